Context: an optimization exercise on an open-source flow, tuned for a short achievable clock period and few clock cycles. The choices shown serve that exercise and are no tape-out recipe. Where RTL was checked, it was by simulation tests only, not by an equivalence proof against the original. The runs stand in the order in which they began. Some may have run side by side, so a run need not build on the results above it, and the first need not be the original design. Some runs may be left out. An edit can pass the tests and still lose a function that they never use. Only the layout flow was run in runs 2, 4 and 6; the RTL was not checked for function there. Power and IR drop assume default switching activity.

File: design/flow/config.mk
export PLATFORM = sky130hd
export DESIGN_NAME = ntag215_dispatch
export DESIGN_NICKNAME = ntag215_dispatch
export VERILOG_FILES = /design/flow/design.v
export SDC_FILE = /design/flow/constraint.sdc
export NUM_CORES = 4
export LEC_CHECK = 0
export CAP_MARGIN = 20
export CORE_MARGIN = 2
export CORE_UTILIZATION = 40
export SLEW_MARGIN = 20
File: design/flow/constraint.sdc
create_clock -name core_clock -period 8.0 [get_ports {clk}]
set_input_delay 1.6000 -clock core_clock [delete_from_list [all_inputs] [get_ports {clk}]]
set_output_delay 1.6000 -clock core_clock [all_outputs]
set_load 0.01 [all_outputs]
File: design/flow/design.v
module ntag215_dispatch (
    input  wire        clk,
    input  wire        rst,
    input  wire        ev_valid,
    output wire        ev_ready,
    input  wire [1:0]  ev_kind,
    input  wire [7:0]  ev_data,
    input  wire        ev_last,
    output wire        out_valid,
    input  wire        out_ready,
    output wire [2:0]  out_kind,
    output wire [7:0]  out_data,
    output wire        out_last,
    output reg         mem_en,
    output reg  [3:0]  mem_we,
    output reg  [7:0]  mem_addr,
    output reg  [31:0] mem_wdata,
    input  wire [31:0] mem_rdata
);
    localparam EV_FRAME  = 2'd0;
    localparam EV_DEACT  = 2'd1;
    localparam EV_LOAD   = 2'd2;
    localparam EV_HREAD  = 2'd3;
    localparam OK_RESP    = 3'd0;
    localparam OK_EMPTY   = 3'd1;
    localparam OK_PERSIST = 3'd2;
    localparam OK_HDATA   = 3'd3;
    localparam OK_RESTART = 3'd4;
    localparam K_NAK     = 3'd0;
    localparam K_ACK     = 3'd1;
    localparam K_VERSION = 3'd2;
    localparam K_UNLOCK  = 3'd3;
    localparam K_DEAUTH  = 3'd4;
    localparam K_EMPTY   = 3'd5;
    localparam K_RESTART = 3'd6;
    localparam C_IDLE    = 3'd0;
    localparam C_DEACT   = 3'd1;
    localparam C_RESTART = 3'd2;
    localparam C_PACK    = 3'd3;
    localparam C_DEAUTH  = 3'd4;
    localparam S_IDLE     = 5'd0;
    localparam S_DECODE   = 5'd1;
    localparam S_CONST    = 5'd2;
    localparam S_ST_RD    = 5'd3;
    localparam S_ST_WAIT  = 5'd4;
    localparam S_ST_SEND  = 5'd5;
    localparam S_REP_RD0  = 5'd6;
    localparam S_REP_W0   = 5'd7;
    localparam S_REP_RD1  = 5'd8;
    localparam S_REP_W1   = 5'd9;
    localparam S_LK_RD2   = 5'd10;
    localparam S_LK_W2    = 5'd11;
    localparam S_LK_RD130 = 5'd12;
    localparam S_LK_W130  = 5'd13;
    localparam S_PWD_RD   = 5'd14;
    localparam S_PWD_CMP  = 5'd15;
    localparam S_WR_RD    = 5'd16;
    localparam S_WR_DO    = 5'd17;
    localparam S_CONT     = 5'd18;
    reg [4:0]   state;
    reg         auth;
    reg         bd;
    reg         dirty;
    reg [142:0] lp;
    reg [7:0]   fb0, fb1, fb2, fb3, fb4, fb5;
    reg [2:0]   flen;           
    reg [9:0]   lcnt;           
    reg [2:0]   kid;
    reg [2:0]   kidx;
    reg         k_then_persist;
    reg [7:0]   pg;
    reg [7:0]   pe;
    reg [1:0]   bidx;
    reg [1:0]   lastb;
    reg         smask;
    reg [2:0]   skind;
    reg [31:0]  pbuf;
    reg [7:0]   lk10, lk11;
    reg [2:0]   cont;
    function [7:0] kbyte;
        input [2:0] id;
        input [2:0] idx;
        begin
            kbyte = 8'h00;
            case (id)
                K_ACK: kbyte = 8'h0A;
                K_VERSION:
                    case (idx)
                        3'd0: kbyte = 8'h00;
                        3'd1: kbyte = 8'h04;
                        3'd2: kbyte = 8'h04;
                        3'd3: kbyte = 8'h02;
                        3'd4: kbyte = 8'h01;
                        3'd5: kbyte = 8'h00;
                        3'd6: kbyte = 8'h11;
                        default: kbyte = 8'h03;
                    endcase
                K_UNLOCK:
                    case (idx)
                        3'd0: kbyte = 8'h55;
                        3'd1: kbyte = 8'h4E;
                        3'd2: kbyte = 8'h4C;
                        default: kbyte = 8'h4B;
                    endcase
                K_DEAUTH:
                    case (idx)
                        3'd0: kbyte = 8'h44;
                        3'd1: kbyte = 8'h45;
                        3'd2: kbyte = 8'h41;
                        default: kbyte = 8'h55;
                    endcase
                default: kbyte = 8'h00;
            endcase
        end
    endfunction
    function [2:0] klast;
        input [2:0] id;
        begin
            case (id)
                K_VERSION: klast = 3'd7;
                K_UNLOCK:  klast = 3'd3;
                K_DEAUTH:  klast = 3'd3;
                default:   klast = 3'd0;
            endcase
        end
    endfunction
    function [2:0] kkind;
        input [2:0] id;
        begin
            case (id)
                K_EMPTY:   kkind = OK_EMPTY;
                K_RESTART: kkind = OK_RESTART;
                default:   kkind = OK_RESP;
            endcase
        end
    endfunction
    function [142:0] locks;
        input [7:0] b10;
        input [7:0] b11;
        input [7:0] b520;
        input       a;
        integer b, q;
        begin
            locks = 143'd0;
            locks[0] = 1'b1;
            locks[1] = 1'b1;
            for (b = 0; b < 8; b = b + 1) begin
                if (b11[b]) locks[8 + b] = 1'b1;
                if (b >= 4 && b10[b]) locks[4 + b] = 1'b1;
            end
            if (!a) begin
                for (b = 0; b < 7; b = b + 1)
                    if (b520[b])
                        for (q = 0; q < 16; q = q + 1)
                            locks[16 + 16 * b + q] = 1'b1;
                if (b520[7]) begin
                    locks[128] = 1'b1;
                    locks[129] = 1'b1;
                end
            end
        end
    endfunction
    wire [7:0] code = fb0;
    reg  [2:0] need;
    reg        known;
    always @(*) begin
        known = 1'b1;
        case (code)
            8'h30, 8'h3C:                need = 3'd2;
            8'hA2:                       need = 3'd6;
            8'h60, 8'h88, 8'h1A, 8'h93:  need = 3'd1;
            8'h3A:                       need = 3'd3;
            8'h1B:                       need = 3'd5;
            default: begin
                need  = 3'd1;
                known = 1'b0;
            end
        endcase
    end
    wire short_frame = (flen < need);
    wire [7:0] rd_ceil = bd ? 8'd142 : 8'd134;
    wire [7:0] wr_ceil = bd ? 8'd142 : 8'd134;
    wire       is_toggle = (fb1 == 8'd133) && (fb2 == 8'd134);
    wire       wr_locked = !bd && lp[fb1];
    reg [7:0] sbyte;
    always @(*) begin
        case (bidx)
            2'd0: sbyte = pbuf[7:0];
            2'd1: sbyte = pbuf[15:8];
            2'd2: sbyte = pbuf[23:16];
            default: sbyte = pbuf[31:24];
        endcase
    end
    assign ev_ready  = (state == S_IDLE);
    assign out_valid = (state == S_CONST) || (state == S_ST_SEND);
    assign out_kind  = (state == S_CONST) ? kkind(kid) : skind;
    assign out_data  = (state == S_CONST) ? kbyte(kid, kidx) : sbyte;
    assign out_last  = (state == S_CONST) ? (kidx == klast(kid))
                                          : ((pg == pe) && (bidx == lastb));
    wire ev_fire  = ev_valid && ev_ready;
    wire out_fire = out_valid && out_ready;
    always @(*) begin
        mem_en    = 1'b0;
        mem_we    = 4'd0;
        mem_addr  = 8'd0;
        mem_wdata = 32'd0;
        case (state)
            S_IDLE: begin
                if (ev_fire && ev_kind == EV_LOAD) begin
                    mem_en    = 1'b1;
                    mem_we    = 4'd1 << lcnt[1:0];
                    mem_addr  = lcnt[9:2];
                    mem_wdata = {4{ev_data}};
                end
            end
            S_ST_RD: begin
                mem_en   = 1'b1;
                mem_addr = pg;
            end
            S_REP_RD0: begin
                mem_en   = 1'b1;
                mem_addr = 8'd0;
            end
            S_REP_W0: begin
                mem_en    = 1'b1;
                mem_we    = 4'b1000;
                mem_addr  = 8'd0;
                mem_wdata = {mem_rdata[7:0] ^ mem_rdata[15:8] ^ mem_rdata[23:16] ^ 8'h88, 24'd0};
            end
            S_REP_RD1: begin
                mem_en   = 1'b1;
                mem_addr = 8'd1;
            end
            S_REP_W1: begin
                mem_en    = 1'b1;
                mem_we    = 4'b0001;
                mem_addr  = 8'd2;
                mem_wdata = {24'd0, mem_rdata[7:0] ^ mem_rdata[15:8] ^ mem_rdata[23:16] ^ mem_rdata[31:24]};
            end
            S_LK_RD2: begin
                mem_en   = 1'b1;
                mem_addr = 8'd2;
            end
            S_LK_RD130: begin
                mem_en   = 1'b1;
                mem_addr = 8'd130;
            end
            S_PWD_RD: begin
                mem_en   = 1'b1;
                mem_addr = 8'd133;
            end
            S_WR_RD: begin
                mem_en   = 1'b1;
                mem_addr = fb1;
            end
            S_WR_DO: begin
                mem_en   = 1'b1;
                mem_addr = fb1;
                if (!bd && fb1 == 8'd2) begin
                    mem_we    = 4'b1100;
                    mem_wdata = {mem_rdata[31:24] | fb5, mem_rdata[23:16] | fb4, 16'd0};
                end else if (!bd && fb1 == 8'd3) begin
                    mem_we    = 4'b1111;
                    mem_wdata = mem_rdata | {fb5, fb4, fb3, fb2};
                end else begin
                    mem_we    = 4'b1111;
                    mem_wdata = {fb5, fb4, fb3, fb2};
                end
            end
            default: ;
        endcase
    end
    task send_const;
        input [2:0] id;
        input       then_persist;
        begin
            kid            <= id;
            kidx           <= 3'd0;
            k_then_persist <= then_persist;
            state          <= S_CONST;
        end
    endtask
    task start_stream;
        input [7:0] first;
        input [7:0] final_pg;
        input [1:0] final_b;
        input       mask;
        input [2:0] kind;
        begin
            pg    <= first;
            pe    <= final_pg;
            bidx  <= 2'd0;
            lastb <= final_b;
            smask <= mask;
            skind <= kind;
            state <= S_ST_RD;
        end
    endtask
    always @(posedge clk) begin
        if (rst) begin
            state          <= S_IDLE;
            auth           <= 1'b0;
            bd             <= 1'b0;
            dirty          <= 1'b0;
            flen           <= 3'd0;
            lcnt           <= 10'd0;
            cont           <= C_IDLE;
            k_then_persist <= 1'b0;
        end else begin
            case (state)
                S_IDLE: begin
                    if (ev_fire) begin
                        case (ev_kind)
                            EV_FRAME: begin
                                case (flen)
                                    3'd0: fb0 <= ev_data;
                                    3'd1: fb1 <= ev_data;
                                    3'd2: fb2 <= ev_data;
                                    3'd3: fb3 <= ev_data;
                                    3'd4: fb4 <= ev_data;
                                    3'd5: fb5 <= ev_data;
                                    default: ;
                                endcase
                                if (flen != 3'd7) flen <= flen + 3'd1;
                                if (ev_last) state <= S_DECODE;
                            end
                            EV_DEACT: begin
                                auth  <= 1'b0;
                                bd    <= 1'b0;
                                cont  <= C_DEACT;
                                state <= S_LK_RD2;
                            end
                            EV_LOAD: begin
                                lcnt <= lcnt + 10'd1;
                                if (ev_last) begin
                                    lcnt  <= 10'd0;
                                    auth  <= 1'b0;
                                    bd    <= 1'b0;
                                    dirty <= 1'b0;
                                    cont  <= C_IDLE;
                                    state <= S_REP_RD0;
                                end
                            end
                            default: begin  
                                start_stream(8'd0, 8'd142, 2'd3, 1'b0, OK_HDATA);
                            end
                        endcase
                    end
                end
                S_DECODE: begin
                    flen <= 3'd0;
                    if (!known || short_frame) begin
                        send_const(K_NAK, 1'b0);
                    end else begin
                        case (code)
                            8'h30: begin  
                                if (fb1 > rd_ceil)
                                    send_const(K_NAK, 1'b0);
                                else
                                    start_stream(fb1, fb1 + 8'd3, 2'd3, !bd, OK_RESP);
                            end
                            8'h3A: begin  
                                if (is_toggle) begin
                                    if (!bd) begin
                                        bd <= 1'b1;
                                        send_const(K_UNLOCK, 1'b0);
                                    end else begin
                                        auth  <= 1'b0;
                                        bd    <= 1'b0;
                                        cont  <= C_DEAUTH;
                                        state <= S_REP_RD0;
                                    end
                                end else if (fb1 > fb2 || fb2 > 8'd134) begin
                                    send_const(K_NAK, 1'b0);
                                end else begin
                                    start_stream(fb1, fb2, 2'd3, !bd, OK_RESP);
                                end
                            end
                            8'h3C: begin  
                                start_stream(8'd135, 8'd142, 2'd3, 1'b0, OK_RESP);
                            end
                            8'h60: begin  
                                send_const(K_VERSION, 1'b0);
                            end
                            8'h1B: begin  
                                state <= S_PWD_RD;
                            end
                            8'hA2: begin  
                                if (fb1 > wr_ceil || wr_locked)
                                    send_const(K_NAK, 1'b0);
                                else if (!bd && (fb1 == 8'd2 || fb1 == 8'd3))
                                    state <= S_WR_RD;
                                else
                                    state <= S_WR_DO;
                            end
                            8'h88: begin  
                                auth  <= 1'b0;
                                bd    <= 1'b0;
                                cont  <= C_RESTART;
                                state <= S_REP_RD0;
                            end
                            default: begin  
                                send_const(K_EMPTY, 1'b0);
                            end
                        endcase
                    end
                end
                S_CONST: begin
                    if (out_fire) begin
                        if (kidx == klast(kid)) begin
                            if (k_then_persist) begin
                                dirty <= 1'b0;
                                start_stream(8'd0, 8'd142, 2'd3, 1'b0, OK_PERSIST);
                            end else begin
                                state <= S_IDLE;
                            end
                        end else begin
                            kidx <= kidx + 3'd1;
                        end
                    end
                end
                S_ST_RD: state <= S_ST_WAIT;
                S_ST_WAIT: begin
                    if (pg > 8'd142 || (smask && (pg == 8'd133 || pg == 8'd134)))
                        pbuf <= 32'd0;
                    else
                        pbuf <= mem_rdata;
                    state <= S_ST_SEND;
                end
                S_ST_SEND: begin
                    if (out_fire) begin
                        if (pg == pe && bidx == lastb) begin
                            state <= S_IDLE;
                        end else if (bidx == 2'd3) begin
                            bidx  <= 2'd0;
                            pg    <= pg + 8'd1;
                            state <= S_ST_RD;
                        end else begin
                            bidx <= bidx + 2'd1;
                        end
                    end
                end
                S_REP_RD0: state <= S_REP_W0;
                S_REP_W0:  state <= S_REP_RD1;
                S_REP_RD1: state <= S_REP_W1;
                S_REP_W1:  state <= S_LK_RD2;
                S_LK_RD2: state <= S_LK_W2;
                S_LK_W2: begin
                    lk10  <= mem_rdata[23:16];
                    lk11  <= mem_rdata[31:24];
                    state <= S_LK_RD130;
                end
                S_LK_RD130: state <= S_LK_W130;
                S_LK_W130: begin
                    lp    <= locks(lk10, lk11, mem_rdata[7:0], auth);
                    state <= S_CONT;
                end
                S_CONT: begin
                    case (cont)
                        C_DEACT: begin
                            if (dirty) begin
                                dirty <= 1'b0;
                                start_stream(8'd0, 8'd142, 2'd3, 1'b0, OK_PERSIST);
                            end else begin
                                state <= S_IDLE;
                            end
                        end
                        C_RESTART: send_const(K_RESTART, 1'b0);
                        C_PACK:    start_stream(8'd134, 8'd134, 2'd1, 1'b0, OK_RESP);
                        C_DEAUTH:  send_const(K_DEAUTH, 1'b1);
                        default:   state <= S_IDLE;
                    endcase
                end
                S_PWD_RD: state <= S_PWD_CMP;
                S_PWD_CMP: begin
                    if (mem_rdata == {fb4, fb3, fb2, fb1}) begin
                        auth  <= 1'b1;
                        cont  <= C_PACK;
                        state <= S_LK_RD2;
                    end else begin
                        send_const(K_NAK, 1'b0);
                    end
                end
                S_WR_RD: state <= S_WR_DO;
                S_WR_DO: begin
                    dirty <= 1'b1;
                    send_const(K_ACK, 1'b0);
                end
                default: state <= S_IDLE;
            endcase
        end
    end
endmodule
File: design/flow/run.sh
#!/bin/bash
# synth_recipe.tcl (not shown) runs the flow's synth.tcl, then flattens the netlist and writes it again
# the make line also repeats each setting of config.mk as NAME=value (left out here)
make -C /OpenROAD-flow-scripts/flow DESIGN_CONFIG=/design/flow/config.mk WORK_HOME=/design/flow/orfs CLKGATE_MAP_FILE= SYNTH_SCRIPT=/design/flow/synth_recipe.tcl finish
==> metrics.md, run 1 <==
| Metric | Value |
|---|---|
| Initial core utilization | `40.90%` |
| DRC marker count from the first detailed-route iteration | `1001` |
| CTS clock-pin slew for the worst setup and hold paths | `0.07 ns` |
| CTS root buffer | `clkbuf_16` |
| Depth of the most critical reg-to-reg path | `7` |
| Antenna diode count | `0` |
| Pwr per Cell Area | `236.5 mW/mm^2` |
| Final wirelength | `32260 um` |
| CP cell instances | `clkdlybuf4s50_1 > inv_1 > ha_1 > and3_2 > nand2_1 > o21ai_0 > clkdlybuf4s50_1` |
| Number of nets in the synthesized netlist | `1106` |
| Max incr delay on CP | `0.64 ns` |
| FF+latch count, synth | `161` |
| Capture instance of the worst register-to-register path | `kidx[1]$_SDFFCE_PN0P_` |
| Dominant cell type by count on the critical path | `clkdlybuf4s50_1` |
| # nets final | `1187` |
| Crit share post-route | `70.31%` |
| Die Y-Extent | `161.9 um` |
| Setup repair after global routing missed its margin | `no` |
| Filler cell count in the final layout | `2293` |
| Gpl congestion | `0.9391` |
| Detailed Routing Iterations Pass 1 | `8` |
| Crit path launch type | `primary input` |
| Required time worst endpoint | `6.40 ns` |
| CP max stage cell | `clkdlybuf4s50_1` |
| Leakage component of the power | `4.146 nW` |
| Buffer count from post-CTS setup fixing | `0` |
| H-tree depth | `4` |
| Die Span X | `161.9 um` |
| Vias per std cell | `5.973` |
| Via count of the routed design | `8571` |
| Yosys top cell by area | `edfxtp_1` |
| Die Area | `0.02622 mm^2` |
| Core Area | `0.02439 mm^2` |
| Share of synthesized area occupied by flip-flops and latches | `45.96%` |
| Post-synth EDFFs | `136` |
| R2R Path Start | `fb1[0]$_DFFE_PP_` |
| Hold Fails Final Rpt | `0` |
| Vias in the first global route | `7874` |
| Worst setup slack after placement | `1.949 ns` |
| Cell count after synthesis | `1017` |
| Hold Crit Class | `register to register` |
| Overflow after GRT | `0` |
| Detail Route Antenna Nets | `0` |
| Overall fraction of global-route tracks in use | `24.37%` |
| Boundary pin count | `106` |
| Total of hold buffers inserted after clock tree synthesis | `0` |
| Area growth from synthesis to final layout | `19.29%` |
| Synth Warn # | `1` |
| Area contributors post-synth | `edfxtp_1, ha_1, dfxtp_1` |
| Critical path capture point | `mem_wdata[15]` |
| Average size of a mapped cell | `9.809 um^2` |
| Residual DRC count | `0` |
| Outcome | `no timing/DRC/antenna violations` |
| Clock latency on the worst-skew pair | `0.44 ns` |
| Critical path launch point | `ev_kind[0]` |
| Count of distinct cell types in the synthesized netlist | `74` |
| Setup_tns | `0 ns` |
| Clock buffers created by TritonCTS | `17` |
| Worst Setup Path Type | `primary input to output pin` |
| Register area | `0.004584 mm^2` |
| Rel. slew slack | `28.26%` |
| Final Max Tran Viols | `0` |
| Share of layout cells above drive strength 1 | `6.571%` |
| Pin count of the biggest net entering global routing | `33` |
| Wire length of the first global-routing pass | `48100 um` |
| Highest clock rate | `177.8 MHz` |
| Maximum count of clock buffers along a single path | `2` |
| Antenna violations before repair | `0` |
| Most common cell in the netlist | `edfxtp_1` |
| Leading register cell type out of synthesis | `edfxtp_1` |
| Clock Skews | `0.01161 ns` |
| Worst-case vdd ir drop | `0.1260 mV` |
| Num Clock Sinks | `161` |
| Highest net fanout along the worst path | `26` |
| Commonest cells in the synthesized netlist | `edfxtp_1, nand2_1, a21oi_1` |
| Max cap viols | `0` |
| Resized cells post-CTS | `0` |
| Final setup fails | `0` |
| Final worst setup slack | `2.375 ns` |
| Portion of synthesized cell area occupied by the leading cell type | `40.94%` |
| Routed wirelength normalized by instance count | `22.48 um` |
| Share of flip-flops with an asynchronous set or reset after synthesis | `0%` |
| CTS tree | `done` |
| Multi-input gate area in the final layout | `0.005022 mm^2` |
| Post-Syn Area | `0.009976 mm^2` |
| Transition time at the pin with the least slew margin | `1.066 ns` |
| Site Rows | `57` |
| DPL Wire Length | `24100 um` |
| FF-to-FF setup slack | `3.87 ns` |
| Tmin final | `5.625 ns` |
| Input/output buffers | `105` |
| Arrival time reported for the critical path endpoint | `4.02 ns` |
| Endpoint kind of the worst setup timing path | `output pin` |
[flip-flops by register name, indices dropped and copies added, names as in the netlist, 4 cells and up]
signal,flops
fb4,8
lp,16
fb2,8
fb5,8
pe,8
state,5
lk10,4
fb0,8
fb1,8
lk11,8
pbuf,32
lcnt,10
pg,8
fb3,8
[layer usage]
| layer | global-route usage (%) | up-vias | share of wire, % |
|---|---|---|---|
| met5 | 0 | - | 0 |
| met4 | 7.965 | 0 | 2.5 |
| met3 | 2.988 | 55 | 6.2 |
| met2 | 38.82 | 350 | 47 |
| met1 | 34.64 | 4219 | 45 |
| li1 | - | 3947 | - |
[worst min-delay path by stage]
| stage | cells past startpoint | slack (ns) | startpoint | to |
|---|---|---|---|---|
| after CTS | 0 | 0.42 | lk11[6]$_DFFE_PP_ | lp[14]$_DFFE_PP_ |
| after global routing | 0 | 0.42 | lk11[6]$_DFFE_PP_ | lp[14]$_DFFE_PP_ |
| after floorplan | 0 | 0.40 | lk11[4]$_DFFE_PP_ | lp[12]$_DFFE_PP_ |
| final | 0 | 0.42 | lk11[4]$_DFFE_PP_ | lp[12]$_DFFE_PP_ |
| after detailed placement | 0 | 0.41 | lk11[6]$_DFFE_PP_ | lp[14]$_DFFE_PP_ |
| after global placement | 0 | 0.40 | lk11[6]$_DFFE_PP_ | lp[14]$_DFFE_PP_ |
[cell type report]
class / count / area share (%)
Timing Repair Buffer: 117 / 9.589
Sequential cell: 161 / 38.52
Multi-Input combinational cell: 760 / 42.20
Inverter: 41 / 1.293
Clock buffer: 17 / 3.575
Tap cell: 324 / 3.407
Clock inverter: 15 / 1.409
[report_power, final]
part           internal, W  switching (W)
registers          0.00101       0.000111
clock network     0.000419       0.000401
logic             0.000370       0.000504
total              0.00180        0.00102
[worst max-delay path, delay by kind of cell]
family,cells,cell delay (ns)
fa+ha+maj,1,0.25
compound gates,1,0.13
simple gates,2,0.82
buf+inv,3,1.22
[cells by family after synthesis]
family                     count (synthesis)  synth area share [%]
AOI/OAI and AO/OA                        244                 16.02
xor gates and xnor gates                  87                 7.638
adders and majority gates                 42                 5.268
buffers and inverters                     96                 3.938
DFF                                      161                 45.96
muxes                                     11                 1.154
and+or+nand+nor                          376                 20.03
[cell usage in the layout (no fill, tap or decap), drive strengths merged, types with 24 or more instances in the layout]
master	count
a21oi	74
and2	44
clkdlybuf4s50	105
dfxtp	25
edfxtp	136
ha	42
inv	48
nand2	88
nand4	24
nor2	61
nor3	31
o21ai	60
xnor2	56
xor2	31
[through the flow]
stage	std cells	hold WS [ns]	instance area [um^2]	power, W	utilization, %
after detailed placement	1403	0.4057	11310	0.002002	46.35
after floorplan	1017	0.4003	9976	0.001639	-
after global routing	1435	0.4247	11900	0.002947	48.79
final	1435	0.4225	11900	0.002814	48.79
after CTS	1435	0.4224	11900	0.002817	48.78
after global placement	1403	0.4032	11310	0.001996	46.35
Testbench counts, summed over its fixed seeds: cycles 97,291.
==> run 2: changes to the inputs <==
==> design/flow/design.v (replaced) <==
module ntag215_dispatch (
    input  wire        clk,
    input  wire        rst,
    input  wire        ev_valid,
    output wire        ev_ready,
    input  wire [1:0]  ev_kind,
    input  wire [7:0]  ev_data,
    input  wire        ev_last,
    output reg         out_valid,
    input  wire        out_ready,
    output reg  [2:0]  out_kind,
    output reg  [7:0]  out_data,
    output reg         out_last,
    output reg         mem_en,
    output reg  [3:0]  mem_we,
    output reg  [7:0]  mem_addr,
    output reg  [31:0] mem_wdata,
    input  wire [31:0] mem_rdata
);
    localparam EV_FRAME  = 2'd0;
    localparam EV_DEACT  = 2'd1;
    localparam EV_LOAD   = 2'd2;
    localparam EV_HREAD  = 2'd3;
    localparam OK_RESP    = 3'd0;
    localparam OK_EMPTY   = 3'd1;
    localparam OK_PERSIST = 3'd2;
    localparam OK_HDATA   = 3'd3;
    localparam OK_RESTART = 3'd4;
    localparam OP_LOADB   = 4'd0;    
    localparam OP_DEACT   = 4'd1;
    localparam OP_HREAD   = 4'd2;
    localparam OP_READ    = 4'd3;
    localparam OP_FREAD   = 4'd4;
    localparam OP_SIG     = 4'd5;
    localparam OP_NAK     = 4'd6;
    localparam OP_VER     = 4'd7;
    localparam OP_KEEP    = 4'd8;
    localparam OP_TOGGLE  = 4'd9;
    localparam OP_PWD     = 4'd10;
    localparam OP_WRITE   = 4'd11;
    localparam OP_RESTART = 4'd12;
    localparam CID_ZERO   = 3'd0;
    localparam CID_ACK    = 3'd1;
    localparam CID_VER1   = 3'd2;
    localparam CID_VER2   = 3'd3;
    localparam CID_UNLOCK = 3'd4;
    localparam CID_DEAUTH = 3'd5;
    localparam E_CMD    = 5'd0;
    localparam E_STREAM = 5'd1;
    localparam E_VER2   = 5'd2;
    localparam E_WR     = 5'd3;
    localparam E_RMW1   = 5'd4;
    localparam E_RMW2   = 5'd5;
    localparam E_PWD1   = 5'd6;
    localparam E_PWD2   = 5'd7;
    localparam E_PWD3   = 5'd8;
    localparam E_PACK   = 5'd9;
    localparam E_R1     = 5'd10;    
    localparam E_R2     = 5'd11;
    localparam E_R3     = 5'd12;
    localparam E_R4     = 5'd13;
    localparam E_R5     = 5'd14;
    localparam E_L1     = 5'd15;    
    localparam E_L2     = 5'd16;
    localparam E_L3     = 5'd17;
    localparam C_NONE    = 2'd0;
    localparam C_DEACT   = 2'd1;
    localparam C_PERSIST = 2'd2;
    localparam C_PACK    = 2'd3;
    localparam QD = 8;      
    localparam FQ = 4;      
    integer i;
    reg        rdy_q;
    reg        iv;
    reg [1:0]  ik;
    reg [7:0]  id;
    reg        il;
    assign ev_ready = rdy_q;
    always @(posedge clk) begin
        ik <= ev_kind;
        id <= ev_data;
        il <= ev_last;
        if (rst) iv <= 1'b0;
        else     iv <= ev_valid & rdy_q;
    end
    reg [7:0]  fb0, fb1, fb2, fb3, fb4, fb5;
    reg [2:0]  flen;            
    reg [2:0]  flen2;           
    reg        e2v;
    reg [1:0]  e2k;
    reg [7:0]  e2d;
    reg        e2l;
    always @(posedge clk) begin
        if (iv && ik == EV_FRAME) begin
            case (flen)
                3'd0: fb0 <= id;
                3'd1: fb1 <= id;
                3'd2: fb2 <= id;
                3'd3: fb3 <= id;
                3'd4: fb4 <= id;
                3'd5: fb5 <= id;
                default: ;
            endcase
        end
        e2k   <= ik;
        e2d   <= id;
        e2l   <= il;
        flen2 <= (flen == 3'd7) ? 3'd7 : flen + 3'd1;
        if (rst) begin
            flen <= 3'd0;
            e2v  <= 1'b0;
        end else begin
            e2v <= iv && (ik != EV_FRAME || il);
            if (iv && ik == EV_FRAME) begin
                if (il)                flen <= 3'd0;
                else if (flen != 3'd7) flen <= flen + 3'd1;
            end
        end
    end
    reg [3:0]  c_op;
    reg [7:0]  c_a;         
    reg [31:0] c_d;         
    reg [2:0]  need;
    reg        known;
    always @(*) begin
        known = 1'b1;
        case (fb0)
            8'h30, 8'h3C:                need = 3'd2;
            8'hA2:                       need = 3'd6;
            8'h60, 8'h88, 8'h1A, 8'h93:  need = 3'd1;
            8'h3A:                       need = 3'd3;
            8'h1B:                       need = 3'd5;
            default: begin
                need  = 3'd1;
                known = 1'b0;
            end
        endcase
    end
    always @(*) begin
        c_op = OP_NAK;
        c_a  = fb1;
        c_d  = {fb5, fb4, fb3, fb2};
        case (e2k)
            EV_LOAD: begin
                c_op = OP_LOADB;
                c_a  = e2d;
            end
            EV_DEACT: c_op = OP_DEACT;
            EV_HREAD: c_op = OP_HREAD;
            default: begin
                if (!known || flen2 < need) begin
                    c_op = OP_NAK;
                end else begin
                    case (fb0)
                        8'h30: c_op = OP_READ;
                        8'h3A: begin
                            if (fb1 == 8'd133 && fb2 == 8'd134)
                                c_op = OP_TOGGLE;
                            else if (fb1 > fb2 || fb2 > 8'd134)
                                c_op = OP_NAK;
                            else
                                c_op = OP_FREAD;
                        end
                        8'h3C: c_op = OP_SIG;
                        8'h60: c_op = OP_VER;
                        8'h1B: c_op = OP_PWD;
                        8'hA2: c_op = OP_WRITE;
                        8'h88: c_op = OP_RESTART;
                        default: c_op = OP_KEEP;
                    endcase
                end
            end
        endcase
    end
    localparam CW = 4 + 8 + 32 + 1 + 1 + 1;
    wire [CW-1:0] c_ent = {c_op, c_a, c_d, c_a > 8'd134, c_a > 8'd142, e2l};
    reg [CW-1:0] qe [0:QD-1];
    reg [3:0]    qcnt;
    wire         qpush = e2v;
    wire         qpop;
    always @(posedge clk) begin
        for (i = 0; i < QD; i = i + 1) begin
            if (qpop) begin
                if (qpush && qcnt == i + 1)
                    qe[i] <= c_ent;
                else if (i < QD - 1)
                    qe[i] <= qe[(i < QD - 1) ? i + 1 : i];
            end else if (qpush && qcnt == i) begin
                qe[i] <= c_ent;
            end
        end
        if (rst) qcnt <= 4'd0;
        else     qcnt <= qcnt + qpush - qpop;
    end
    wire [CW-1:0] h = qe[0];
    wire          hv = (qcnt != 4'd0);
    wire [3:0]    h_op    = h[CW-1 -: 4];
    wire [7:0]    h_a     = h[CW-5 -: 8];
    wire [31:0]   h_d     = h[CW-13 -: 32];
    wire          h_gt134 = h[2];
    wire          h_gt142 = h[1];
    wire          h_last  = h[0];
    wire [5:0] ypend = qcnt + e2v + iv + rdy_q;
    always @(posedge clk) begin
        if (rst) rdy_q <= 1'b1;
        else     rdy_q <= (ypend <= QD - 1);
    end
    reg [4:0]  es;
    reg [7:0]  pg, pe;
    reg [2:0]  sk;
    reg        smask;
    reg [1:0]  cont;
    reg [9:0]  lcnt;
    reg [7:0]  x3, x8;              
    reg [7:0]  w_a;                 
    reg [31:0] w_d;
    reg        w_rmw, w_p2, wbad;
    reg        pweq;
    reg        auth, bd, dirty;
    reg [3:0]  lk10h;               
    reg [7:0]  lk11, lk520;         
    reg        p0v, p0mem, p0l;
    reg [2:0]  p0c;
    reg [1:0]  p0nb;
    reg [2:0]  p0k;
    reg        p1v, p1mem, p1l;
    reg [2:0]  p1c;
    reg [1:0]  p1nb;
    reg [2:0]  p1k;
    reg [2:0]  ocnt;                
    wire       room = (ocnt + p0v) <= FQ - 1;
    wire [7:0] pa = h_a;
    wire locked = (pa < 8'd2)
                | ((pa[7:2] == 6'd2) && (lk10h[pa[1:0]] || lk11[pa[1:0]]))
                | ((pa[7:2] == 6'd3) && lk11[{1'b1, pa[1:0]}])
                | ((pa[7:4] != 4'd0) && (pa[7] == 1'b0) && lk520[pa[6:4] - 3'd1])
                | ((pa[7:1] == 7'd64) && lk520[7]);
    wire rd_nak = bd ? h_gt142 : h_gt134;
    wire is_load = (h_op == OP_LOADB);
    assign qpop = (es == E_CMD) && hv && (is_load || room);
    wire s_zero = (pg > 8'd142) || (smask && (pg == 8'd133 || pg == 8'd134));
    wire [7:0] lbyte = (lcnt == 10'd3) ? (x3 ^ 8'h88) : (lcnt == 10'd8) ? x8 : h_a;
    task push_const;
        input [2:0] cid;
        input [1:0] nb;
        input [2:0] k;
        input       l;
        begin
            p0v   <= 1'b1;
            p0mem <= 1'b0;
            p0c   <= cid;
            p0nb  <= nb;
            p0k   <= k;
            p0l   <= l;
        end
    endtask
    task mem_read;
        input [7:0] a;
        begin
            mem_en   <= 1'b1;
            mem_we   <= 4'd0;
            mem_addr <= a;
        end
    endtask
    task start_stream;
        input [7:0] first;
        input [7:0] final_pg;
        input       mask;
        input [2:0] kind;
        begin
            pg    <= first;
            pe    <= final_pg;
            smask <= mask;
            sk    <= kind;
            es    <= E_STREAM;
        end
    endtask
    task do_cont;
        begin
            case (cont)
                C_DEACT: begin
                    if (dirty) begin
                        dirty <= 1'b0;
                        start_stream(8'd0, 8'd142, 1'b0, OK_PERSIST);
                    end else begin
                        es <= E_CMD;
                    end
                end
                C_PERSIST: start_stream(8'd0, 8'd142, 1'b0, OK_PERSIST);
                C_PACK:    es <= E_PACK;
                default:   es <= E_CMD;
            endcase
        end
    endtask
    always @(posedge clk) begin
        p0v    <= 1'b0;
        mem_en <= 1'b0;
        if (rst) begin
            es    <= E_CMD;
            lcnt  <= 10'd0;
            auth  <= 1'b0;
            bd    <= 1'b0;
            dirty <= 1'b0;
        end else begin
            case (es)
                E_CMD: begin
                    w_a   <= h_a;
                    w_d   <= h_d;
                    w_p2  <= (h_a == 8'd2);
                    w_rmw <= !bd && (h_a == 8'd2 || h_a == 8'd3);
                    wbad  <= rd_nak || (!bd && locked);
                    if (qpop) begin
                        case (h_op)
                            OP_LOADB: begin
                                mem_en    <= 1'b1;
                                mem_addr  <= lcnt[9:2];
                                mem_we    <= 4'd1 << lcnt[1:0];
                                mem_wdata <= {4{lbyte}};
                                case (lcnt)
                                    10'd0:   x3 <= h_a;
                                    10'd1:   x3 <= x3 ^ h_a;
                                    10'd2:   x3 <= x3 ^ h_a;
                                    10'd4:   x8 <= h_a;
                                    10'd5:   x8 <= x8 ^ h_a;
                                    10'd6:   x8 <= x8 ^ h_a;
                                    10'd7:   x8 <= x8 ^ h_a;
                                    10'd10:  lk10h <= h_a[7:4];
                                    10'd11:  lk11  <= h_a;
                                    10'd520: lk520 <= h_a;
                                    default: ;
                                endcase
                                if (h_last) begin
                                    lcnt  <= 10'd0;
                                    auth  <= 1'b0;
                                    bd    <= 1'b0;
                                    dirty <= 1'b0;
                                end else begin
                                    lcnt <= lcnt + 10'd1;
                                end
                            end
                            OP_DEACT: begin
                                auth <= 1'b0;
                                bd   <= 1'b0;
                                cont <= C_DEACT;
                                mem_read(8'd2);
                                es   <= E_L1;
                            end
                            OP_HREAD: start_stream(8'd0, 8'd142, 1'b0, OK_HDATA);
                            OP_READ: begin
                                if (rd_nak)
                                    push_const(CID_ZERO, 2'd0, OK_RESP, 1'b1);
                                else
                                    start_stream(h_a, h_a + 8'd3, !bd, OK_RESP);
                            end
                            OP_FREAD:   start_stream(h_a, h_d[7:0], !bd, OK_RESP);
                            OP_SIG:     start_stream(8'd135, 8'd142, 1'b0, OK_RESP);
                            OP_KEEP:    push_const(CID_ZERO, 2'd0, OK_EMPTY, 1'b1);
                            OP_VER: begin
                                push_const(CID_VER1, 2'd3, OK_RESP, 1'b0);
                                es <= E_VER2;
                            end
                            OP_TOGGLE: begin
                                if (!bd) begin
                                    bd <= 1'b1;
                                    push_const(CID_UNLOCK, 2'd3, OK_RESP, 1'b1);
                                end else begin
                                    push_const(CID_DEAUTH, 2'd3, OK_RESP, 1'b1);
                                    auth  <= 1'b0;
                                    bd    <= 1'b0;
                                    dirty <= 1'b0;
                                    cont  <= C_PERSIST;
                                    mem_read(8'd0);
                                    es    <= E_R1;
                                end
                            end
                            OP_RESTART: begin
                                push_const(CID_ZERO, 2'd0, OK_RESTART, 1'b1);
                                auth <= 1'b0;
                                bd   <= 1'b0;
                                cont <= C_NONE;
                                mem_read(8'd0);
                                es   <= E_R1;
                            end
                            OP_PWD: begin
                                mem_read(8'd133);
                                es <= E_PWD1;
                            end
                            OP_WRITE: es <= E_WR;
                            default: push_const(CID_ZERO, 2'd0, OK_RESP, 1'b1);
                        endcase
                    end
                end
                E_VER2: begin
                    if (room) begin
                        push_const(CID_VER2, 2'd3, OK_RESP, 1'b1);
                        es <= E_CMD;
                    end
                end
                E_WR: begin
                    if (wbad) begin
                        push_const(CID_ZERO, 2'd0, OK_RESP, 1'b1);
                        es <= E_CMD;
                    end else begin
                        push_const(CID_ACK, 2'd0, OK_RESP, 1'b1);
                        dirty <= 1'b1;
                        if (w_rmw) begin
                            mem_read(w_a);
                            es <= E_RMW1;
                        end else begin
                            mem_en    <= 1'b1;
                            mem_addr  <= w_a;
                            mem_we    <= 4'b1111;
                            mem_wdata <= w_d;
                            es        <= E_CMD;
                        end
                    end
                end
                E_RMW1: es <= E_RMW2;
                E_RMW2: begin
                    mem_en    <= 1'b1;
                    mem_addr  <= w_a;
                    mem_we    <= w_p2 ? 4'b1100 : 4'b1111;
                    mem_wdata <= mem_rdata | w_d;
                    es        <= E_CMD;
                end
                E_PWD1: es <= E_PWD2;
                E_PWD2: begin
                    pweq <= (mem_rdata == {w_d[23:0], w_a});
                    es   <= E_PWD3;
                end
                E_PWD3: begin
                    if (pweq) begin
                        auth <= 1'b1;
                        cont <= C_PACK;
                        mem_read(8'd2);
                        es   <= E_L1;
                    end else begin
                        push_const(CID_ZERO, 2'd0, OK_RESP, 1'b1);
                        es <= E_CMD;
                    end
                end
                E_PACK: begin
                    p0v   <= 1'b1;
                    p0mem <= 1'b1;
                    p0nb  <= 2'd1;
                    p0k   <= OK_RESP;
                    p0l   <= 1'b1;
                    mem_read(8'd134);
                    es    <= E_CMD;
                end
                E_R1: begin
                    mem_read(8'd1);
                    es <= E_R2;
                end
                E_R2: begin    
                    mem_read(8'd2);
                    x3 <= mem_rdata[7:0] ^ mem_rdata[15:8] ^ mem_rdata[23:16] ^ 8'h88;
                    es <= E_R3;
                end
                E_R3: begin    
                    mem_read(8'd130);
                    x8 <= mem_rdata[7:0] ^ mem_rdata[15:8] ^ mem_rdata[23:16] ^ mem_rdata[31:24];
                    es <= E_R4;
                end
                E_R4: begin    
                    mem_en    <= 1'b1;
                    mem_addr  <= 8'd0;
                    mem_we    <= 4'b1000;
                    mem_wdata <= {x3, 24'd0};
                    lk10h     <= mem_rdata[23:20];
                    lk11      <= mem_rdata[31:24];
                    es        <= E_R5;
                end
                E_R5: begin    
                    mem_en    <= 1'b1;
                    mem_addr  <= 8'd2;
                    mem_we    <= 4'b0001;
                    mem_wdata <= {24'd0, x8};
                    lk520     <= auth ? 8'd0 : mem_rdata[7:0];
                    do_cont;
                end
                E_L1: begin
                    mem_read(8'd130);
                    es <= E_L2;
                end
                E_L2: begin    
                    lk10h <= mem_rdata[23:20];
                    lk11  <= mem_rdata[31:24];
                    es    <= E_L3;
                end
                E_L3: begin    
                    lk520 <= auth ? 8'd0 : mem_rdata[7:0];
                    do_cont;
                end
                default: begin  
                    if (room) begin
                        p0v   <= 1'b1;
                        p0mem <= !s_zero;
                        p0c   <= CID_ZERO;
                        p0nb  <= 2'd3;
                        p0k   <= sk;
                        p0l   <= (pg == pe);
                        if (!s_zero) mem_read(pg);
                        pg <= pg + 8'd1;
                        if (pg == pe) es <= E_CMD;
                    end
                end
            endcase
        end
    end
    always @(posedge clk) begin
        p1mem <= p0mem;
        p1c   <= p0c;
        p1nb  <= p0nb;
        p1k   <= p0k;
        p1l   <= p0l;
        if (rst) p1v <= 1'b0;
        else     p1v <= p0v;
    end
    reg [31:0] cword;
    always @(*) begin
        case (p1c)
            CID_ACK:    cword = 32'h0000000A;
            CID_VER1:   cword = 32'h02040400;
            CID_VER2:   cword = 32'h03110001;
            CID_UNLOCK: cword = 32'h4B4C4E55;
            CID_DEAUTH: cword = 32'h55414544;
            default:    cword = 32'h00000000;
        endcase
    end
    reg [37:0] fm [0:FQ-1];
    reg [2:0]  fw, fr;
    wire       fne = (fw != fr);
    wire [37:0] fh = fm[fr[1:0]];
    reg [31:0] cw;
    reg [1:0]  cidx, cnb;
    reg        clast;
    wire more = out_valid && (cidx != cnb);
    wire adv  = !out_valid || out_ready;
    wire fpop = adv && !more && fne;
    always @(posedge clk) begin
        if (p1v) fm[fw[1:0]] <= {p1mem ? mem_rdata : cword, p1nb, p1k, p1l};
        if (rst) begin
            fw        <= 3'd0;
            fr        <= 3'd0;
            ocnt      <= 3'd0;
            out_valid <= 1'b0;
        end else begin
            if (p1v) fw <= fw + 3'd1;
            ocnt <= ocnt + p0v - fpop;
            if (adv) begin
                if (more) begin
                    out_data <= cw[15:8];
                    cw       <= {8'd0, cw[31:8]};
                    cidx     <= cidx + 2'd1;
                    out_last <= clast && (cidx + 2'd1 == cnb);
                end else if (fne) begin
                    out_valid <= 1'b1;
                    out_data  <= fh[13:6];
                    cw        <= fh[37:6];
                    cidx      <= 2'd0;
                    cnb       <= fh[5:4];
                    out_kind  <= fh[3:1];
                    clast     <= fh[0];
                    out_last  <= fh[0] && (fh[5:4] == 2'd0);
                    fr        <= fr + 3'd1;
                end else begin
                    out_valid <= 1'b0;
                end
            end
        end
    end
endmodule
--- a/design/flow/config.mk
+++ b/design/flow/config.mk
@@ -6,6 +6,8 @@
 export NUM_CORES = 4
 export LEC_CHECK = 0
+export ABC_CLOCK_PERIOD_IN_PS = 2500
 export CAP_MARGIN = 20
 export CORE_MARGIN = 2
 export CORE_UTILIZATION = 40
+export SETUP_SLACK_MARGIN = 5
 export SLEW_MARGIN = 20
==> run 2 against run 1 <==
Still clean on timing, DRC and antenna; utilization decreased by 2.1 points; total power increased to 6.2 times the previous value; critical path type is now register to register; area after synthesis increased to 3.7 times the previous value; sequential share of layout area increased by 14 points; critical path depth increased by 5; flip-flop and latch count increased by 689; worst hold slack got worse by 0.088 ns; final cell count increased to 3.3 times the previous value; count of clock-buffer cells in the layout increased by 100; die area increased to 3.6 times the previous value.
==> metrics.md, run 2 <==
| Metric | Value |
|---|---|
| Outcome | `no timing/DRC/antenna violations (unchanged)` |
| Area contributors post-synth | `edfxtp_1, dfxtp_1, nor2_1 (was edfxtp_1, ha_1, dfxtp_1)` |
| CP cell instances | `or3b_4 > or3_4 > and3_4 > ha_4 > nor3_1 > and3_2 > a211oi_4 > buf_6 > a311oi_4 > buf_6 > nor2_2 > o32ai_1 (was clkdlybuf4s50_1 > inv_1 > ha_1 > and3_2 > nand2_1 > o21ai_0 > clkdlybuf4s50_1)` |
| Num Clock Sinks | `850 (was 161)` |
| Vias per std cell | `5.402 (was 5.973)` |
| Synth Warn # | `2 (was 1)` |
| Highest net fanout along the worst path | `7 (was 26)` |
| Post-synthesis share of cell area spent on full adders, half adders and majority gates | `1.936% (was 5.268%)` |
| Capture instance of the worst register-to-register path | `qe[5][44]$_DFF_P_ (was kidx[1]$_SDFFCE_PN0P_)` |
| Wire length of the first global-routing pass | `142400 um (was 48100 um)` |
| Clock latency on the worst-skew pair | `0.66 ns (was 0.44 ns)` |
| Input/output buffers | `105 (unchanged)` |
| Pin count of the biggest net entering global routing | `65 (was 33)` |
| Core Area | `0.09015 mm^2 (was 0.02439 mm^2)` |
| CTS root buffer | `clkbuf_16 (unchanged)` |
| Share of flip-flops with an asynchronous set or reset after synthesis | `0% (unchanged)` |
| Sw Ratio | `35.78% (was 36.10%)` |
| Worst Setup Path Type | `register to register (was primary input to output pin)` |
| Final setup fails | `0 (unchanged)` |
| Max incr delay on CP | `0.42 ns (was 0.64 ns)` |
| Required time worst endpoint | `8.56 ns (was 6.40 ns)` |
| Portion of synthesized cell area occupied by the leading cell type | `40.36% (was 40.94%)` |
| Die Span X | `305.9 um (was 161.9 um)` |
| Worst-case vdd ir drop | `0.2950 mV (was 0.1260 mV)` |
| Rel. slew slack | `40.82% (was 28.26%)` |
| Vias in the first global route | `23700 (was 7874)` |
| Die Area | `0.09357 mm^2 (was 0.02622 mm^2)` |
| Setup_tns | `0 ns (unchanged)` |
| H-tree depth | `3 (was 4)` |
| CTS clock-pin slew for the worst setup and hold paths | `0.06 ns (was 0.07 ns)` |
| Max reg flops | `376 (was 32)` |
| Filler cell count in the final layout | `8145 (was 2293)` |
| Dominant cell type by count on the critical path | `buf_6 (was clkdlybuf4s50_1)` |
| Pwr per Cell Area | `413.3 mW/mm^2 (was 236.5 mW/mm^2)` |
| Hold WS | `0.3345 ns (was 0.4225 ns)` |
| Post-synthesis mux area share | `5.611% (was 1.154%)` |
| FF-to-FF setup slack | `4.96 ns (was 3.87 ns)` |
| Via count of the routed design | `25370 (was 8571)` |
| CTS tree | `done (unchanged)` |
| Residual DRC count | `0 (unchanged)` |
| Clock share of power | `23.4% (was 29.1%)` |
| Maximum count of clock buffers along a single path | `3 (was 2)` |
| Buffers plus inverters on the worst setup path | `2 (was 3)` |
| Endpoint kind of the worst setup timing path | `register (was output pin)` |
| Tmin final | `3.041 ns (was 5.625 ns)` |
| Hold Crit Class | `register to register (unchanged)` |
| Gpl congestion | `0.9232 (was 0.9391)` |
| Commonest cells in the synthesized netlist | `nor2_1, edfxtp_1, nand2_1 (was edfxtp_1, nand2_1, a21oi_1)` |
| # nets final | `3544 (was 1187)` |
| Crit path launch type | `register (was primary input)` |
| Highest clock rate | `328.9 MHz (was 177.8 MHz)` |
| Crit share post-route | `38.01% (was 70.31%)` |
| Sw Pwr | `0.006230 W (was 0.001016 W)` |
| Clock Skews | `0.02930 ns (was 0.01161 ns)` |
| Total stage count of the critical path | `12 (was 7)` |
| Area growth from synthesis to final layout | `15.54% (was 19.29%)` |
| Max cap viols | `0 (unchanged)` |
| Reg with most FFs | `qe (was pbuf)` |
| CP max stage cell | `or3b_4 (was clkdlybuf4s50_1)` |
| Average size of a mapped cell | `10.74 um^2 (was 9.809 um^2)` |
| Clock buffers created by TritonCTS | `89 (was 17)` |
| Final Max Tran Viols | `0 (unchanged)` |
| Internal | `0.01118 W (was 0.001798 W)` |
| Post-synthesis xor/xnor area fraction | `2.811% (was 7.638%)` |
| DRC marker count from the first detailed-route iteration | `2403 (was 1001)` |
| Post-Syn Area | `0.03646 mm^2 (was 0.009976 mm^2)` |
| Overflow after GRT | `0 (unchanged)` |
| Boundary pin count | `106 (unchanged)` |
| Antenna violations before repair | `1 (was 0)` |
| R2R Path Start | `fb0[6]$_DFFE_PP_ (was fb1[0]$_DFFE_PP_)` |
| Post-synth EDFFs | `490 (was 136)` |
| Area share of and/or/nand/nor cells after synthesis | `14.43% (was 20.03%)` |
| Combinational family with the most area after synthesis | `simple AND/OR/NAND/NOR gates (unchanged)` |
| Detail Route Antenna Nets | `0 (unchanged)` |
| Count of distinct cell types in the synthesized netlist | `83 (was 74)` |
| Site Rows | `110 (was 57)` |
| Hold Fails Final Rpt | `0 (unchanged)` |
| Most common cell in the netlist | `nor2_1 (was edfxtp_1)` |
| Share of synthesized area occupied by flip-flops and latches | `60.13% (was 45.96%)` |
| Setup repair after global routing missed its margin | `yes (was no)` |
| Combinational fraction of design power | `33.1% (was 31.1%)` |
| Crit-path leading delay family | `simple AND/OR/NAND/NOR gates (was buffers and inverters)` |
| Leading register cell type out of synthesis | `edfxtp_1 (unchanged)` |
| DPL Wire Length | `61870 um (was 24100 um)` |
| Leakage component of the power | `15.45 nW (was 4.146 nW)` |
| Most frequent standard cell in the layout excluding fill and tap cells | `nor2_1 (was edfxtp_1)` |
| Depth of the most critical reg-to-reg path | `12 (was 7)` |
| Number of nets in the synthesized netlist | `3497 (was 1106)` |
| Transition time at the pin with the least slew margin | `0.8796 ns (was 1.066 ns)` |
| Yosys top cell by area | `edfxtp_1 (unchanged)` |
| Routed wirelength normalized by instance count | `19.54 um (was 22.48 um)` |
| Final wirelength | `91760 um (was 32260 um)` |
| Arrival time reported for the critical path endpoint | `3.60 ns (was 4.02 ns)` |
| Critical path capture point | `qe[5][44]$_DFF_P_ (was mem_wdata[15])` |
| Complex-gate fraction of the synthesized area | `11.60% (was 16.02%)` |
| Top library cells by usage in the layout, fill and taps aside | `nor2_1, edfxtp_1, nand2_1, dfxtp_1, o22ai_1 (was edfxtp_1, clkdlybuf4s50_1, nand2_1, a21oi_1, nor2_1)` |
| Overall fraction of global-route tracks in use | `19.18% (was 24.37%)` |
| Die Y-Extent | `305.9 um (was 161.9 um)` |
| Detailed Routing Iterations Pass 1 | `5 (was 8)` |
| Initial core utilization | `40.44% (was 40.90%)` |
| Share of layout cells above drive strength 1 | `11.79% (was 6.571%)` |
| Critical path launch point | `fb0[6]$_DFFE_PP_ (was ev_kind[0])` |
| Cell count after synthesis | `3396 (was 1017)` |
| Sequential share of power | `43.5% (was 39.8%)` |
| FF+latch count, synth | `850 (was 161)` |
[run 2: cell types whose count changed after synthesis, sizes merged, moves of 44 or more]
cell    delta
nor2     +541
edfxtp   +354
dfxtp    +335
nand2    +334
o22ai    +204
clkbuf   +113
a21oi     +89
o21ai     +85
mux2i     +68
buf       +67
o211ai    +45
xor2      +44
[run 2: worst register-to-register path, cell delays in order (launching register included)]
cell      delay [ns]
edfxtp_1        0.40
or3b_4          0.42
or3_4           0.42
and3_4          0.20
ha_4            0.15
nor3_1          0.17
and3_2          0.25
a211oi_4        0.04
buf_6           0.14
a311oi_4        0.28
buf_6           0.19
nor2_2          0.05
o32ai_1         0.23
[run 2: cell type report]
type	count	area (um^2)	area share [%]
Clock inverter	51	456.7	1.084
Sequential cell	850	21930	52.07
Timing Repair Buffer	187	1737	4.123
Clock buffer	117	2452	5.822
Tap cell	1176	1471	3.493
Multi-Input combinational cell	2255	13810	32.78
Inverter	58	244.0	0.5792
Antenna cell	1	2.502	0.005941
Timing Repair inverter	2	17.52	0.04159
[run 2: worst min-delay path by stage]
stage | from | to | cells past startpoint
detailed placement | p0k[0]$_DFFE_PP_ | p1k[0]$_DFF_P_ | 0
global placement | p0k[0]$_DFFE_PP_ | p1k[0]$_DFF_P_ | 0
finish | p0k[2]$_DFFE_PP_ | p1k[2]$_DFF_P_ | 0
CTS | p0k[2]$_DFFE_PP_ | p1k[2]$_DFF_P_ | 0
floorplan | p0c[0]$_DFFE_PP_ | p1c[0]$_DFF_P_ | 0
global route | p0k[2]$_DFFE_PP_ | p1k[2]$_DFF_P_ | 0
[run 2: kinds of logic (layout without fill, tap and decap cells)]
kind of cell	count (synthesis)	count (layout)
AND/OR/NAND/NOR	1248	1250
flip-flops	850	850
AO/OA/AOI/OAI	684	684
adder cells (fa/ha/maj)	54	54
buffers and inverters	293	415
multiplexers	150	150
other	0	1
XOR/XNOR	117	117
[run 2: layer usage]
| metal | GRT usage [%] | wire, um | vias to the layer above | part of all wire (%) |
|---|---|---|---|---|
| met3 | 2.710 | 4871 | 178 | 5.3 |
| met5 | 0 | 0 | - | 0 |
| met4 | 5.911 | 2668 | 0 | 2.9 |
| met1 | 26.75 | 41630 | 12210 | 45 |
| met2 | 31.00 | 42590 | 773 | 46 |
| li1 | - | - | 12210 | - |
[run 2: power groups by stage]
| stage | Combinational, W | Clock (W) | Sequential (W) |
|---|---|---|---|
| 6_report | 0.00576 | 0.00407 | 0.00758 |
| 5_1_grt | 0.00640 | 0.00433 | 0.00773 |
| 4_1_cts | 0.00568 | 0.00416 | 0.00757 |
| 3_5_place_dp | 0.00551 | 0 | 0.00766 |
| 3_3_place_gp | 0.00540 | 0 | 0.00763 |
| 2_1_floorplan | 0.00416 | 0 | 0.00724 |
[run 2: timing repair]
item / in CTS / in global routing
pin swaps: 7 / 18
hold buffers: 0 / 0
endpoints found under the hold margin: 0 / 0
resized for setup: 142 / 35
gates cloned: 4 / 2
setup buffers: 12 / 21
endpoints found under the setup margin: 607 / 133
[run 2: stage by stage]
stage / instance area, um^2 / utilization [%] / total power (W) / instances / worst slack, ns
2_1_floorplan: 36610 / - / 0.01139 / 3396 / 4.802
3_3_place_gp: 38450 / 42.65 / 0.01303 / 4488 / 4.265
4_1_cts: 41710 / 46.27 / 0.01741 / 4672 / 4.998
6_report: 42120 / 46.72 / 0.01741 / 4697 / 4.959
3_5_place_dp: 38460 / 42.66 / 0.01318 / 4488 / 4.224
5_1_grt: 42120 / 46.72 / 0.01847 / 4697 / 4.908
==> run 3: changes to the inputs <==
--- a/design/flow/design.v
+++ b/design/flow/design.v
@@ -201,5 +201,6 @@
     wire          h_gt142 = h[1];
     wire          h_last  = h[0];
-    wire [5:0] ypend = qcnt + e2v + iv + rdy_q;
+    wire       iv_push = iv && (ik != EV_FRAME || il);
+    wire [5:0] ypend = qcnt + e2v + iv_push + rdy_q;
     always @(posedge clk) begin
         if (rst) rdy_q <= 1'b1;
==> run 3 against run 2 <==
Still clean on timing, DRC and antenna; total power increased by 2.1%; flip-flop and latch count did not move; die area up 2.1%; worst hold slack gained 0.0016 ns; via count up 6.8%; non-clock buffer count rose by 30; final cell count grew 5.0%; combinational power rose by 6.8%; area after synthesis grew 2.1%; largest cell class unchanged; largest power group unchanged.
==> metrics.md, run 3 <==
| Metric | Value |
|---|---|
| Outcome | `no timing/DRC/antenna violations (unchanged)` |
| Yosys top cell by area | `edfxtp_1 (unchanged)` |
| Pin count of the biggest net entering global routing | `62 (was 65)` |
| Portion of synthesized cell area occupied by the leading cell type | `39.52% (was 40.36%)` |
| Vias per std cell | `5.491 (was 5.402)` |
| Required time worst endpoint | `8.47 ns (was 8.56 ns)` |
| Highest net fanout along the worst path | `5 (was 7)` |
| Share of flip-flops with an asynchronous set or reset after synthesis | `0% (unchanged)` |
| Final wirelength | `98190 um (was 91760 um)` |
| CTS root buffer | `clkbuf_16 (unchanged)` |
| Clock latency on the worst-skew pair | `0.66 ns (about the same)` |
| Maximum count of clock buffers along a single path | `3 (unchanged)` |
| Crit share post-route | `38.38% (was 38.01%)` |
| Die Y-Extent | `309.1 um (was 305.9 um)` |
| Final setup fails | `0 (unchanged)` |
| Worst Setup Path Type | `primary input to register (was register to register)` |
| Max cap viols | `0 (unchanged)` |
| Tmin final | `3.071 ns (was 3.041 ns)` |
| Die Area | `0.09553 mm^2 (was 0.09357 mm^2)` |
| Initial core utilization | `40.49% (was 40.44%)` |
| Synth Warn # | `2 (unchanged)` |
| Overflow after GRT | `0 (unchanged)` |
| Post-synth EDFFs | `490 (unchanged)` |
| Core Area | `0.09194 mm^2 (was 0.09015 mm^2)` |
| Setup repair after global routing missed its margin | `yes (unchanged)` |
| Arrival time reported for the critical path endpoint | `3.54 ns (was 3.60 ns)` |
| Placed Cells incl. Taps | `4713 (was 4488)` |
| Area growth from synthesis to final layout | `15.96% (was 15.54%)` |
| Pwr per Cell Area | `411.8 mW/mm^2 (was 413.3 mW/mm^2)` |
| Gpl congestion | `0.8992 (was 0.9232)` |
| Final Max Tran Viols | `0 (unchanged)` |
| Routed wirelength normalized by instance count | `19.90 um (was 19.54 um)` |
| Top library cells by usage in the layout, fill and taps aside | `nor2_1, edfxtp_1, nand2_1, dfxtp_1, o22ai_1 (unchanged)` |
| Clock buffers created by TritonCTS | `88 (was 89)` |
| Commonest cells in the synthesized netlist | `nor2_1, edfxtp_1, nand2_1 (unchanged)` |
| Post-Syn Area | `0.03723 mm^2 (was 0.03646 mm^2)` |
| Share of layout cells above drive strength 1 | `12.11% (was 11.79%)` |
| Detailed Routing Iterations Pass 1 | `6 (was 5)` |
| Endpoint kind of the worst setup timing path | `register (unchanged)` |
| Reg with most FFs | `qe (unchanged)` |
| Final worst setup slack | `4.929 ns (was 4.959 ns)` |
| Worst setup slack after placement | `3.982 ns (was 4.224 ns)` |
| Transition time at the pin with the least slew margin | `1.078 ns (was 0.8796 ns)` |
| Num Clock Sinks | `850 (unchanged)` |
| Crit path launch type | `primary input (was register)` |
| Input/output buffers | `105 (unchanged)` |
| Leading register cell type out of synthesis | `edfxtp_1 (unchanged)` |
| Antenna violations before repair | `0 (was 1)` |
| H-tree depth | `3 (unchanged)` |
| Number of nets in the synthesized netlist | `3661 (was 3497)` |
| Area contributors post-synth | `edfxtp_1, dfxtp_1, nor2_1 (unchanged)` |
| Residual DRC count | `0 (unchanged)` |
| Rel. slew slack | `28.04% (was 40.82%)` |
| Hold Fails Final Rpt | `0 (unchanged)` |
| Highest clock rate | `325.6 MHz (was 328.9 MHz)` |
| Cell count after synthesis | `3560 (was 3396)` |
| Worst-case vdd ir drop | `0.3491 mV (was 0.2950 mV)` |
| Setup_tns | `0 ns (unchanged)` |
| Vias in the first global route | `25280 (was 23700)` |
| Average size of a mapped cell | `10.46 um^2 (was 10.74 um^2)` |
| Boundary pin count | `106 (unchanged)` |
| Final non-filler cell total | `4934 (was 4697)` |
| Hold WS | `0.3361 ns (was 0.3345 ns)` |
| Depth of the worst hold-timing path | `0 (unchanged)` |
| Count of distinct cell types in the synthesized netlist | `83 (unchanged)` |
| Via count of the routed design | `27090 (was 25370)` |
| Detail Route Antenna Nets | `0 (unchanged)` |
| Site Rows | `111 (was 110)` |
| Leakage component of the power | `15.90 nW (was 15.45 nW)` |
| Clock Skews | `0.03019 ns (was 0.02930 ns)` |
| Most frequent standard cell in the layout excluding fill and tap cells | `nor2_1 (unchanged)` |
| DPL Wire Length | `65380 um (was 61870 um)` |
| Antenna diode count | `0 (was 1)` |
| Hold Crit Class | `register to register (unchanged)` |
| FF+latch count, synth | `850 (unchanged)` |
| Overall fraction of global-route tracks in use | `20.26% (was 19.18%)` |
| Wire length of the first global-routing pass | `151700 um (was 142400 um)` |
| # nets final | `3718 (was 3544)` |
| CTS clock-pin slew for the worst setup and hold paths | `0.06 ns (about the same)` |
| Most common cell in the netlist | `nor2_1 (unchanged)` |
| DRC marker count from the first detailed-route iteration | `2672 (was 2403)` |
| Die Span X | `309.1 um (was 305.9 um)` |
| Max reg flops | `376 (unchanged)` |
| Filler cell count in the final layout | `8488 (was 8145)` |
| Share of synthesized area occupied by flip-flops and latches | `58.88% (was 60.13%)` |
| Depth of the most critical reg-to-reg path | `13 (was 12)` |
| CTS tree | `done (unchanged)` |
[run 3: area by class of cell]
type	count	area, um^2	area share (%)
clock buffers	120	2505	5.802
clock inverters	44	493.0	1.142
inverters	54	234.0	0.5419
multi-input cells	2405	14570	33.76
flip-flops and latches	850	21930	50.80
well taps	1243	1555	3.602
repair buffers	217	1867	4.324
repair inverters	1	11.26	0.02608
[run 3: stage by stage]
stage	util [%]	power, W	instance area, um^2
floorplan	-	0.01157	37390
global placement	42.80	0.01319	39350
detailed placement	42.81	0.01333	39360
CTS	46.49	0.01761	42740
global route	46.96	0.01892	43170
finish	46.96	0.01778	43170
[run 3: power by group]
| part | switching (W) | internal [W] | total, W |
|---|---|---|---|
| Clock | 0.00176 | 0.00244 | 0.00420 |
| Sequential | 0.000872 | 0.00655 | 0.00743 |
| Combinational | 0.00378 | 0.00237 | 0.00615 |
[run 3: critical path, stage by stage]
cell	delay, ns
clkdlybuf4s50_1	0.69
xor2_1	0.28
nor4_1	0.59
nand4_1	0.16
nor2_1	0.21
[run 3: cell families (layout without fill, tap and decap cells)]
logic type	count (synthesis)	after routing	share of synthesized area, %
AOI/OAI and AO/OA	795	795	13.29
xor gates and xnor gates	117	117	2.752
adders and majority gates	54	54	1.895
buffers and inverters	308	436	3.435
DFF	850	850	58.88
muxes	119	119	4.702
and+or+nand+nor	1317	1320	15.04
[run 3: final timing paths]
| path | from | endpoint | slack (ns) |
|---|---|---|---|
| worst max-delay path | mem_rdata[23] | pweq$_DFFE_PP_ | 4.93 |
| worst min-delay path | p0k[2]$_DFFE_PP_ | p1k[2]$_DFF_P_ | 0.34 |
| worst max register to register | fb0[2]$_DFFE_PP_ | qe[3][45]$_DFF_P_ | 4.98 |
| worst min register to register | p0k[2]$_DFFE_PP_ | p1k[2]$_DFF_P_ | 0.34 |
[run 3: timing repair]
action | in CTS | in global routing
hold endpoints to repair | 0 | 0
gates resized for setup | 121 | 41
setup buffers | 27 | 26
cloned | 0 | 4
pin swaps | 19 | 25
endpoints found under the setup margin | 651 | 424
hold buffers | 0 | 0
[run 3: routing by layer]
layer,wire length (um),global-route usage [%]
met1,44160,28.74
met2,44730,31.52
met3,6231,3.172
met4,3066,7.022
met5,0,0
Testbench counts for the RTL of run 3, summed over its fixed seeds: cycles 63,196.
==> run 4: changes to the inputs <==
--- a/design/flow/design.v
+++ b/design/flow/design.v
@@ -84,17 +84,53 @@
         else     iv <= ev_valid & rdy_q;
     end
-    reg [7:0]  fb0, fb1, fb2, fb3, fb4, fb5;
+    reg [7:0]  fb1, fb2, fb3, fb4, fb5;
     reg [2:0]  flen;            
-    reg [2:0]  flen2;           
     reg        e2v;
     reg [1:0]  e2k;
     reg [7:0]  e2d;
     reg        e2l;
+    reg        k_read, k_fread, k_sig, k_ver, k_pwd, k_write, k_restart, k_keep;
+    reg [2:0]  k_need;
+    reg        enough;          
+    reg        b1gt134, b1gt142, b1eq133;
+    reg        b2gt134, b2eq134, b1gtb2;
+    reg [2:0]  need0;
+    always @(*) begin
+        case (id)
+            8'h30, 8'h3C:                need0 = 3'd2;
+            8'hA2:                       need0 = 3'd6;
+            8'h3A:                       need0 = 3'd3;
+            8'h1B:                       need0 = 3'd5;
+            default:                     need0 = 3'd1;
+        endcase
+    end
+    wire fbeat = iv && (ik == EV_FRAME);
     always @(posedge clk) begin
-        if (iv && ik == EV_FRAME) begin
+        if (fbeat) begin
             case (flen)
-                3'd0: fb0 <= id;
-                3'd1: fb1 <= id;
-                3'd2: fb2 <= id;
+                3'd0: begin
+                    k_read    <= (id == 8'h30);
+                    k_fread   <= (id == 8'h3A);
+                    k_sig     <= (id == 8'h3C);
+                    k_ver     <= (id == 8'h60);
+                    k_pwd     <= (id == 8'h1B);
+                    k_write   <= (id == 8'hA2);
+                    k_restart <= (id == 8'h88);
+                    k_keep    <= (id == 8'h1A) || (id == 8'h93);
+                    k_need    <= need0;
+                    enough    <= (need0 == 3'd1);
+                end
+                3'd1: begin
+                    fb1     <= id;
+                    b1gt134 <= (id > 8'd134);
+                    b1gt142 <= (id > 8'd142);
+                    b1eq133 <= (id == 8'd133);
+                end
+                3'd2: begin
+                    fb2     <= id;
+                    b2gt134 <= (id > 8'd134);
+                    b2eq134 <= (id == 8'd134);
+                    b1gtb2  <= (fb1 > id);
+                end
                 3'd3: fb3 <= id;
                 3'd4: fb4 <= id;
@@ -102,9 +138,10 @@
                 default: ;
             endcase
+            if (flen != 3'd0 && flen + 3'd1 == k_need)
+                enough <= 1'b1;
         end
-        e2k   <= ik;
-        e2d   <= id;
-        e2l   <= il;
-        flen2 <= (flen == 3'd7) ? 3'd7 : flen + 3'd1;
+        e2k <= ik;
+        e2d <= id;
+        e2l <= il;
         if (rst) begin
             flen <= 3'd0;
@@ -112,5 +149,5 @@
         end else begin
             e2v <= iv && (ik != EV_FRAME || il);
-            if (iv && ik == EV_FRAME) begin
+            if (fbeat) begin
                 if (il)                flen <= 3'd0;
                 else if (flen != 3'd7) flen <= flen + 3'd1;
@@ -121,20 +158,4 @@
     reg [7:0]  c_a;         
     reg [31:0] c_d;         
-    reg [2:0]  need;
-    reg        known;
-    always @(*) begin
-        known = 1'b1;
-        case (fb0)
-            8'h30, 8'h3C:                need = 3'd2;
-            8'hA2:                       need = 3'd6;
-            8'h60, 8'h88, 8'h1A, 8'h93:  need = 3'd1;
-            8'h3A:                       need = 3'd3;
-            8'h1B:                       need = 3'd5;
-            default: begin
-                need  = 3'd1;
-                known = 1'b0;
-            end
-        endcase
-    end
     always @(*) begin
         c_op = OP_NAK;
@@ -149,30 +170,23 @@
             EV_HREAD: c_op = OP_HREAD;
             default: begin
-                if (!known || flen2 < need) begin
-                    c_op = OP_NAK;
-                end else begin
-                    case (fb0)
-                        8'h30: c_op = OP_READ;
-                        8'h3A: begin
-                            if (fb1 == 8'd133 && fb2 == 8'd134)
-                                c_op = OP_TOGGLE;
-                            else if (fb1 > fb2 || fb2 > 8'd134)
-                                c_op = OP_NAK;
-                            else
-                                c_op = OP_FREAD;
-                        end
-                        8'h3C: c_op = OP_SIG;
-                        8'h60: c_op = OP_VER;
-                        8'h1B: c_op = OP_PWD;
-                        8'hA2: c_op = OP_WRITE;
-                        8'h88: c_op = OP_RESTART;
-                        default: c_op = OP_KEEP;
-                    endcase
-                end
+                if (!enough)       c_op = OP_NAK;
+                else if (k_read)   c_op = OP_READ;
+                else if (k_fread) begin
+                    if (b1eq133 && b2eq134)     c_op = OP_TOGGLE;
+                    else if (b1gtb2 || b2gt134) c_op = OP_NAK;
+                    else                        c_op = OP_FREAD;
+                end
+                else if (k_sig)     c_op = OP_SIG;
+                else if (k_ver)     c_op = OP_VER;
+                else if (k_pwd)     c_op = OP_PWD;
+                else if (k_write)   c_op = OP_WRITE;
+                else if (k_restart) c_op = OP_RESTART;
+                else if (k_keep)    c_op = OP_KEEP;
+                else                c_op = OP_NAK;
             end
         endcase
     end
     localparam CW = 4 + 8 + 32 + 1 + 1 + 1;
-    wire [CW-1:0] c_ent = {c_op, c_a, c_d, c_a > 8'd134, c_a > 8'd142, e2l};
+    wire [CW-1:0] c_ent = {c_op, c_a, c_d, b1gt134, b1gt142, e2l};
     reg [CW-1:0] qe [0:QD-1];
     reg [3:0]    qcnt;
@@ -295,13 +309,10 @@
     endtask
     always @(posedge clk) begin
-        p0v    <= 1'b0;
-        mem_en <= 1'b0;
-        if (rst) begin
-            es    <= E_CMD;
-            lcnt  <= 10'd0;
-            auth  <= 1'b0;
-            bd    <= 1'b0;
-            dirty <= 1'b0;
-        end else begin
+        p0v       <= 1'b0;
+        mem_en    <= 1'b0;
+        mem_we    <= 4'd0;
+        mem_addr  <= pg;
+        mem_wdata <= w_d;
+        begin
             case (es)
                 E_CMD: begin
@@ -509,4 +520,13 @@
             endcase
         end
+        if (rst) begin
+            es     <= E_CMD;
+            lcnt   <= 10'd0;
+            auth   <= 1'b0;
+            bd     <= 1'b0;
+            dirty  <= 1'b0;
+            p0v    <= 1'b0;
+            mem_en <= 1'b0;
+        end
     end
     always @(posedge clk) begin
@@ -540,6 +560,31 @@
     wire adv  = !out_valid || out_ready;
     wire fpop = adv && !more && fne;
+    wire [2:0] oc_base = ocnt + p0v;
+    wire [2:0] oc_a = oc_base - (fne && (!out_valid || cidx == cnb));
+    wire [2:0] oc_b = oc_base - (fne && !out_valid);
     always @(posedge clk) begin
         if (p1v) fm[fw[1:0]] <= {p1mem ? mem_rdata : cword, p1nb, p1k, p1l};
+        if (p1v) fw <= fw + 3'd1;
+        ocnt <= out_ready ? oc_a : oc_b;
+        if (adv) begin
+            if (more) begin
+                out_data <= cw[15:8];
+                cw       <= {8'd0, cw[31:8]};
+                cidx     <= cidx + 2'd1;
+                out_last <= clast && (cidx + 2'd1 == cnb);
+            end else if (fne) begin
+                out_valid <= 1'b1;
+                out_data  <= fh[13:6];
+                cw        <= fh[37:6];
+                cidx      <= 2'd0;
+                cnb       <= fh[5:4];
+                out_kind  <= fh[3:1];
+                clast     <= fh[0];
+                out_last  <= fh[0] && (fh[5:4] == 2'd0);
+                fr        <= fr + 3'd1;
+            end else begin
+                out_valid <= 1'b0;
+            end
+        end
         if (rst) begin
             fw        <= 3'd0;
@@ -547,27 +592,4 @@
             ocnt      <= 3'd0;
             out_valid <= 1'b0;
-        end else begin
-            if (p1v) fw <= fw + 3'd1;
-            ocnt <= ocnt + p0v - fpop;
-            if (adv) begin
-                if (more) begin
-                    out_data <= cw[15:8];
-                    cw       <= {8'd0, cw[31:8]};
-                    cidx     <= cidx + 2'd1;
-                    out_last <= clast && (cidx + 2'd1 == cnb);
-                end else if (fne) begin
-                    out_valid <= 1'b1;
-                    out_data  <= fh[13:6];
-                    cw        <= fh[37:6];
-                    cidx      <= 2'd0;
-                    cnb       <= fh[5:4];
-                    out_kind  <= fh[3:1];
-                    clast     <= fh[0];
-                    out_last  <= fh[0] && (fh[5:4] == 2'd0);
-                    fr        <= fr + 3'd1;
-                end else begin
-                    out_valid <= 1'b0;
-                end
-            end
         end
     end
==> design/flow/flow/run.sh (new file) <==
#!/bin/bash
set -euo pipefail
MARGIN=${MARGIN:-5.5}
sed -e "s/SETUP_SLACK_MARGIN=[0-9.]*/SETUP_SLACK_MARGIN=$MARGIN/" standard.sh > tuned.sh
grep -q "SETUP_SLACK_MARGIN=$MARGIN" tuned.sh
bash tuned.sh > tuned.log 2>&1
==> design/flow/standard.sh (new file) <==
#!/bin/bash
# synth_recipe.tcl (not shown) runs the flow's synth.tcl, then flattens the netlist and writes it again
# the make line also repeats each setting of config.mk as NAME=value (left out here)
make -C /OpenROAD-flow-scripts/flow DESIGN_CONFIG=/design/flow/config.mk WORK_HOME=/design/flow/orfs CLKGATE_MAP_FILE= SYNTH_SCRIPT=/design/flow/synth_recipe.tcl "${@:-finish}"
--- a/design/flow/config.mk
+++ b/design/flow/config.mk
@@ -9,5 +9,6 @@
 export CAP_MARGIN = 20
 export CORE_MARGIN = 2
-export CORE_UTILIZATION = 40
+export CORE_UTILIZATION = 65
+export PLACE_DENSITY = 0.75
 export SETUP_SLACK_MARGIN = 5
 export SLEW_MARGIN = 20
removed: design/flow/run.sh
==> run 4 against run 3 <==
Still clean on timing, DRC and antenna; utilization increased by 34 points; first-iteration DRC count increased by 30%; count of clock-buffer cells in the layout increased by 3; maximum frequency increased by 9.6%; final cell count decreased by 12%; clock power about the same; cell area increased by 3.6%; clock skew increased by 0.013 ns; total power increased by 15%; critical path type is now register to output pin; largest cell class unchanged.
==> metrics.md, run 4 <==
| Metric | Value |
|---|---|
| Max reg flops | `376 (unchanged)` |
| Reg with most FFs | `qe (unchanged)` |
| Final design utilization | `80.87% (was 46.96%)` |
| DRC marker count from the first detailed-route iteration | `3482 (was 2672)` |
| Crit share post-route | `35.02% (was 38.38%)` |
| Outcome | `no timing/DRC/antenna violations (unchanged)` |
| Overflow after GRT | `0 (unchanged)` |
| Maximum count of clock buffers along a single path | `3 (unchanged)` |
| Initial core utilization | `65.90% (was 40.49%)` |
| Depth of the most critical reg-to-reg path | `13 (unchanged)` |
| Hold Crit Class | `register to register (unchanged)` |
| H-tree depth | `3 (unchanged)` |
| Cell count after synthesis | `3383 (was 3560)` |
| Total stage count of the critical path | `1 (was 5)` |
| Share of flip-flops with an asynchronous set or reset after synthesis | `0% (unchanged)` |
| Crit-path leading delay family | `flip-flops (was simple AND/OR/NAND/NOR gates)` |
| Input/output buffers | `105 (unchanged)` |
| Detail Route Antenna Nets | `0 (unchanged)` |
| Worst min-delay path endpoint | `p1l$_DFF_P_ (was p1k[2]$_DFF_P_)` |
| Leakage component of the power | `17.25 nW (was 15.90 nW)` |
| Final Max Tran Viols | `0 (unchanged)` |
| Clock Skews | `0.04348 ns (was 0.03019 ns)` |
| CTS clock-pin slew for the worst setup and hold paths | `0.06 ns (about the same)` |
| Detailed Routing Iterations Pass 1 | `8 (was 6)` |
| Num Clock Sinks | `857 (was 850)` |
| CTS root buffer | `clkbuf_16 (unchanged)` |
| Depth of the worst hold-timing path | `0 (unchanged)` |
| Site Rows | `86 (was 111)` |
| Clock latency on the worst-skew pair | `0.67 ns (was 0.66 ns)` |
| CP cell instances | `buf_6 (was clkdlybuf4s50_1 > xor2_1 > nor4_1 > nand4_1 > nor2_1)` |
| Required time worst endpoint | `6.40 ns (was 8.47 ns)` |
| Area growth from synthesis to final layout | `22.71% (was 15.96%)` |
| Vias per std cell | `6.625 (was 5.491)` |
| Transition time at the pin with the least slew margin | `1.126 ns (was 1.078 ns)` |
| Synth Warn # | `2 (unchanged)` |
| Number of nets in the synthesized netlist | `3482 (was 3661)` |
| Die Area | `0.05799 mm^2 (was 0.09553 mm^2)` |
| Routed wirelength normalized by instance count | `25.98 um (was 19.90 um)` |
| Pin count of the biggest net entering global routing | `55 (was 62)` |
| Max cap viols | `0 (unchanged)` |
| Antenna violations before repair | `1 (was 0)` |
| Capture instance of the worst register-to-register path | `qe[4][34]$_DFF_P_ (was qe[3][45]$_DFF_P_)` |
| Gpl congestion | `0.9424 (was 0.8992)` |
| Total of hold buffers inserted after clock tree synthesis | `0 (unchanged)` |
| Die Span X | `240.8 um (was 309.1 um)` |
| R2R Path Start | `p0v$_SDFF_PP0_ (was fb0[2]$_DFFE_PP_)` |
| Top library cells by usage in the layout, fill and taps aside | `nand2_1, edfxtp_1, dfxtp_1, nor2_1, a21oi_1 (was nor2_1, edfxtp_1, nand2_1, dfxtp_1, o22ai_1)` |
| Wire length of the first global-routing pass | `147700 um (was 151700 um)` |
| Commonest cells in the synthesized netlist | `nand2_1, edfxtp_1, dfxtp_1 (was nor2_1, edfxtp_1, nand2_1)` |
| Most frequent standard cell in the layout excluding fill and tap cells | `nand2_1 (was nor2_1)` |
| DPL Wire Length | `62400 um (was 65380 um)` |
| Most common cell in the netlist | `nand2_1 (was nor2_1)` |
| CP max stage cell | `edfxtp_1 (was clkdlybuf4s50_1)` |
| Clock buffers created by TritonCTS | `85 (was 88)` |
| Highest net fanout along the worst path | `1 (was 5)` |
| Crit path launch type | `register (was primary input)` |
| Placed Cells incl. Taps | `4045 (was 4713)` |
| Max incr delay on CP | `0.41 ns (was 0.69 ns)` |
| FF+latch count, synth | `857 (was 850)` |
| CTS tree | `done (unchanged)` |
| Rel. slew slack | `24.92% (was 28.04%)` |
| Arrival time reported for the critical path endpoint | `1.20 ns (was 3.54 ns)` |
| Via count of the routed design | `28890 (was 27090)` |
| Final non-filler cell total | `4361 (was 4934)` |
| Yosys top cell by area | `edfxtp_1 (unchanged)` |
| Launch instance of the worst min-delay path | `p0l$_DFFE_PP_ (was p0k[2]$_DFFE_PP_)` |
| Average size of a mapped cell | `10.77 um^2 (was 10.46 um^2)` |
| Residual DRC count | `0 (unchanged)` |
| Buffers plus inverters on the worst setup path | `1 (unchanged)` |
| FF-to-FF setup slack | `5.30 ns (was 4.98 ns)` |
| # nets final | `3638 (was 3718)` |
| Overall fraction of global-route tracks in use | `33.04% (was 20.26%)` |
| Post-Syn Area | `0.03645 mm^2 (was 0.03723 mm^2)` |
| Area contributors post-synth | `edfxtp_1, dfxtp_1, nand2_1 (was edfxtp_1, dfxtp_1, nor2_1)` |
| Tmin final | `2.802 ns (was 3.071 ns)` |
| Endpoint kind of the worst setup timing path | `output pin (was register)` |
| Count of distinct cell types in the synthesized netlist | `82 (was 83)` |
| Setup repair after global routing missed its margin | `yes (unchanged)` |
| Worst-case vdd ir drop | `0.3038 mV (was 0.3491 mV)` |
| Highest clock rate | `356.9 MHz (was 325.6 MHz)` |
| Pwr per Cell Area | `455.4 mW/mm^2 (was 411.8 mW/mm^2)` |
| Share of synthesized area occupied by flip-flops and latches | `59.59% (was 58.88%)` |
| Setup_tns | `0 ns (unchanged)` |
| Leading register cell type out of synthesis | `edfxtp_1 (unchanged)` |
| Core Area | `0.05531 mm^2 (was 0.09194 mm^2)` |
| Hold Fails Final Rpt | `0 (unchanged)` |
| Final setup fails | `0 (unchanged)` |
| Die Y-Extent | `240.8 um (was 309.1 um)` |
| Worst Setup Path Type | `register to output pin (was primary input to register)` |
| Vias in the first global route | `25910 (was 25280)` |
| Share of layout cells above drive strength 1 | `22.29% (was 12.11%)` |
| Portion of synthesized cell area occupied by the leading cell type | `37.57% (was 39.52%)` |
| Post-synth EDFFs | `456 (was 490)` |
| Boundary pin count | `106 (unchanged)` |
| Final wirelength | `113300 um (was 98190 um)` |
run 4: cell types whose count changed after synthesis, sizes merged, moves of 25 or more:
cell | previous run | this run
a211o | 25 | 0
nor2 | 612 | 193
o21ai | 151 | 118
a22oi | 20 | 219
o22ai | 209 | 17
mux2i | 41 | 87
edfxtp | 490 | 456
a21oi | 203 | 150
dfxtp | 360 | 401
nand2 | 455 | 831
run 4: cell families (layout without fill, tap and decap cells):
family	count (synthesis)	after routing	synth area share, %
xor gates and xnor gates	123	123	2.956
AOI/OAI and AO/OA	654	655	11.78
adders and majority gates	52	52	1.847
DFF	857	857	59.59
buffers and inverters	283	495	3.347
muxes	158	158	5.818
and+or+nand+nor	1256	1272	14.66
other	0	1	0
run 4: worst max-delay path by stage:
stage                               end                start  slack [ns]
detailed placement  qe[7][32]$_DFFE_PP_  qe[0][43]$_DFFE_PP_        3.79
global placement    qe[7][22]$_DFFE_PP_  qe[0][43]$_DFFE_PP_        3.91
finish                      out_data[2]      cw[2]$_DFFE_PP_        5.20
floorplan            qcnt[1]$_SDFF_PP0_  qe[0][45]$_DFFE_PP_        5.11
CTS                         out_data[2]      cw[2]$_DFFE_PP_        5.18
global route                out_data[2]      cw[2]$_DFFE_PP_        5.17
run 4: area by class of cell:
class / count / area, um^2
clock buffer: 123 / 2486
clock inverter: 37 / 462.9
fill: 2983 / 10580
inverter: 49 / 219.0
antenna: 1 / 2.502
timing repair buffer: 281 / 3526
timing repair inverter: 5 / 85.08
tap: 748 / 935.9
sequential: 857 / 21770
multi-input combinational: 2260 / 15240
run 4: metal layers:
layer	vias up	global-route usage, %	wire, um
met3	595	5.261	9702
met2	2024	56.81	55460
met1	13890	41.63	39680
li1	12380	-	-
met4	2	14.29	8449
met5	-	0	13
run 4: power breakdown:
part / switching [W] / total [W] / internal (W) / leakage (nW)
Combinational: 0.00488 / 0.00844 / 0.00356 / 8.18
Clock: 0.00176 / 0.00420 / 0.00244 / 1.44
Sequential: 0.00110 / 0.00773 / 0.00663 / 7.63
run 4: per-stage QoR:
stage          total power (W)  instance area, um^2  hold slack (ns)  worst slack (ns)
6_report               0.02037                44730           0.3409             5.198
3_3_place_gp           0.01278                37910           0.3249             3.913
2_1_floorplan          0.01143                36590           0.3233             5.112
3_5_place_dp           0.01313                37940           0.3302             3.785
5_1_grt                0.02103                44730           0.3457             5.166
4_1_cts                0.01795                41960           0.3436             5.180
run 4: timing repair:
item                       CTS  global route
setup endpoints to repair  754           559
pin swaps                   31           243
setup buffers               45            40
resized for setup          440           303
cloned                      18            52
==> run 5: changes to the inputs <==
--- a/design/flow/design.v
+++ b/design/flow/design.v
@@ -314,5 +314,11 @@
         mem_addr  <= pg;
         mem_wdata <= w_d;
-        begin
+        if (rst) begin
+            es    <= E_CMD;
+            lcnt  <= 10'd0;
+            auth  <= 1'b0;
+            bd    <= 1'b0;
+            dirty <= 1'b0;
+        end else begin
             case (es)
                 E_CMD: begin
@@ -520,13 +526,4 @@
             endcase
         end
-        if (rst) begin
-            es     <= E_CMD;
-            lcnt   <= 10'd0;
-            auth   <= 1'b0;
-            bd     <= 1'b0;
-            dirty  <= 1'b0;
-            p0v    <= 1'b0;
-            mem_en <= 1'b0;
-        end
     end
     always @(posedge clk) begin
@@ -565,26 +562,4 @@
     always @(posedge clk) begin
         if (p1v) fm[fw[1:0]] <= {p1mem ? mem_rdata : cword, p1nb, p1k, p1l};
-        if (p1v) fw <= fw + 3'd1;
-        ocnt <= out_ready ? oc_a : oc_b;
-        if (adv) begin
-            if (more) begin
-                out_data <= cw[15:8];
-                cw       <= {8'd0, cw[31:8]};
-                cidx     <= cidx + 2'd1;
-                out_last <= clast && (cidx + 2'd1 == cnb);
-            end else if (fne) begin
-                out_valid <= 1'b1;
-                out_data  <= fh[13:6];
-                cw        <= fh[37:6];
-                cidx      <= 2'd0;
-                cnb       <= fh[5:4];
-                out_kind  <= fh[3:1];
-                clast     <= fh[0];
-                out_last  <= fh[0] && (fh[5:4] == 2'd0);
-                fr        <= fr + 3'd1;
-            end else begin
-                out_valid <= 1'b0;
-            end
-        end
         if (rst) begin
             fw        <= 3'd0;
@@ -592,4 +567,27 @@
             ocnt      <= 3'd0;
             out_valid <= 1'b0;
+        end else begin
+            if (p1v) fw <= fw + 3'd1;
+            ocnt <= out_ready ? oc_a : oc_b;
+            if (adv) begin
+                if (more) begin
+                    out_data <= cw[15:8];
+                    cw       <= {8'd0, cw[31:8]};
+                    cidx     <= cidx + 2'd1;
+                    out_last <= clast && (cidx + 2'd1 == cnb);
+                end else if (fne) begin
+                    out_valid <= 1'b1;
+                    out_data  <= fh[13:6];
+                    cw        <= fh[37:6];
+                    cidx      <= 2'd0;
+                    cnb       <= fh[5:4];
+                    out_kind  <= fh[3:1];
+                    clast     <= fh[0];
+                    out_last  <= fh[0] && (fh[5:4] == 2'd0);
+                    fr        <= fr + 3'd1;
+                end else begin
+                    out_valid <= 1'b0;
+                end
+            end
         end
     end
--- a/design/flow/config.mk
+++ b/design/flow/config.mk
@@ -9,6 +9,5 @@
 export CAP_MARGIN = 20
 export CORE_MARGIN = 2
-export CORE_UTILIZATION = 65
-export PLACE_DENSITY = 0.75
+export CORE_UTILIZATION = 40
 export SETUP_SLACK_MARGIN = 5
 export SLEW_MARGIN = 20
==> run 5 against run 4 <==
Still clean on timing, DRC and antenna; setup slack better by 0.051 ns; maximum frequency rose by 1.9%; first-iteration DRC count fell by 36%; clock power shrank 6.0%; cell area shrank 2.4%; flip-flop and latch count stayed put; critical path type unchanged.
==> metrics.md, run 5 <==
| Metric | Value |
|---|---|
| Crit path launch type | `register (unchanged)` |
| Launch instance of the worst min-delay path | `p0l$_DFFE_PP_ (unchanged)` |
| Area contributors post-synth | `edfxtp_1, dfxtp_1, nand2_1 (unchanged)` |
| Pin count of the biggest net entering global routing | `55 (unchanged)` |
| Count of distinct cell types in the synthesized netlist | `79 (was 82)` |
| Hold Crit Class | `register to register (unchanged)` |
| Post-synth EDFFs | `456 (unchanged)` |
| DRC marker count from the first detailed-route iteration | `2235 (was 3482)` |
| Critical path launch point | `cw[4]$_DFFE_PP_ (was cw[2]$_DFFE_PP_)` |
| Final setup fails | `0 (unchanged)` |
| Leakage component of the power | `16.46 nW (was 17.25 nW)` |
| Core Area | `0.09125 mm^2 (was 0.05531 mm^2)` |
| Required time worst endpoint | `6.40 ns (about the same)` |
| Worst-case vdd ir drop | `0.2567 mV (was 0.3038 mV)` |
| # nets final | `3628 (was 3638)` |
| Portion of synthesized cell area occupied by the leading cell type | `37.33% (was 37.57%)` |
| Via count of the routed design | `25970 (was 28890)` |
| Vias per std cell | `5.421 (was 6.625)` |
| Highest net fanout along the worst path | `1 (unchanged)` |
| Site Rows | `111 (was 86)` |
| CP max stage cell | `edfxtp_1 (unchanged)` |
| Share of flip-flops with an asynchronous set or reset after synthesis | `0% (unchanged)` |
| CTS tree | `done (unchanged)` |
| Clock buffers created by TritonCTS | `88 (was 85)` |
| Leading register cell type out of synthesis | `edfxtp_1 (unchanged)` |
| Post-Syn Area | `0.03668 mm^2 (was 0.03645 mm^2)` |
| R2R Path Start | `p0v$_SDFF_PP0_ (unchanged)` |
| Detail Route Antenna Nets | `0 (unchanged)` |
| Cell area after placement | `0.03898 mm^2 (was 0.03794 mm^2)` |
| Clock Skews | `0.02190 ns (was 0.04348 ns)` |
| Residual DRC count | `0 (unchanged)` |
| Rel. slew slack | `36.67% (was 24.92%)` |
| Most frequent standard cell in the layout excluding fill and tap cells | `nand2_1 (unchanged)` |
| Area growth from synthesis to final layout | `19.04% (was 22.71%)` |
| Pwr per Cell Area | `399.2 mW/mm^2 (was 455.4 mW/mm^2)` |
| Reg with most FFs | `qe (unchanged)` |
| CTS root buffer | `clkbuf_16 (unchanged)` |
| Detailed Routing Iterations Pass 1 | `5 (was 8)` |
| Die Span X | `306.8 um (was 240.8 um)` |
| Number of nets in the synthesized netlist | `3509 (was 3482)` |
| Final Max Tran Viols | `0 (unchanged)` |
| Routed wirelength normalized by instance count | `20.35 um (was 25.98 um)` |
| Total of hold buffers inserted after clock tree synthesis | `0 (unchanged)` |
| H-tree depth | `3 (unchanged)` |
| Clock latency on the worst-skew pair | `0.65 ns (was 0.67 ns)` |
| Most common cell in the netlist | `nand2_1 (unchanged)` |
| Tmin final | `2.750 ns (was 2.802 ns)` |
| Maximum count of clock buffers along a single path | `3 (unchanged)` |
| Antenna violations before repair | `4 (was 1)` |
| CP cell instances | `buf_2 (was buf_6)` |
| Final design utilization | `47.86% (was 80.87%)` |
| DPL Wire Length | `62940 um (was 62400 um)` |
| FF+latch count, synth | `857 (unchanged)` |
| Post-route design area | `0.04367 mm^2 (was 0.04473 mm^2)` |
| Buffers plus inverters on the worst setup path | `1 (unchanged)` |
| Die Area | `0.09415 mm^2 (was 0.05799 mm^2)` |
| Cell count after synthesis | `3410 (was 3383)` |
| Num Clock Sinks | `857 (unchanged)` |
| Antenna diode count | `0 (was 1)` |
| Initial core utilization | `40.20% (was 65.90%)` |
| Worst Setup Path Type | `register to output pin (unchanged)` |
| Crit share post-route | `34.38% (was 35.02%)` |
| Average size of a mapped cell | `10.76 um^2 (was 10.77 um^2)` |
| Hold Fails Final Rpt | `0 (unchanged)` |
| Wire length of the first global-routing pass | `147400 um (was 147700 um)` |
| Share of layout cells above drive strength 1 | `17.84% (was 22.29%)` |
| Arrival time reported for the critical path endpoint | `1.15 ns (was 1.20 ns)` |
| Setup repair after global routing missed its margin | `yes (unchanged)` |
| Synth Warn # | `2 (unchanged)` |
| Gpl congestion | `0.9485 (was 0.9424)` |
| Highest clock rate | `363.6 MHz (was 356.9 MHz)` |
| Setup_tns | `0 ns (unchanged)` |
| Transition time at the pin with the least slew margin | `0.9464 ns (was 1.126 ns)` |
| Boundary pin count | `106 (unchanged)` |
| Max incr delay on CP | `0.36 ns (was 0.41 ns)` |
| Max reg flops | `376 (unchanged)` |
| Die Y-Extent | `306.8 um (was 240.8 um)` |
| Crit-path leading delay family | `flip-flops (unchanged)` |
| Final wirelength | `97490 um (was 113300 um)` |
| Yosys top cell by area | `edfxtp_1 (unchanged)` |
| Endpoint kind of the worst setup timing path | `output pin (unchanged)` |
| Share of synthesized area occupied by flip-flops and latches | `59.21% (was 59.59%)` |
| CTS clock-pin slew for the worst setup and hold paths | `0.06 ns (about the same)` |
| Overflow after GRT | `0 (unchanged)` |
| Input/output buffers | `105 (unchanged)` |
| Commonest cells in the synthesized netlist | `nand2_1, edfxtp_1, dfxtp_1 (unchanged)` |
| Max cap viols | `0 (unchanged)` |
| Vias in the first global route | `24590 (was 25910)` |
| Overall fraction of global-route tracks in use | `19.91% (was 33.04%)` |
| Outcome | `no timing/DRC/antenna violations (unchanged)` |
| Top library cells by usage in the layout, fill and taps aside | `nand2_1, edfxtp_1, dfxtp_1, a22oi_1, nor2_1 (was nand2_1, edfxtp_1, dfxtp_1, nor2_1, a21oi_1)` |
| Hold WS | `0.3392 ns (was 0.3409 ns)` |
==> run 5: cell count changes in the layout (fill, tap and decap cells not counted), sizes merged, moves of 9 or more <==
cell / change
a21oi: +14
a22oi: +11
and2: -11
clkbuf: -18
dlymetal6s2s: -9
mux2: +10
mux2i: -10
nand2: -26
nor2: +28
o211ai: -19
==> run 5: what timing repair did <==
action,CTS,global route
hold endpoints to repair,0,0
endpoints found under the setup margin,779,583
pin swaps,28,36
gates cloned,10,11
gates resized for setup,472,118
setup buffers,33,42
==> run 5: cell families (layout without fill, tap and decap cells) <==
| kind of cell | Yosys count | after routing | share of synthesized area [%] |
|---|---|---|---|
| AOI/OAI and AO/OA | 667 | 667 | 11.96 |
| xor gates and xnor gates | 124 | 124 | 2.961 |
| muxes | 160 | 160 | 5.938 |
| adders and majority gates | 52 | 52 | 1.835 |
| DFF | 857 | 857 | 59.21 |
| and+or+nand+nor | 1262 | 1268 | 14.66 |
| buffers and inverters | 288 | 476 | 3.428 |
==> run 5: final timing paths <==
path / endpoint / slack [ns] / cells past startpoint
setup reg to reg: qcnt[1]$_SDFF_PP0_ / 5.41 / 11
setup / recovery: out_data[4] / 5.25 / 1
hold / removal: p1l$_DFF_P_ / 0.34 / 0
hold reg to reg: p1l$_DFF_P_ / 0.34 / 0
==> run 5: report_power, final <==
group          switching (W)  internal (W)  leakage, nW
registers           0.000792       0.00642         7.61
clock network        0.00172       0.00223         1.36
logic                0.00374       0.00252         7.49
total                0.00626        0.0112         16.5
==> run 5: worst register-to-register path: stages, from the launching register on <==
cell	delay, ns
dfxtp_2	0.33
ha_4	0.17
ha_4	0.17
and2_4	0.17
a211o_4	0.38
nand3_4	0.18
inv_16	0.07
ha_4	0.27
inv_2	0.03
ha_4	0.15
fa_2	0.50
nor2b_1	0.11
==> run 5: routing by layer <==
layer,GRT usage (%),up-vias,part of all wire (%)
li1,-,12390,-
met1,27.19,12550,44
met2,32.09,818,47
met3,3.646,207,6.0
met4,6.361,4,3.0
met5,0,-,0.028
==> run 5: cell type report <==
| cell class | count | area [um^2] |
|---|---|---|
| Inverter | 54 | 239.0 |
| Timing Repair Buffer | 255 | 2685 |
| Multi-Input combinational cell | 2271 | 14670 |
| Sequential cell | 857 | 21800 |
| Clock buffer | 126 | 2474 |
| Clock inverter | 39 | 296.5 |
| Tap cell | 1186 | 1484 |
| Timing Repair inverter | 2 | 20.02 |
| Fill cell | 8196 | 47580 |
==> run 5: through the flow <==
step | cells | total power (W) | setup slack, ns
CTS | 4737 | 0.01716 | 5.193
finish | 4790 | 0.01743 | 5.250
floorplan | 3410 | 0.01110 | 4.735
detailed placement | 4529 | 0.01276 | 3.798
global route | 4790 | 0.01847 | 5.177
global placement | 4529 | 0.01261 | 3.886
Testbench counts for the RTL of run 5, summed over its fixed seeds: cycles 63,196.
==> run 6: changes to the inputs <==
--- a/design/flow/design.v
+++ b/design/flow/design.v
@@ -314,11 +314,5 @@
         mem_addr  <= pg;
         mem_wdata <= w_d;
-        if (rst) begin
-            es    <= E_CMD;
-            lcnt  <= 10'd0;
-            auth  <= 1'b0;
-            bd    <= 1'b0;
-            dirty <= 1'b0;
-        end else begin
+        begin
             case (es)
                 E_CMD: begin
@@ -526,4 +520,13 @@
             endcase
         end
+        if (rst) begin
+            es     <= E_CMD;
+            lcnt   <= 10'd0;
+            auth   <= 1'b0;
+            bd     <= 1'b0;
+            dirty  <= 1'b0;
+            p0v    <= 1'b0;
+            mem_en <= 1'b0;
+        end
     end
     always @(posedge clk) begin
@@ -560,6 +563,32 @@
     wire [2:0] oc_a = oc_base - (fne && (!out_valid || cidx == cnb));
     wire [2:0] oc_b = oc_base - (fne && !out_valid);
+    reg [2:0]  ck;
+    reg        cl;
+    wire       load = adv && !more && fne;
+    wire [7:0] nx_data = more ? cw[15:8] : fh[13:6];
+    wire       nx_last = more ? (clast && (cidx + 2'd1 == cnb)) : (fh[0] && (fh[5:4] == 2'd0));
     always @(posedge clk) begin
         if (p1v) fm[fw[1:0]] <= {p1mem ? mem_rdata : cword, p1nb, p1k, p1l};
+        if (p1v) fw <= fw + 3'd1;
+        ocnt <= out_ready ? oc_a : oc_b;
+        out_valid <= (out_valid && !out_ready) || more || fne;
+        out_data  <= adv ? nx_data : cw[7:0];
+        out_last  <= adv ? nx_last : cl;
+        out_kind  <= load ? fh[3:1] : ck;
+        if (adv) begin
+            if (more) begin
+                cw   <= {8'd0, cw[31:8]};
+                cidx <= cidx + 2'd1;
+                cl   <= nx_last;
+            end else if (fne) begin
+                cw    <= fh[37:6];
+                cidx  <= 2'd0;
+                cnb   <= fh[5:4];
+                ck    <= fh[3:1];
+                clast <= fh[0];
+                cl    <= nx_last;
+                fr    <= fr + 3'd1;
+            end
+        end
         if (rst) begin
             fw        <= 3'd0;
@@ -567,27 +596,4 @@
             ocnt      <= 3'd0;
             out_valid <= 1'b0;
-        end else begin
-            if (p1v) fw <= fw + 3'd1;
-            ocnt <= out_ready ? oc_a : oc_b;
-            if (adv) begin
-                if (more) begin
-                    out_data <= cw[15:8];
-                    cw       <= {8'd0, cw[31:8]};
-                    cidx     <= cidx + 2'd1;
-                    out_last <= clast && (cidx + 2'd1 == cnb);
-                end else if (fne) begin
-                    out_valid <= 1'b1;
-                    out_data  <= fh[13:6];
-                    cw        <= fh[37:6];
-                    cidx      <= 2'd0;
-                    cnb       <= fh[5:4];
-                    out_kind  <= fh[3:1];
-                    clast     <= fh[0];
-                    out_last  <= fh[0] && (fh[5:4] == 2'd0);
-                    fr        <= fr + 3'd1;
-                end else begin
-                    out_valid <= 1'b0;
-                end
-            end
         end
     end
==> run 6 against run 5 <==
Area after synthesis is 0.45% higher; total power grew 23%; register-to-register slack got worse by 0.12 ns; sequential power grew 7.5%; sequential share of layout area is 4.9 points lower; global-route usage rose by 0.90 points; cell area is 12% higher; non-clock buffer count increased by 124; die area grew 0.44%; synthesized cell count is 1.0% lower; combinational power rose by 51%; largest cell class unchanged.
==> metrics.md, run 6 <==
| Metric | Value |
|---|---|
| Outcome | `no timing/DRC/antenna violations (unchanged)` |
| Depth of the most critical reg-to-reg path | `11 (unchanged)` |
| Num Clock Sinks | `869 (was 857)` |
| Share of layout cells above drive strength 1 | `32.76% (was 17.84%)` |
| Depth of the worst hold-timing path | `0 (unchanged)` |
| Tmin final | `2.720 ns (was 2.750 ns)` |
| CP max stage cell | `dfxtp_4 (was edfxtp_1)` |
| Die Area | `0.09456 mm^2 (was 0.09415 mm^2)` |
| CP cell instances | `buf_6 (was buf_2)` |
| Die Y-Extent | `307.5 um (was 306.8 um)` |
| Count of distinct cell types in the synthesized netlist | `82 (was 79)` |
| Total of hold buffers inserted after clock tree synthesis | `0 (unchanged)` |
| Post-synth EDFFs | `456 (unchanged)` |
| H-tree depth | `3 (unchanged)` |
| # nets final | `3738 (was 3628)` |
| Hold WS | `0.3381 ns (was 0.3392 ns)` |
| Highest net fanout along the worst path | `2 (was 1)` |
| Crit-path leading delay family | `flip-flops (unchanged)` |
| Max reg flops | `376 (unchanged)` |
| Input/output buffers | `105 (unchanged)` |
| Number of nets in the synthesized netlist | `3474 (was 3509)` |
| Routed wirelength normalized by instance count | `23.12 um (was 20.35 um)` |
| CTS clock-pin slew for the worst setup and hold paths | `0.06 ns (about the same)` |
| Pin count of the biggest net entering global routing | `55 (unchanged)` |
| CTS root buffer | `clkbuf_16 (unchanged)` |
| Leading register cell type out of synthesis | `edfxtp_1 (unchanged)` |
| Crit share post-route | `34.00% (was 34.38%)` |
| Maximum count of clock buffers along a single path | `3 (unchanged)` |
| Endpoint kind of the worst setup timing path | `output pin (unchanged)` |
| Die Span X | `307.5 um (was 306.8 um)` |
| Area contributors post-synth | `edfxtp_1, dfxtp_1, nand2_1 (unchanged)` |
| Max incr delay on CP | `0.35 ns (was 0.36 ns)` |
| Vias per std cell | `5.633 (was 5.421)` |
| Final setup fails | `0 (unchanged)` |
| Worst Setup Path Type | `register to output pin (unchanged)` |
| Post-Syn Area | `0.03685 mm^2 (was 0.03668 mm^2)` |
| DRC marker count from the first detailed-route iteration | `2472 (was 2235)` |
| Required time worst endpoint | `6.40 ns (about the same)` |
| Antenna diode count | `0 (unchanged)` |
| Residual DRC count | `0 (unchanged)` |
| Cell count after synthesis | `3376 (was 3410)` |
| Rel. slew slack | `26.46% (was 36.67%)` |
| Most frequent standard cell in the layout excluding fill and tap cells | `nand2_1 (unchanged)` |
| Top library cells by usage in the layout, fill and taps aside | `nand2_1, edfxtp_1, dfxtp_1, nand2_2, nor2_1 (was nand2_1, edfxtp_1, dfxtp_1, a22oi_1, nor2_1)` |
| Boundary pin count | `106 (unchanged)` |
| Gpl congestion | `0.9346 (was 0.9485)` |
| Setup_tns | `0 ns (unchanged)` |
| Clock latency on the worst-skew pair | `0.65 ns (about the same)` |
| Commonest cells in the synthesized netlist | `nand2_1, edfxtp_1, dfxtp_1 (unchanged)` |
| Final wirelength | `113200 um (was 97490 um)` |
| Buffers plus inverters on the worst setup path | `1 (unchanged)` |
| Initial core utilization | `40.26% (was 40.20%)` |
| Clock buffers created by TritonCTS | `89 (was 88)` |
| Most common cell in the netlist | `nand2_1 (unchanged)` |
| Transition time at the pin with the least slew margin | `1.103 ns (was 0.9464 ns)` |
| Vias in the first global route | `24900 (was 24590)` |
| Portion of synthesized cell area occupied by the leading cell type | `37.16% (was 37.33%)` |
| Max cap viols | `0 (unchanged)` |
| Overall power of the completed layout | `0.02147 W (was 0.01743 W)` |
| Total stage count of the critical path | `1 (unchanged)` |
| Hold Fails Final Rpt | `0 (unchanged)` |
| Pwr per Cell Area | `439.1 mW/mm^2 (was 399.2 mW/mm^2)` |
| Arrival time reported for the critical path endpoint | `1.12 ns (was 1.15 ns)` |
| Antenna violations before repair | `2 (was 4)` |
| Average size of a mapped cell | `10.91 um^2 (was 10.76 um^2)` |
| Area growth from synthesis to final layout | `32.71% (was 19.04%)` |
| Overall fraction of global-route tracks in use | `20.81% (was 19.91%)` |
| Core Area | `0.09152 mm^2 (was 0.09125 mm^2)` |
| Via count of the routed design | `27570 (was 25970)` |
| Share of flip-flops with an asynchronous set or reset after synthesis | `0% (unchanged)` |
| Crit path launch type | `register (unchanged)` |
| Synth Warn # | `2 (unchanged)` |
| Worst-case vdd ir drop | `0.2323 mV (was 0.2567 mV)` |
| DPL Wire Length | `60130 um (was 62940 um)` |
| Clock Skews | `0.02498 ns (was 0.02190 ns)` |
| Share of synthesized area occupied by flip-flops and latches | `59.60% (was 59.21%)` |
| Detailed Routing Iterations Pass 1 | `6 (was 5)` |
| Wire length of the first global-routing pass | `153000 um (was 147400 um)` |
| Reg with most FFs | `qe (unchanged)` |
| Leakage component of the power | `19.02 nW (was 16.46 nW)` |
| CTS tree | `done (unchanged)` |
| Final Max Tran Viols | `0 (unchanged)` |
| FF+latch count, synth | `869 (was 857)` |
| Overflow after GRT | `0 (unchanged)` |
| Site Rows | `111 (unchanged)` |
| FF-to-FF setup slack | `5.29 ns (was 5.41 ns)` |
| Hold Crit Class | `register to register (unchanged)` |
| Yosys top cell by area | `edfxtp_1 (unchanged)` |
| Setup repair after global routing missed its margin | `yes (unchanged)` |
| Highest clock rate | `367.7 MHz (was 363.6 MHz)` |
| Detail Route Antenna Nets | `0 (unchanged)` |
## run 6: worst register-to-register path: stages, from the launching register on
cell and delay, ns:
edfxtp_1 0.43, buf_12 0.16, nor4_4 0.31, a211oi_4 0.08, or3_4 0.38, buf_6 0.14, buf_12 0.12, buf_16 0.15
and2_4 0.17, bufbuf_16 0.30, a22oi_1 0.26, nand2_1 0.09
## run 6: final timing paths
check / startpoint / endpoint
setup / recovery: rdy_q$_SDFF_PP1_ / ev_ready
setup reg to reg: qe[0][43]$_DFFE_PP_ / qe[3][2]$_DFF_P_
hold / removal: p0l$_DFFE_PP_ / p1l$_DFF_P_
hold reg to reg: p0l$_DFFE_PP_ / p1l$_DFF_P_
## run 6: timing repair
action	CTS	global route
endpoints found under the setup margin	789	646
gates resized for setup	574	672
hold endpoints to repair	0	0
pin swaps	138	345
setup buffers	81	58
cloned	48	61
## run 6: power by group
part | internal (W) | leakage [nW] | switching, W
clock | 0.00249 | 1.44 | 0.00176
combinational | 0.00446 | 9.82 | 0.00501
sequential | 0.00669 | 7.76 | 0.00106
total | 0.0136 | 19.0 | 0.00784
## run 6: cell type report
| class | instances | area, um^2 |
|---|---|---|
| fillers | 7465 | 42620 |
| flip-flops and latches | 869 | 22030 |
| multi-input cells | 2246 | 16770 |
| repair buffers | 379 | 5393 |
| clock buffers | 121 | 2481 |
| well taps | 1186 | 1484 |
| clock inverters | 39 | 466.7 |
| inverters | 52 | 221.5 |
| repair inverters | 3 | 48.80 |
## run 6: cell families (layout without fill, tap and decap cells)
kind of cell / Yosys count / in the layout / synth area share, %
AO/OA/AOI/OAI: 622 / 624 / 11.36
XOR/XNOR: 123 / 123 / 2.924
adder cells (fa/ha/maj): 51 / 51 / 1.793
buffers and inverters: 279 / 594 / 3.545
flip-flops: 869 / 869 / 59.60
multiplexers: 166 / 166 / 6.017
AND/OR/NAND/NOR: 1266 / 1282 / 14.76
## run 6: per-layer routing
metal | track usage, % | routed length, um | part of all wire, % | vias up
li1 | - | - | - | 12600
met1 | 27.00 | 43000 | 38 | 13480
met2 | 34.87 | 56400 | 50 | 1127
met3 | 3.351 | 6417 | 5.7 | 363
met4 | 8.088 | 7369 | 6.5 | 0
met5 | 0 | 0 | 0 | -
## run 6: stage by stage
stage	area (um^2)	worst slack [ns]	instances	utilization, %
3_5_place_dp	38860	3.702	4487	42.45
5_1_grt	48900	5.236	4895	53.43
6_report	48900	5.280	4895	53.43
3_3_place_gp	38850	3.813	4487	42.45
2_1_floorplan	37030	4.952	3376	-
4_1_cts	44620	5.240	4776	48.75

==> what the ideal ports hide <==
No port has a modelled driver above. Below, the same layouts with a new extraction and two added sets of constraints. Step 1: set_driving_cell puts a clkbuf_16 on clk and a buf_2 on each other input, an assumption about the parent block. Step 2, shift: input delay + t, output delay - t, t = (earliest + latest rising clock arrival at the registers) / 2. This alone moves slack from input paths to output paths. Slacks: ideal ports / drivers / drivers and shift; pairs: ideal ports / drivers.
run	t (ns)	setup WS [ns]	worst setup path after step 2	latest minus earliest clock arrival (ns)	slew at the worst register clock pin (ns)
run 1	0.480	2.375 / 2.355 / 2.355	input to output	0.014 / 0.014	0.08 / 0.08
run 2	0.716	4.959 / 4.959 / 4.386	input to register	0.036 / 0.036	0.07 / 0.07
run 3	0.712	4.929 / 4.961 / 4.257	input to register	0.031 / 0.031	0.07 / 0.07
run 4	0.712	5.198 / 5.132 / 4.818	input to register	0.046 / 0.047	0.07 / 0.07
run 5	0.710	5.250 / 5.184 / 4.810	input to register	0.028 / 0.027	0.07 / 0.07
run 6	0.713	5.280 / 5.210 / 4.817	input to register	0.025 / 0.026	0.07 / 0.07
After both steps every run listed still meets setup and hold. For run 3, which loses most, drivers alone change the setup slack by +0.032 ns; drivers and shift together by -0.672 ns.
